What follows belongs to an exercise in optimizing a design on an open flow for a short achievable clock period and few clock cycles per item; a production flow would make more cautious choices.
At most, simulation tests tie the RTL to the original design; equivalence was not proved.
Runs are listed by start time; runs that overlapped did not see each other's results, and the first one shown may already differ from the original design.
The series may have gaps, and a smaller design here may also do less where the tests do not look.
The RTL of run 2 was laid out without a check of its function.

==> flow/constraint.sdc <==
create_clock -name core_clock -period 10.0 [get_ports {clk}]
set_input_delay 2.0000 -clock core_clock [delete_from_list [all_inputs] [get_ports {clk}]]
set_output_delay 2.0000 -clock core_clock [all_outputs]
set_load 0.01 [all_outputs]
==> flow/config.mk <==
export PLATFORM = sky130hd
export DESIGN_NAME = cpu32_core
export DESIGN_NICKNAME = cpu32_core
export VERILOG_FILES = /design/flow/design.v
export SDC_FILE = /design/flow/constraint.sdc
export NUM_CORES = 4
export LEC_CHECK = 0
export CAP_MARGIN = 20
export CORE_MARGIN = 2
export CORE_UTILIZATION = 40
export SLEW_MARGIN = 20
==> flow/run.sh <==
#!/bin/bash
# synth_recipe.tcl (not shown) runs the flow's synth.tcl, then flattens the netlist and writes it again
# the make line also repeats each setting of config.mk as NAME=value (left out here)
make -C /OpenROAD-flow-scripts/flow DESIGN_CONFIG=/design/flow/config.mk WORK_HOME=/design/flow/orfs CLKGATE_MAP_FILE= SYNTH_SCRIPT=/design/flow/synth_recipe.tcl finish
==> flow/design.v <==
module cpu32_core (
    input  wire        clk,
    input  wire        rst,
    output reg         mem_valid,
    output reg         mem_we,
    output reg  [9:0]  mem_addr,
    output reg  [31:0] mem_wdata,
    input  wire        mem_ready,
    input  wire [31:0] mem_rdata,
    output reg         io_valid,
    output reg  [1:0]  io_op,
    output reg  [31:0] io_wdata,
    input  wire        io_ready,
    input  wire [1:0]  io_rkind,
    input  wire [31:0] io_rdata,
    output reg         retire,
    output wire [2:0]  status,
    output wire [31:0] reg_a,
    output wire [31:0] reg_b,
    output wire [31:0] reg_c,
    output wire [31:0] reg_d,
    output wire [31:0] ip,
    output wire [6:0]  stk_size
);
    localparam integer MEM_CELLS = 1024;
    localparam integer STACK_CAP = 64;
    localparam integer BOTTOM    = MEM_CELLS - 1;
    localparam integer ROOF      = MEM_CELLS - STACK_CAP;
    localparam [2:0] ST_OK       = 3'd0;
    localparam [2:0] ST_HALTED   = 3'd1;
    localparam [2:0] ST_ILL_INSN = 3'd2;
    localparam [2:0] ST_ILL_OPND = 3'd3;
    localparam [2:0] ST_BAD_ADDR = 3'd4;
    localparam [2:0] ST_BAD_STK  = 3'd5;
    localparam [2:0] ST_DIV_ZERO = 3'd6;
    localparam [2:0] ST_IO_ERR   = 3'd7;
    localparam [4:0] OP_NOP = 5'd0,  OP_HALT = 5'd1,  OP_ADD  = 5'd2,  OP_SUB  = 5'd3;
    localparam [4:0] OP_MUL = 5'd4,  OP_DIV  = 5'd5,  OP_INC  = 5'd6,  OP_DEC  = 5'd7;
    localparam [4:0] OP_LOOP = 5'd8, OP_MOVR = 5'd9,  OP_LOAD = 5'd10, OP_STORE = 5'd11;
    localparam [4:0] OP_IN  = 5'd12, OP_GET  = 5'd13, OP_OUT  = 5'd14, OP_PUT  = 5'd15;
    localparam [4:0] OP_SWAP = 5'd16, OP_PUSH = 5'd17, OP_POP = 5'd18;
    localparam [1:0] IO_IN_TOKEN = 2'd0, IO_IN_BYTE = 2'd1, IO_OUT_DEC = 2'd2, IO_OUT_BYTE = 2'd3;
    localparam [1:0] RK_VALUE = 2'd0, RK_EOI = 2'd1, RK_MALFORMED = 2'd2;
    localparam [3:0] S_FETCH   = 4'd0;    
    localparam [3:0] S_OPC     = 4'd1;    
    localparam [3:0] S_RD1     = 4'd2;    
    localparam [3:0] S_OPND1   = 4'd3;    
    localparam [3:0] S_RD2     = 4'd4;    
    localparam [3:0] S_OPND2   = 4'd5;    
    localparam [3:0] S_EXEC    = 4'd6;    
    localparam [3:0] S_DIV     = 4'd7;    
    localparam [3:0] S_MEMRD   = 4'd8;    
    localparam [3:0] S_MEMDATA = 4'd9;    
    localparam [3:0] S_MEMWR   = 4'd10;   
    localparam [3:0] S_IO      = 4'd11;   
    localparam [3:0] S_STOP    = 4'd12;   
    reg [31:0] x [0:3];
    reg [31:0] ip_q;
    reg [2:0]  status_q;
    reg [6:0]  size_q;        
    wire [9:0] top = (size_q == 7'd0) ? BOTTOM[9:0] : (BOTTOM[9:0] - {3'd0, size_q} + 10'd1);
    assign status   = status_q;
    assign reg_a    = x[0];
    assign reg_b    = x[1];
    assign reg_c    = x[2];
    assign reg_d    = x[3];
    assign ip       = ip_q;
    assign stk_size = size_q;
    reg [3:0]  state;
    reg [4:0]  opc;
    reg [31:0] o1;
    reg [31:0] o2;
    reg [31:0] mdata;         
    wire [1:0] width = (opc == OP_NOP || opc == OP_HALT) ? 2'd1 :
                       (opc == OP_MOVR || opc == OP_LOAD || opc == OP_STORE || opc == OP_SWAP) ? 2'd3 :
                       2'd2;
    wire has_r1 = !(opc == OP_NOP || opc == OP_HALT || opc == OP_LOOP);
    wire has_r2 = (opc == OP_SWAP);
    wire r1_ok = (o1[31:2] == 30'd0);
    wire r2_ok = (o2[31:2] == 30'd0);
    wire [1:0] r1 = o1[1:0];
    wire [1:0] r2 = o2[1:0];
    wire [31:0] v1 = x[r1];
    wire [31:0] v2 = x[r2];
    wire ip_ok = !ip_q[31] && (ip_q < ROOF);
    wire [31:0] ip_last = ip_q + {30'd0, width} - 32'd1;
    wire opnd_in_image = (ip_last < MEM_CELLS);
    wire opc_cell_ok = (mem_rdata[31:5] == 27'd0) && (mem_rdata[4:0] <= 5'd18);
    wire signed [33:0] d_plus_num = {{2{x[3][31]}}, x[3]} + {{2{o2[31]}}, o2};
    wire signed [33:0] frame_sum  = {24'd0, top} + d_plus_num;
    wire frame_ok = (size_q != 7'd0) && !d_plus_num[33] && (frame_sum <= BOTTOM);
    wire [9:0] frame_addr = frame_sum[9:0];
    wire [9:0] push_addr = BOTTOM[9:0] - {3'd0, size_q};
    wire push_ok = (size_q != STACK_CAP[6:0]);
    wire [31:0] add_res = x[0] + v1;
    wire [31:0] sub_res = x[0] - v1;
    wire [31:0] mul_res = x[0] * v1;
    reg [31:0] div_rem;
    reg [31:0] div_quo;
    reg [31:0] div_den;
    reg [5:0]  div_cnt;
    reg        div_neg;
    wire [32:0] div_trial = {div_rem, div_quo[31]} - {1'b0, div_den};
    wire [31:0] a_mag = x[0][31] ? (32'd0 - x[0]) : x[0];
    wire [31:0] b_mag = v1[31] ? (32'd0 - v1) : v1;
    wire [31:0] div_res = div_neg ? (32'd0 - div_quo) : div_quo;
    always @(posedge clk) begin
        if (rst) begin
            x[0]      <= 32'd0;
            x[1]      <= 32'd0;
            x[2]      <= 32'd0;
            x[3]      <= 32'd0;
            ip_q      <= 32'd0;
            status_q  <= ST_OK;
            size_q    <= 7'd0;
            state     <= S_FETCH;
            retire    <= 1'b0;
            mem_valid <= 1'b0;
            mem_we    <= 1'b0;
            io_valid  <= 1'b0;
        end else begin
            retire <= 1'b0;
            case (state)
                S_FETCH: begin
                    if (status_q != ST_OK) begin
                        state <= S_STOP;
                    end else if (!ip_ok) begin
                        status_q <= ST_BAD_ADDR;
                        retire   <= 1'b1;
                        state    <= S_STOP;
                    end else if (mem_valid && mem_ready) begin
                        mem_valid <= 1'b0;
                        state     <= S_OPC;
                    end else begin
                        mem_valid <= 1'b1;
                        mem_we    <= 1'b0;
                        mem_addr  <= ip_q[9:0];
                    end
                end
                S_OPC: begin
                    opc <= mem_rdata[4:0];
                    if (!opc_cell_ok) begin
                        status_q <= ST_ILL_INSN;
                        retire   <= 1'b1;
                        state    <= S_STOP;
                    end else if (mem_rdata[4:0] == OP_NOP || mem_rdata[4:0] == OP_HALT) begin
                        state <= S_EXEC;
                    end else begin
                        state <= S_RD1;
                    end
                end
                S_RD1: begin
                    if (!opnd_in_image) begin
                        status_q <= ST_BAD_ADDR;
                        retire   <= 1'b1;
                        state    <= S_STOP;
                    end else if (mem_valid && mem_ready) begin
                        mem_valid <= 1'b0;
                        state     <= S_OPND1;
                    end else begin
                        mem_valid <= 1'b1;
                        mem_we    <= 1'b0;
                        mem_addr  <= ip_q[9:0] + 10'd1;
                    end
                end
                S_OPND1: begin
                    o1    <= mem_rdata;
                    state <= (width == 2'd3) ? S_RD2 : S_EXEC;
                end
                S_RD2: begin
                    if (mem_valid && mem_ready) begin
                        mem_valid <= 1'b0;
                        state     <= S_OPND2;
                    end else begin
                        mem_valid <= 1'b1;
                        mem_we    <= 1'b0;
                        mem_addr  <= ip_q[9:0] + 10'd2;
                    end
                end
                S_OPND2: begin
                    o2    <= mem_rdata;
                    state <= S_EXEC;
                end
                S_EXEC: begin
                    if ((has_r1 && !r1_ok) || (has_r2 && !r2_ok)) begin
                        status_q <= ST_ILL_OPND;
                        retire   <= 1'b1;
                        state    <= S_STOP;
                    end else begin
                        retire <= 1'b1;
                        ip_q   <= ip_q + {30'd0, width};
                        state  <= S_FETCH;
                        case (opc)
                            OP_NOP: ;
                            OP_HALT: begin
                                status_q <= ST_HALTED;
                                state    <= S_STOP;
                            end
                            OP_ADD: x[0] <= add_res;
                            OP_SUB: x[0] <= sub_res;
                            OP_MUL: x[0] <= mul_res;
                            OP_DIV: begin
                                retire <= 1'b0;
                                ip_q   <= ip_q;
                                if (v1 == 32'd0) begin
                                    status_q <= ST_DIV_ZERO;
                                    retire   <= 1'b1;
                                    state    <= S_STOP;
                                end else begin
                                    div_rem <= 32'd0;
                                    div_quo <= a_mag;
                                    div_den <= b_mag;
                                    div_neg <= x[0][31] ^ v1[31];
                                    div_cnt <= 6'd32;
                                    state   <= S_DIV;
                                end
                            end
                            OP_INC: x[r1] <= v1 + 32'd1;
                            OP_DEC: x[r1] <= v1 - 32'd1;
                            OP_LOOP: begin
                                if (x[2] != 32'd0) ip_q <= o1;
                            end
                            OP_MOVR: x[r1] <= o2;
                            OP_SWAP: begin
                                x[r1] <= v2;
                                x[r2] <= v1;
                            end
                            OP_LOAD, OP_POP: begin
                                retire <= 1'b0;
                                ip_q   <= ip_q;
                                if ((opc == OP_LOAD) ? !frame_ok : (size_q == 7'd0)) begin
                                    status_q <= ST_BAD_STK;
                                    retire   <= 1'b1;
                                    state    <= S_STOP;
                                end else begin
                                    mem_addr <= (opc == OP_LOAD) ? frame_addr : top;
                                    state    <= S_MEMRD;
                                end
                            end
                            OP_STORE, OP_PUSH: begin
                                retire <= 1'b0;
                                ip_q   <= ip_q;
                                if ((opc == OP_STORE) ? !frame_ok : !push_ok) begin
                                    status_q <= ST_BAD_STK;
                                    retire   <= 1'b1;
                                    state    <= S_STOP;
                                end else begin
                                    mem_addr  <= (opc == OP_STORE) ? frame_addr : push_addr;
                                    mem_wdata <= v1;
                                    state     <= S_MEMWR;
                                end
                            end
                            OP_IN, OP_GET, OP_OUT, OP_PUT: begin
                                retire <= 1'b0;
                                ip_q   <= ip_q;
                                if (opc == OP_PUT && v1[31:8] != 24'd0) begin
                                    status_q <= ST_ILL_OPND;
                                    retire   <= 1'b1;
                                    state    <= S_STOP;
                                end else begin
                                    io_op    <= (opc == OP_IN)  ? IO_IN_TOKEN :
                                                (opc == OP_GET) ? IO_IN_BYTE  :
                                                (opc == OP_OUT) ? IO_OUT_DEC  : IO_OUT_BYTE;
                                    io_wdata <= v1;
                                    state    <= S_IO;
                                end
                            end
                            default: ;
                        endcase
                    end
                end
                S_DIV: begin
                    if (div_cnt == 6'd0) begin
                        x[0]   <= div_res;
                        ip_q   <= ip_q + 32'd2;
                        retire <= 1'b1;
                        state  <= S_FETCH;
                    end else begin
                        if (!div_trial[32]) begin
                            div_rem <= div_trial[31:0];
                            div_quo <= {div_quo[30:0], 1'b1};
                        end else begin
                            div_rem <= {div_rem[30:0], div_quo[31]};
                            div_quo <= {div_quo[30:0], 1'b0};
                        end
                        div_cnt <= div_cnt - 6'd1;
                    end
                end
                S_MEMRD: begin
                    if (mem_valid && mem_ready) begin
                        mem_valid <= 1'b0;
                        state     <= S_MEMDATA;
                    end else begin
                        mem_valid <= 1'b1;
                        mem_we    <= 1'b0;
                    end
                end
                S_MEMDATA: begin
                    if (opc == OP_LOAD) begin
                        x[r1]  <= mem_rdata;
                        ip_q   <= ip_q + 32'd3;
                        retire <= 1'b1;
                        state  <= S_FETCH;
                    end else begin
                        mdata     <= mem_rdata;
                        mem_wdata <= 32'd0;
                        state     <= S_MEMWR;
                    end
                end
                S_MEMWR: begin
                    if (mem_valid && mem_ready) begin
                        mem_valid <= 1'b0;
                        mem_we    <= 1'b0;
                        retire    <= 1'b1;
                        state     <= S_FETCH;
                        case (opc)
                            OP_STORE: ip_q <= ip_q + 32'd3;
                            OP_PUSH: begin
                                size_q <= size_q + 7'd1;
                                ip_q   <= ip_q + 32'd2;
                            end
                            default: begin   
                                size_q <= size_q - 7'd1;
                                x[r1]  <= mdata;
                                ip_q   <= ip_q + 32'd2;
                            end
                        endcase
                    end else begin
                        mem_valid <= 1'b1;
                        mem_we    <= 1'b1;
                    end
                end
                S_IO: begin
                    if (io_valid && io_ready) begin
                        io_valid <= 1'b0;
                        if ((io_op == IO_IN_TOKEN) && (io_rkind == RK_MALFORMED)) begin
                            status_q <= ST_IO_ERR;
                            retire   <= 1'b1;
                            state    <= S_STOP;
                        end else begin
                            if (io_op == IO_IN_TOKEN || io_op == IO_IN_BYTE) begin
                                if (io_rkind == RK_EOI) begin
                                    x[2]  <= 32'd0;
                                    x[r1] <= 32'hFFFF_FFFF;
                                end else if (io_op == IO_IN_BYTE) begin
                                    x[r1] <= {24'd0, io_rdata[7:0]};
                                end else begin
                                    x[r1] <= io_rdata;
                                end
                            end
                            ip_q   <= ip_q + 32'd2;
                            retire <= 1'b1;
                            state  <= S_FETCH;
                        end
                    end else begin
                        io_valid <= 1'b1;
                    end
                end
                default: begin   
                    mem_valid <= 1'b0;
                    io_valid  <= 1'b0;
                end
            endcase
        end
    end
endmodule
==> tab_implementation.tex, run 1 <==
\begin{tabular}{lr}
\hline
Metric & Value \\
\hline
\multicolumn{2}{l}{\textbf{Layout}} \\
\quad Fraction of layout instances using a drive strength above 1 & 6.67\% \\
\quad Fillcell total & 12200 \\
\quad Fraction of the core area covered by cells at the end of the flow & 45.9\% \\
\quad Area growth, synth to finish & 13.7\% \\
\quad Multi-input combinational cell area & 33900 sq um \\
\quad Most common library cell in the layout ignoring fill and taps & sky130\_fd\_sc\_hd\_\_nand2\_1 \\
\quad Storage element area & 13300 sq um \\
\quad Top library cells by usage in the layout, fill and taps aside & 875 x sky130\_fd\_sc\_hd\_\_nand2\_1, 569 x sky130\_fd\_sc\_hd\_\_inv\_1, 415 x sky130\_fd\_sc\_hd\_\_fa\_1 \\
\quad Nets & 6658 \\
\multicolumn{2}{l}{\textbf{GRT}} \\
\quad Maximum number of pins on one net before global-route repair & 71 \\
\quad Number of antenna violations at the first check in global routing & 14 \\
\quad Wire length of the first global-routing pass & 311000 um \\
\quad Overall Global Routing Usage & 32.2\% \\
\quad Via count of the first global-routing pass & 44800 \\
\quad Global-route congestion overflow total & 0 \\
\multicolumn{2}{l}{\textbf{STA}} \\
\quad Worst clock skew & 0.0492 ns \\
\quad Worst-margin pin slew & 1.14 ns \\
\quad Post-route fraction of the period consumed by the critical path & 91.9\% \\
\quad Least setup slack across all paths after layout & 0.811 ns \\
\quad Minimum clock period & 9.19 ns \\
\quad Final setup violating endpoints & 0 \\
\quad Slew headroom & 23.1\% \\
\quad Hold Violations, Final & 0 \\
\quad Number of max-slew violations in the final report & 0 \\
\quad Final sum of negative setup slack & 0 ns \\
\quad Highest Clock Rate & 109 MHz \\
\quad RSZ-0062 raised after global routing & false \\
\multicolumn{2}{l}{\textbf{Setup path}} \\
\quad Worst reg-to-reg path cell count & 26 \\
\quad Slowest cell delay on critical path & 0.84 ns \\
\quad Most Frequent Cell on Critical Path & sky130\_fd\_sc\_hd\_\_fa\_1 \\
\quad Highest fanout seen on the critical path & 21 \\
\quad Buffer and inverter count on the worst path & 3 \\
\quad Slowest CP cell & sky130\_fd\_sc\_hd\_\_mux4\_2 \\
\quad Reg2Reg Setup Slack & 0.81 ns \\
\quad Top delay family on crit path & adder cells \\
\quad Critical path launch point type & flip-flop \\
\quad Endpoint of the worst register-to-register path & x[0][30] \\
\quad CP Data Required Time & 10.37 ns \\
\quad Worst Setup Path Type & reg -> reg \\
\quad Data arrival time of the critical path & 9.56 ns \\
\quad Critical Path End Type & flip-flop \\
\multicolumn{2}{l}{\textbf{Die}} \\
\quad Starting density of the core & 40.3\% \\
\quad Floorplan row count & 130 \\
\quad Width of the chip & 360 um \\
\quad Y dimension of the die & 360 um \\
\quad Area of the placeable core & 126000 sq um \\
\quad Floorplan die area & 130000 sq um \\
\quad I/O Pins & 320 \\
\multicolumn{2}{l}{\textbf{Logic synthesis}} \\
\quad Mapped Nets & 6505 \\
\quad Async set-or-reset flop fraction in the synthesized netlist & 0\% \\
\quad Number of enable-type register cells in the synthesized netlist & 408 \\
\quad Synth Warn \# & 1 \\
\quad Post-synthesis instance area & 50700 sq um \\
\quad Gate count after technology mapping & 5746 \\
\quad Leading area contributor after synthesis & sky130\_fd\_sc\_hd\_\_edfxtp\_1 \\
\quad Sequential share of the synthesized area & 26.3\% \\
\quad Unique cell type count in the Yosys netlist & 89 \\
\quad Top FF cell, synth & sky130\_fd\_sc\_hd\_\_edfxtp\_1 \\
\quad Top-area cell type share of the netlist area & 24.2\% \\
\quad Post-Syn Area per Cell & 8.82 sq um \\
\quad Largest cells by area after synthesis & sky130\_fd\_sc\_hd\_\_edfxtp\_1 24\%, sky130\_fd\_sc\_hd\_\_fa\_1 16\%, sky130\_fd\_sc\_hd\_\_ha\_1 6.8\%, sky130\_fd\_sc\_hd\_\_nand2\_1 6.5\%, sky130\_fd\_sc\_hd\_\_inv\_1 4.2\% \\
\quad Yosys reg bits & 462 \\
\multicolumn{2}{l}{\textbf{Clocking}} \\
\quad Setup repair bufs after CTS & 0 \\
\quad Clock slew at reported path FFs & 0.08 ns \\
\quad TritonCTS Sinks & 462 \\
\quad Post-CTS Hold Fix Bufs & 0 \\
\quad Deepest level of the CTS H-tree & 2 \\
\quad Latest clock arrival within the worst-skew pair & 0.66 ns \\
\quad Clock Root Buffer & sky130\_fd\_sc\_hd\_\_clkbuf\_16 \\
\quad Number of buffers added by the clock tree synthesis step & 52 \\
\quad Number of instances resized during post-cts repair & 0 \\
\quad CTS tree & built \\
\quad Bufs on Longest Clock Path & 3 \\
\multicolumn{2}{l}{\textbf{Placement}} \\
\quad Total half-perimeter wirelength after legalization and detailed placement & 162000 um \\
\quad Setup slack at placement & 0.888 ns \\
\quad Routability Congestion & 0.966 \\
\quad Number of I/O port buffers & 319 \\
\multicolumn{2}{l}{\textbf{Worst hold path}} \\
\quad Hold Crit Class & reg -> reg \\
\quad Min-Delay Endpoint & status\_q[2] \\
\quad Number of cells traversed by the worst hold path & 2 \\
\quad Hold\_sp & status\_q[2] \\
\multicolumn{2}{l}{\textbf{Routing}} \\
\quad Number of nets with antenna violations after routing & 0 \\
\quad Via density per instance & 6.18 \\
\quad Wire per inst & 28.0 um \\
\quad Drt total wl & 213000 um \\
\quad Detailed-route DRC error count & 0 \\
\quad Via total after detailed routing & 47000 \\
\quad Detailed Route Iter0 Violations & 6034 \\
\quad First-pass DRT Iterations & 6 \\
\multicolumn{2}{l}{\textbf{Run}} \\
\quad Number of max-cap violations & 0 \\
\multicolumn{2}{l}{\textbf{Outcome}} \\
\quad Result of the run & timing/DRC/antenna clean \\
\hline
\end{tabular}
==> registers in the layout, summed over array words and instances (netlist names), 2 cells and up, named ones only <==
register   cells
io_wdata      32
status_q       3
x            128
state          4
o2            32
mem_addr      10
div_rem       32
size_q         7
mem_wdata     32
opc            5
div_quo       32
ip_q          32
mdata         32
div_den       32
io_op          2
div_cnt        6
o1            32
==> synthesized netlist by cell type (54+ instances only) <==
library cell               instances
sky130_fd_sc_hd__ha_1            274
sky130_fd_sc_hd__nand2_1         875
sky130_fd_sc_hd__dfxtp_1          54
sky130_fd_sc_hd__a21o_1           56
sky130_fd_sc_hd__or3_1            56
sky130_fd_sc_hd__inv_1           569
sky130_fd_sc_hd__xnor2_1         211
sky130_fd_sc_hd__fa_1            415
sky130_fd_sc_hd__edfxtp_1        408
sky130_fd_sc_hd__clkbuf_1        305
sky130_fd_sc_hd__buf_1            54
sky130_fd_sc_hd__and2_1          154
sky130_fd_sc_hd__o21ai_0         309
sky130_fd_sc_hd__mux4_2           62
sky130_fd_sc_hd__a21oi_1         257
sky130_fd_sc_hd__xor2_1          160
sky130_fd_sc_hd__nor3_1          103
sky130_fd_sc_hd__nor2b_1          58
sky130_fd_sc_hd__a211oi_1         68
sky130_fd_sc_hd__o21a_1           55
sky130_fd_sc_hd__nand3_1         114
sky130_fd_sc_hd__nor2_1          338
sky130_fd_sc_hd__o211ai_1         71
==> kinds of logic (layout without fill, tap and decap cells) <==
group           after synthesis  after routing  share of synthesized area [%]
fa+ha+maj                   689            689                           23.1
buf+inv                     944           1139                           7.06
simple gates               1982           1982                           18.3
flops                       462            462                           26.3
other cells                   0              8                              0
mux                          91             91                           3.35
compound gates             1207           1207                           15.5
xor+xnor                    371            371                           6.41
==> how the worst max path moves through the flow <==
stage | start | end | depth (start not counted)
after floorplan | flip-flop | x[0][30] | 31
after global placement | flip-flop | x[0][30] | 26
after detailed placement | flip-flop | x[0][30] | 26
after CTS | flip-flop | x[0][30] | 26
after global routing | flip-flop | x[0][30] | 26
final | flip-flop | x[0][30] | 26
==> metrics by stage <==
stage | instances | hold WS (ns) | instance area, sq um
2_1_floorplan | 5746 | 0.514 | 50700
3_3_place_gp | 7493 | 0.509 | 55800
3_5_place_dp | 7494 | 0.519 | 55800
4_1_cts | 7590 | 0.529 | 57600
5_1_grt | 7591 | 0.552 | 57600
6_report | 7599 | 0.533 | 57700
==> tightest hold or removal path, delay by kind of cell, from the launching register on <==
kind	cells	cell delay [ns]
compound gates	2	0.14
flops	1	0.35
==> per-layer routing <==
layer,vias to the layer above,GRT usage (%),part of all wire [%]
met5,-,0.777,0.11
met4,14,12.4,4.6
met3,530,10.3,13
met2,3000,46.9,42
met1,23200,44.3,41
li1,20200,-,-
==> final cells by class <==
cell class / instances / area share [%]
timing repair buffer: 473 / 7.56
sequential: 462 / 23.1
clock buffer: 58 / 2.33
antenna: 8 / 0.0347
inverter: 570 / 3.71
multi-input combinational: 4340 / 58.8
tap: 1650 / 3.58
clock inverter: 38 / 0.866
Testbench counts, summed over its fixed seeds: cycles 194,789, steps 22,112.
Power of run 1 is not shown: the default activity estimate is doubtful for this run.
==> run 2, diff against run 1 <==
==> flow/design.v (replaced) <==
module cpu32_core (
    input  wire        clk,
    input  wire        rst,
    output reg         mem_valid,
    output reg         mem_we,
    output reg  [9:0]  mem_addr,
    output reg  [31:0] mem_wdata,
    input  wire        mem_ready,
    input  wire [31:0] mem_rdata,
    output reg         io_valid,
    output reg  [1:0]  io_op,
    output reg  [31:0] io_wdata,
    input  wire        io_ready,
    input  wire [1:0]  io_rkind,
    input  wire [31:0] io_rdata,
    output reg         retire,
    output wire [2:0]  status,
    output wire [31:0] reg_a,
    output wire [31:0] reg_b,
    output wire [31:0] reg_c,
    output wire [31:0] reg_d,
    output wire [31:0] ip,
    output wire [6:0]  stk_size
);
    localparam [2:0] ST_OK       = 3'd0;
    localparam [2:0] ST_HALTED   = 3'd1;
    localparam [2:0] ST_ILL_INSN = 3'd2;
    localparam [2:0] ST_ILL_OPND = 3'd3;
    localparam [2:0] ST_BAD_ADDR = 3'd4;
    localparam [2:0] ST_BAD_STK  = 3'd5;
    localparam [2:0] ST_DIV_ZERO = 3'd6;
    localparam [2:0] ST_IO_ERR   = 3'd7;
    localparam [4:0] OP_NOP = 5'd0,  OP_HALT = 5'd1,  OP_ADD  = 5'd2,  OP_SUB  = 5'd3;
    localparam [4:0] OP_MUL = 5'd4,  OP_DIV  = 5'd5,  OP_INC  = 5'd6,  OP_DEC  = 5'd7;
    localparam [4:0] OP_LOOP = 5'd8, OP_MOVR = 5'd9,  OP_LOAD = 5'd10, OP_STORE = 5'd11;
    localparam [4:0] OP_IN  = 5'd12, OP_GET  = 5'd13, OP_OUT  = 5'd14, OP_PUT  = 5'd15;
    localparam [4:0] OP_SWAP = 5'd16, OP_PUSH = 5'd17, OP_POP = 5'd18;
    localparam [1:0] RK_EOI = 2'd1, RK_MALFORMED = 2'd2;
    localparam [9:0] WINDOW = 10'd64;
    localparam integer IXB = 7;
    localparam integer NE = 1 << IXB;
    reg [31:0] xa, xb, xc, xd;
    reg [31:0] ip_q;
    reg [2:0]  status_q;
    reg [6:0]  size_q;
    reg [9:0]  top_q;         
    reg [9:0]  paddr_q;       
    assign status   = status_q;
    assign reg_a    = xa;
    assign reg_b    = xb;
    assign reg_c    = xc;
    assign reg_d    = xd;
    assign ip       = ip_q;
    assign stk_size = size_q;
    wire run = (status_q == ST_OK);
    function [31:0] xsel;
        input [1:0] r;
        input [31:0] a, b, c, d;
        case (r)
            2'd0: xsel = a;
            2'd1: xsel = b;
            2'd2: xsel = c;
            default: xsel = d;
        endcase
    endfunction
    function [1:0] op_width;
        input [4:0] o;
        case (o)
            OP_NOP, OP_HALT: op_width = 2'd1;
            OP_MOVR, OP_LOAD, OP_STORE, OP_SWAP: op_width = 2'd3;
            default: op_width = 2'd2;
        endcase
    endfunction
    localparam EW = 46;
    reg [EW-1:0] ic_data [0:NE-1];
    reg [9-IXB:0] ic_tag [0:NE-1];
    reg [NE-1:0] ic_v;
    reg        ir_v;
    reg [4:0]  ir_opc;
    reg [2:0]  ir_err;        
    reg [1:0]  ir_r1, ir_r2;
    reg [31:0] ir_val;
    reg [1:0]  ir_w;
    reg        ir_taken;      
    reg [1:0]  ph;            
    reg  [31:0] ip1;
    wire [IXB-1:0] ix  = ip1[IXB-1:0];
    wire [EW-1:0] ent  = ic_data[ix];
    wire        ip1_ok = (ip1[31:10] == 22'd0) && (ip1[9:6] != 4'hF);
    wire        hit    = ic_v[ix] && (ic_tag[ix] == ip1[9:IXB]);
    wire [31:0] e_val  = ent[31:0];
    wire [4:0]  e_opc  = ent[36:32];
    wire [1:0]  e_r1   = ent[38:37];
    wire [1:0]  e_r2   = ent[40:39];
    wire [1:0]  e_err  = ent[42:41];
    wire [1:0]  e_w    = ent[44:43];
    wire        e_once = ent[45];
    wire        e_loop = (e_opc == OP_LOOP) && (e_err == 2'd0);
    wire ir_wr_c_dec  = (ir_opc == OP_DEC)  && (ir_r1 == 2'd2);
    wire ir_wr_c_inc  = (ir_opc == OP_INC)  && (ir_r1 == 2'd2);
    wire ir_wr_c_movr = (ir_opc == OP_MOVR) && (ir_r1 == 2'd2);
    wire ir_wr_c_other =
        ((ir_opc == OP_SWAP) && ((ir_r1 == 2'd2) || (ir_r2 == 2'd2))) ||
        (((ir_opc == OP_LOAD) || (ir_opc == OP_POP)) && (ir_r1 == 2'd2)) ||
        (ir_opc == OP_IN) || (ir_opc == OP_GET);
    wire c_nz_now = (xc != 32'd0);
    wire c_nz_next = !ir_v         ? c_nz_now :
                     ir_wr_c_dec   ? (xc != 32'd1) :
                     ir_wr_c_inc   ? (xc != 32'hFFFF_FFFF) :
                     ir_wr_c_movr  ? (ir_val != 32'd0) :
                     c_nz_now;
    wire loop_wait = ir_v && ir_wr_c_other;
    wire [31:0] v1 = xsel(ir_r1, xa, xb, xc, xd);
    wire [31:0] v2 = xsel(ir_r2, xa, xb, xc, xd);
    wire [32:0] fsum    = {xd[31], xd} + {ir_val[31], ir_val};
    wire        frame_ok = (size_q != 7'd0) && (fsum[32:10] == 23'd0) && (fsum[9:0] <= ~top_q);
    wire [9:0]  faddr   = top_q + xd[9:0] + ir_val[9:0];
    wire [32*32-1:0] ml0;
    genvar mg;
    generate
        for (mg = 0; mg < 32; mg = mg + 1) begin : mpp
            assign ml0[mg*32 +: 32] = v1[mg] ? (xa << mg) : 32'd0;
        end
    endgenerate
    wire [22*32-1:0] ml1;
    genvar ml1_g;
    generate
        for (ml1_g = 0; ml1_g < 10; ml1_g = ml1_g + 1) begin : ml1_csa
            wire [31:0] p = ml0[(3*ml1_g)*32 +: 32];
            wire [31:0] q = ml0[(3*ml1_g+1)*32 +: 32];
            wire [31:0] r = ml0[(3*ml1_g+2)*32 +: 32];
            wire [31:0] cy = (p & q) | (p & r) | (q & r);
            assign ml1[(2*ml1_g)*32 +: 32] = p ^ q ^ r;
            assign ml1[(2*ml1_g+1)*32 +: 32] = {cy[30:0], 1'b0};
        end
    endgenerate
    assign ml1[22*32-1:20*32] = ml0[32*32-1:30*32];
    wire [15*32-1:0] ml2;
    genvar ml2_g;
    generate
        for (ml2_g = 0; ml2_g < 7; ml2_g = ml2_g + 1) begin : ml2_csa
            wire [31:0] p = ml1[(3*ml2_g)*32 +: 32];
            wire [31:0] q = ml1[(3*ml2_g+1)*32 +: 32];
            wire [31:0] r = ml1[(3*ml2_g+2)*32 +: 32];
            wire [31:0] cy = (p & q) | (p & r) | (q & r);
            assign ml2[(2*ml2_g)*32 +: 32] = p ^ q ^ r;
            assign ml2[(2*ml2_g+1)*32 +: 32] = {cy[30:0], 1'b0};
        end
    endgenerate
    assign ml2[15*32-1:14*32] = ml1[22*32-1:21*32];
    wire [10*32-1:0] ml3;
    genvar ml3_g;
    generate
        for (ml3_g = 0; ml3_g < 5; ml3_g = ml3_g + 1) begin : ml3_csa
            wire [31:0] p = ml2[(3*ml3_g)*32 +: 32];
            wire [31:0] q = ml2[(3*ml3_g+1)*32 +: 32];
            wire [31:0] r = ml2[(3*ml3_g+2)*32 +: 32];
            wire [31:0] cy = (p & q) | (p & r) | (q & r);
            assign ml3[(2*ml3_g)*32 +: 32] = p ^ q ^ r;
            assign ml3[(2*ml3_g+1)*32 +: 32] = {cy[30:0], 1'b0};
        end
    endgenerate
    wire [7*32-1:0] ml4;
    genvar ml4_g;
    generate
        for (ml4_g = 0; ml4_g < 3; ml4_g = ml4_g + 1) begin : ml4_csa
            wire [31:0] p = ml3[(3*ml4_g)*32 +: 32];
            wire [31:0] q = ml3[(3*ml4_g+1)*32 +: 32];
            wire [31:0] r = ml3[(3*ml4_g+2)*32 +: 32];
            wire [31:0] cy = (p & q) | (p & r) | (q & r);
            assign ml4[(2*ml4_g)*32 +: 32] = p ^ q ^ r;
            assign ml4[(2*ml4_g+1)*32 +: 32] = {cy[30:0], 1'b0};
        end
    endgenerate
    assign ml4[7*32-1:6*32] = ml3[10*32-1:9*32];
    wire [5*32-1:0] ml5;
    genvar ml5_g;
    generate
        for (ml5_g = 0; ml5_g < 2; ml5_g = ml5_g + 1) begin : ml5_csa
            wire [31:0] p = ml4[(3*ml5_g)*32 +: 32];
            wire [31:0] q = ml4[(3*ml5_g+1)*32 +: 32];
            wire [31:0] r = ml4[(3*ml5_g+2)*32 +: 32];
            wire [31:0] cy = (p & q) | (p & r) | (q & r);
            assign ml5[(2*ml5_g)*32 +: 32] = p ^ q ^ r;
            assign ml5[(2*ml5_g+1)*32 +: 32] = {cy[30:0], 1'b0};
        end
    endgenerate
    assign ml5[5*32-1:4*32] = ml4[7*32-1:6*32];
    reg  [32*5-1:0] mul_rows;
    wire [4*32-1:0] ml6;
    genvar ml6_g;
    generate
        for (ml6_g = 0; ml6_g < 1; ml6_g = ml6_g + 1) begin : ml6_csa
            wire [31:0] p = mul_rows[(3*ml6_g)*32 +: 32];
            wire [31:0] q = mul_rows[(3*ml6_g+1)*32 +: 32];
            wire [31:0] r = mul_rows[(3*ml6_g+2)*32 +: 32];
            wire [31:0] cy = (p & q) | (p & r) | (q & r);
            assign ml6[(2*ml6_g)*32 +: 32] = p ^ q ^ r;
            assign ml6[(2*ml6_g+1)*32 +: 32] = {cy[30:0], 1'b0};
        end
    endgenerate
    assign ml6[4*32-1:2*32] = mul_rows[5*32-1:3*32];
    wire [3*32-1:0] ml7;
    genvar ml7_g;
    generate
        for (ml7_g = 0; ml7_g < 1; ml7_g = ml7_g + 1) begin : ml7_csa
            wire [31:0] p = ml6[(3*ml7_g)*32 +: 32];
            wire [31:0] q = ml6[(3*ml7_g+1)*32 +: 32];
            wire [31:0] r = ml6[(3*ml7_g+2)*32 +: 32];
            wire [31:0] cy = (p & q) | (p & r) | (q & r);
            assign ml7[(2*ml7_g)*32 +: 32] = p ^ q ^ r;
            assign ml7[(2*ml7_g+1)*32 +: 32] = {cy[30:0], 1'b0};
        end
    endgenerate
    assign ml7[3*32-1:2*32] = ml6[4*32-1:3*32];
    wire [2*32-1:0] ml8;
    genvar ml8_g;
    generate
        for (ml8_g = 0; ml8_g < 1; ml8_g = ml8_g + 1) begin : ml8_csa
            wire [31:0] p = ml7[(3*ml8_g)*32 +: 32];
            wire [31:0] q = ml7[(3*ml8_g+1)*32 +: 32];
            wire [31:0] r = ml7[(3*ml8_g+2)*32 +: 32];
            wire [31:0] cy = (p & q) | (p & r) | (q & r);
            assign ml8[(2*ml8_g)*32 +: 32] = p ^ q ^ r;
            assign ml8[(2*ml8_g+1)*32 +: 32] = {cy[30:0], 1'b0};
        end
    endgenerate
    wire [31:0] mul_res = ml8[31:0] + ml8[63:32];
    reg  [31:0] dv_a, dv_b;        
    reg         dv_neg;
    reg  [31:0] dv_q;              
    reg  [31:0] dv_r;              
    reg  [3:0]  dv_cnt;            
    reg  [35:0] dm3, dm5, dm7, dm9, dm11, dm13, dm15;
    wire [31:0] a_mag = xa[31] ? (32'd0 - xa) : xa;
    wire [31:0] b_mag = v1[31] ? (32'd0 - v1) : v1;
    wire [35:0] db  = {4'd0, dv_b};
    wire [35:0] n3  = db + {db[34:0], 1'b0};
    wire [35:0] n5  = db + {db[33:0], 2'b0};
    wire [35:0] n9  = db + {db[32:0], 3'b0};
    wire [35:0] n7  = {db[32:0], 3'b0} - db;
    wire [35:0] n15 = {db[31:0], 4'b0} - db;
    wire [35:0] n11 = {db[32:0], 3'b0} + n3;
    wire [35:0] n13 = {db[31:0], 4'b0} - n3;
    wire dz1 = (dv_a[31:28] < dv_b);
    wire dz2 = (dv_a[31:24] < dv_b);
    wire dz3 = (dv_a[31:20] < dv_b);
    wire dz4 = (dv_a[31:16] < dv_b);
    wire dz5 = (dv_a[31:12] < dv_b);
    wire dz6 = (dv_a[31:8]  < dv_b);
    wire dz7 = (dv_a[31:4]  < dv_b);
    wire dz8 = (dv_a        < dv_b);
    reg  [3:0]  dv_k;
    reg  [31:0] dv_a_sh;
    reg  [31:0] dv_a_hi;
    always @* begin
        dv_k = 4'd0; dv_a_sh = dv_a; dv_a_hi = 32'd0;
        if (dz1) begin dv_k = 4'd1; dv_a_sh = {dv_a[27:0], 4'd0};  dv_a_hi = {28'd0, dv_a[31:28]}; end
        if (dz2) begin dv_k = 4'd2; dv_a_sh = {dv_a[23:0], 8'd0};  dv_a_hi = {24'd0, dv_a[31:24]}; end
        if (dz3) begin dv_k = 4'd3; dv_a_sh = {dv_a[19:0], 12'd0}; dv_a_hi = {20'd0, dv_a[31:20]}; end
        if (dz4) begin dv_k = 4'd4; dv_a_sh = {dv_a[15:0], 16'd0}; dv_a_hi = {16'd0, dv_a[31:16]}; end
        if (dz5) begin dv_k = 4'd5; dv_a_sh = {dv_a[11:0], 20'd0}; dv_a_hi = {12'd0, dv_a[31:12]}; end
        if (dz6) begin dv_k = 4'd6; dv_a_sh = {dv_a[7:0], 24'd0};  dv_a_hi = {8'd0, dv_a[31:8]};   end
        if (dz7) begin dv_k = 4'd7; dv_a_sh = {dv_a[3:0], 28'd0};  dv_a_hi = {4'd0, dv_a[31:4]};   end
        if (dz8) begin dv_k = 4'd8; dv_a_sh = 32'd0;               dv_a_hi = dv_a;                 end
    end
    wire [35:0] dm1  = {4'd0, dv_b};
    wire [35:0] dm2  = {3'd0, dv_b, 1'b0};
    wire [35:0] dm4  = {2'd0, dv_b, 2'b0};
    wire [35:0] dm8  = {1'd0, dv_b, 3'b0};
    wire [35:0] dm6  = {dm3[34:0], 1'b0};
    wire [35:0] dm10 = {dm5[34:0], 1'b0};
    wire [35:0] dm12 = {dm3[33:0], 2'b0};
    wire [35:0] dm14 = {dm7[34:0], 1'b0};
    wire [36:0] dr = {1'b0, dv_r, dv_q[31:28]};
    wire [36:0] t1  = dr - {1'b0, dm1};
    wire [36:0] t2  = dr - {1'b0, dm2};
    wire [36:0] t3  = dr - {1'b0, dm3};
    wire [36:0] t4  = dr - {1'b0, dm4};
    wire [36:0] t5  = dr - {1'b0, dm5};
    wire [36:0] t6  = dr - {1'b0, dm6};
    wire [36:0] t7  = dr - {1'b0, dm7};
    wire [36:0] t8  = dr - {1'b0, dm8};
    wire [36:0] t9  = dr - {1'b0, dm9};
    wire [36:0] t10 = dr - {1'b0, dm10};
    wire [36:0] t11 = dr - {1'b0, dm11};
    wire [36:0] t12 = dr - {1'b0, dm12};
    wire [36:0] t13 = dr - {1'b0, dm13};
    wire [36:0] t14 = dr - {1'b0, dm14};
    wire [36:0] t15 = dr - {1'b0, dm15};
    reg  [3:0]  dgt;
    reg  [31:0] dnr;
    always @* begin
        dgt = 4'd0;  dnr = dr[31:0];
        if (!t1[36])  begin dgt = 4'd1;  dnr = t1[31:0];  end
        if (!t2[36])  begin dgt = 4'd2;  dnr = t2[31:0];  end
        if (!t3[36])  begin dgt = 4'd3;  dnr = t3[31:0];  end
        if (!t4[36])  begin dgt = 4'd4;  dnr = t4[31:0];  end
        if (!t5[36])  begin dgt = 4'd5;  dnr = t5[31:0];  end
        if (!t6[36])  begin dgt = 4'd6;  dnr = t6[31:0];  end
        if (!t7[36])  begin dgt = 4'd7;  dnr = t7[31:0];  end
        if (!t8[36])  begin dgt = 4'd8;  dnr = t8[31:0];  end
        if (!t9[36])  begin dgt = 4'd9;  dnr = t9[31:0];  end
        if (!t10[36]) begin dgt = 4'd10; dnr = t10[31:0]; end
        if (!t11[36]) begin dgt = 4'd11; dnr = t11[31:0]; end
        if (!t12[36]) begin dgt = 4'd12; dnr = t12[31:0]; end
        if (!t13[36]) begin dgt = 4'd13; dnr = t13[31:0]; end
        if (!t14[36]) begin dgt = 4'd14; dnr = t14[31:0]; end
        if (!t15[36]) begin dgt = 4'd15; dnr = t15[31:0]; end
    end
    wire [31:0] dv_res = dv_neg ? (32'd0 - dv_q) : dv_q;
    reg [9:0]  st_addr;
    reg [31:0] st_data;
    reg        st_ok;         
    wire go = ir_v && run;
    wire is_err = (ir_err != 3'd0);
    reg        s2_mreq;        
    reg        s2_we;
    reg [9:0]  s2_addr;
    reg [31:0] s2_wdata;
    reg        s2_ioreq;
    reg        done;           
    reg [1:0]  ph_next;        
    always @* begin
        ph_next  = ph;
        s2_mreq  = 1'b0;
        s2_we    = 1'b0;
        s2_addr  = top_q;
        s2_wdata = 32'd0;
        s2_ioreq = 1'b0;
        done     = 1'b0;
        if (go) begin
            if (is_err) done = 1'b1;
            else case (ir_opc)
                OP_MUL: begin
                    done    = (ph == 2'd1);
                    ph_next = 2'd1;
                end
                OP_DIV: begin
                    done    = (v1 == 32'd0 && ph == 2'd0) ||
                              (ph == 2'd2 && (dv_cnt == 4'd0 || (dv_cnt == 4'd1 && !dv_neg)));
                    ph_next = (ph == 2'd0) ? 2'd1 : 2'd2;
                end
                OP_STORE: begin
                    if (ph == 2'd0) begin
                        ph_next = 2'd1;
                    end else begin
                        s2_mreq  = st_ok;
                        s2_we    = 1'b1;
                        s2_addr  = st_addr;
                        s2_wdata = st_data;
                        done     = !st_ok || mem_ready;
                    end
                end
                OP_PUSH: begin
                    s2_mreq  = (size_q != 7'd64);
                    s2_we    = 1'b1;
                    s2_addr  = paddr_q;
                    s2_wdata = v1;
                    done     = (size_q == 7'd64) || mem_ready;
                end
                OP_POP: begin
                    s2_mreq = (size_q != 7'd0);
                    s2_we   = 1'b1;
                    s2_addr = top_q;
                    done    = (size_q == 7'd0) || mem_ready;
                end
                OP_IN, OP_GET, OP_OUT: begin
                    s2_ioreq = 1'b1;
                    done     = io_ready;
                end
                OP_PUT: begin
                    s2_ioreq = (v1[31:8] == 24'd0);
                    done     = (v1[31:8] != 24'd0) || io_ready;
                end
                default: done = 1'b1;
            endcase
        end
    end
    reg  [9:0]  fa;            
    reg         rq_pend;       
    reg  [9:0]  fs_start;      
    reg  [1:0]  fs_pos;        
    reg  [4:0]  fs_opc;
    reg  [1:0]  fs_w;
    reg  [1:0]  fs_r1;
    reg         fs_r1bad;
    reg         fs_stop;
    wire        resp = rq_pend && !fs_stop;
    wire [9:0] fa_ahead = fa - ip1[9:0];
    wire       fa_stack = (fa[9:6] == 4'hF);
    wire       fill_req = run && !fs_stop && (fa_ahead < WINDOW) &&
                          (!fa_stack || ((fs_start == ip1[9:0]) && !ir_v));
    wire s1_miss   = run && ip1_ok && !hit;
    wire restart   = s1_miss && (fs_stop || (fs_start != ip1[9:0]));
    wire [31:0] cel       = mem_rdata;
    wire        cell_legal = (cel[31:5] == 27'd0) && (cel[4:0] <= 5'd18);
    wire [1:0]  cell_w     = op_width(cel[4:0]);
    wire        cell_rbad  = (cel[31:2] != 30'd0);
    reg         f_done;        
    reg [EW-1:0] f_ent;
    reg [1:0]   f_w;
    always @* begin
        f_done = 1'b0;
        f_w    = fs_w;
        f_ent  = {EW{1'b0}};
        if (resp) begin
            case (fs_pos)
                2'd0: begin
                    f_w = cell_w;
                    if (!cell_legal) begin
                        f_done = 1'b1;
                        f_ent  = {1'b0, 2'd1, 2'd1, 2'd0, 2'd0, 5'd0, 32'd0};
                    end else if (cell_w == 2'd1) begin
                        f_done = 1'b1;
                        f_ent  = {1'b0, 2'd1, 2'd0, 2'd0, 2'd0, cel[4:0], 32'd0};
                    end
                end
                2'd1: begin
                    if (fs_w == 2'd2) begin
                        f_done = 1'b1;
                        f_ent  = {1'b0, 2'd2,
                                  ((fs_opc != OP_LOOP) && cell_rbad) ? 2'd2 : 2'd0,
                                  2'd0, cel[1:0], fs_opc, cel};
                    end
                end
                default: begin
                    f_done = 1'b1;
                    f_ent  = {1'b0, 2'd3,
                              (fs_r1bad || ((fs_opc == OP_SWAP) && cell_rbad)) ? 2'd2 : 2'd0,
                              cel[1:0], fs_r1, fs_opc, cel};
                end
            endcase
        end
    end
    wire [9:0] fs_last = fs_start + {8'd0, f_w} - 10'd1;
    wire       f_once  = (fs_last[9:6] == 4'hF);
    wire [9:0] fs_next = fs_start + {8'd0, f_w};
    wire          stk_we = s2_mreq && s2_we && mem_ready;
    wire [2047:0] stk_flat;
    genvar sg;
    generate
        for (sg = 0; sg < 64; sg = sg + 1) begin : stk
            reg [31:0] c;
            always @(posedge clk)
                if (rst) c <= 32'd0;
                else if (stk_we && s2_addr[5:0] == sg) c <= s2_wdata;
            assign stk_flat[sg*32 +: 32] = c;
        end
    endgenerate
    wire [31:0] ld_data  = stk_flat[faddr[5:0]*32 +: 32];
    wire [31:0] pop_data = stk_flat[top_q[5:0]*32 +: 32];
    always @* begin
        if (s2_mreq) begin
            mem_valid = 1'b1;
            mem_we    = s2_we;
            mem_addr  = s2_addr;
            mem_wdata = s2_wdata;
        end else begin
            mem_valid = fill_req;
            mem_we    = 1'b0;
            mem_addr  = fa;
            mem_wdata = s2_wdata;
        end
        io_valid = s2_ioreq;
        io_op    = (ir_opc == OP_IN)  ? 2'd0 :
                   (ir_opc == OP_GET) ? 2'd1 :
                   (ir_opc == OP_OUT) ? 2'd2 : 2'd3;
        io_wdata = v1;
    end
    wire fill_acc = fill_req && !s2_mreq && mem_ready;
    wire s2_free = !ir_v || done;
    wire s1_bad  = run && !ip1_ok;
    wire s1_hit_issue = run && ip1_ok && hit && !(e_loop && loop_wait);
    wire s1_issue = s2_free && (s1_bad || s1_hit_issue);
    wire e_taken  = e_loop && c_nz_next;
    integer k;
    always @(posedge clk) begin
        if (f_done && !rst)
            ic_data[fs_start[IXB-1:0]] <= {f_once, f_ent[EW-2:0]};
        if (f_done && !rst)
            ic_tag[fs_start[IXB-1:0]] <= fs_start[9:IXB];
    end
    always @(posedge clk) begin
        if (rst) begin
            xa <= 32'd0; xb <= 32'd0; xc <= 32'd0; xd <= 32'd0;
            ip_q     <= 32'd0;
            status_q <= ST_OK;
            size_q   <= 7'd0;
            top_q    <= 10'd1023;
            paddr_q  <= 10'd1023;
            retire   <= 1'b0;
            ir_v     <= 1'b0;
            ph       <= 2'd0;
            ip1      <= 32'd0;
            ic_v     <= {NE{1'b0}};
            fa       <= 10'd0;
            rq_pend  <= 1'b0;
            fs_start <= 10'd0;
            fs_pos   <= 2'd0;
            fs_stop  <= 1'b0;
        end else begin
            retire <= 1'b0;
            rq_pend <= fill_acc && !restart;
            if (fill_acc) fa <= fa + 10'd1;
            if (resp) begin
                if (fs_pos == 2'd0) begin
                    fs_opc <= cel[4:0];
                    fs_w   <= cell_w;
                end
                if (fs_pos == 2'd1) begin
                    fs_r1    <= cel[1:0];
                    fs_r1bad <= cell_rbad;
                end
                if (f_done) begin
                    fs_pos   <= 2'd0;
                    fs_start <= fs_next;
                    if ((fs_pos == 2'd0 && !cell_legal) || (fs_next[9:6] == 4'hF))
                        fs_stop <= 1'b1;
                end else begin
                    fs_pos <= fs_pos + 2'd1;
                end
            end
            if (f_done) begin
                ic_v[fs_start[IXB-1:0]] <= 1'b1;
            end
            if (restart) begin
                fa       <= ip1[9:0];
                fs_start <= ip1[9:0];
                fs_pos   <= 2'd0;
                fs_stop  <= 1'b0;
            end
            if (s1_issue) begin
                ir_v     <= 1'b1;
                ph       <= 2'd0;
                if (s1_bad) begin
                    ir_err <= ST_BAD_ADDR;
                    ir_opc <= OP_NOP;
                end else begin
                    ir_err   <= (e_err == 2'd1) ? ST_ILL_INSN : (e_err == 2'd2) ? ST_ILL_OPND : ST_OK;
                    ir_opc   <= e_opc;
                    ir_r1    <= e_r1;
                    ir_r2    <= e_r2;
                    ir_val   <= e_val;
                    ir_w     <= e_w;
                    ir_taken <= e_taken;
                    if (e_taken) ip1 <= e_val;
                    else         ip1 <= ip1 + {30'd0, e_w};
                    if (e_once && !(f_done && fs_start[IXB-1:0] == ix))
                        ic_v[ix] <= 1'b0;
                end
            end else if (done) begin
                ir_v <= 1'b0;
            end
            if (go) begin
                if (!done) ph <= ph_next;
                if (done) begin
                    retire <= 1'b1;
                    if (!is_err)
                        ip_q <= ir_taken ? ir_val : (ip_q + {30'd0, ir_w});
                end
                if (is_err) begin
                    status_q <= ir_err;
                end else case (ir_opc)
                    OP_HALT: status_q <= ST_HALTED;
                    OP_ADD:  xa <= xa + v1;
                    OP_SUB:  xa <= xa - v1;
                    OP_MUL: begin
                        if (ph == 2'd0) mul_rows <= ml5;
                        else            xa <= mul_res;
                    end
                    OP_DIV: begin
                        if (ph == 2'd0) begin
                            if (v1 == 32'd0) begin
                                status_q <= ST_DIV_ZERO;
                                ip_q     <= ip_q;
                            end else begin
                                dv_a   <= a_mag;
                                dv_b   <= b_mag;
                                dv_neg <= xa[31] ^ v1[31];
                            end
                        end else if (ph == 2'd1) begin
                            dm3  <= n3;  dm5  <= n5;  dm7  <= n7;  dm9 <= n9;
                            dm11 <= n11; dm13 <= n13; dm15 <= n15;
                            dv_q   <= dv_a_sh;
                            dv_r   <= dv_a_hi;
                            dv_cnt <= 4'd8 - dv_k;
                        end else begin
                            if (dv_cnt == 4'd0) begin
                                xa <= dv_res;
                            end else if (dv_cnt == 4'd1 && !dv_neg) begin
                                xa <= {dv_q[27:0], dgt};
                            end else begin
                                dv_r   <= dnr;
                                dv_q   <= {dv_q[27:0], dgt};
                                dv_cnt <= dv_cnt - 4'd1;
                            end
                        end
                    end
                    OP_INC: case (ir_r1)
                        2'd0: xa <= v1 + 32'd1;
                        2'd1: xb <= v1 + 32'd1;
                        2'd2: xc <= v1 + 32'd1;
                        default: xd <= v1 + 32'd1;
                    endcase
                    OP_DEC: case (ir_r1)
                        2'd0: xa <= v1 - 32'd1;
                        2'd1: xb <= v1 - 32'd1;
                        2'd2: xc <= v1 - 32'd1;
                        default: xd <= v1 - 32'd1;
                    endcase
                    OP_MOVR: case (ir_r1)
                        2'd0: xa <= ir_val;
                        2'd1: xb <= ir_val;
                        2'd2: xc <= ir_val;
                        default: xd <= ir_val;
                    endcase
                    OP_SWAP: begin
                        case (ir_r1)
                            2'd0: xa <= v2;
                            2'd1: xb <= v2;
                            2'd2: xc <= v2;
                            default: xd <= v2;
                        endcase
                        case (ir_r2)
                            2'd0: xa <= v1;
                            2'd1: xb <= v1;
                            2'd2: xc <= v1;
                            default: xd <= v1;
                        endcase
                    end
                    OP_LOAD: begin
                        if (!frame_ok) begin
                            status_q <= ST_BAD_STK;
                            ip_q     <= ip_q;
                        end else case (ir_r1)
                            2'd0: xa <= ld_data;
                            2'd1: xb <= ld_data;
                            2'd2: xc <= ld_data;
                            default: xd <= ld_data;
                        endcase
                    end
                    OP_STORE: begin
                        if (ph == 2'd0) begin
                            st_ok   <= frame_ok;
                            st_addr <= faddr;
                            st_data <= v1;
                        end else if (!st_ok) begin
                            status_q <= ST_BAD_STK;
                            ip_q     <= ip_q;
                        end
                    end
                    OP_PUSH: begin
                        if (size_q == 7'd64) begin
                            status_q <= ST_BAD_STK;
                            ip_q     <= ip_q;
                        end else if (mem_ready) begin
                            size_q  <= size_q + 7'd1;
                            paddr_q <= paddr_q - 10'd1;
                            top_q   <= paddr_q;
                        end
                    end
                    OP_POP: begin
                        if (size_q == 7'd0) begin
                            status_q <= ST_BAD_STK;
                            ip_q     <= ip_q;
                        end else if (mem_ready) begin
                            case (ir_r1)
                                2'd0: xa <= pop_data;
                                2'd1: xb <= pop_data;
                                2'd2: xc <= pop_data;
                                default: xd <= pop_data;
                            endcase
                            size_q  <= size_q - 7'd1;
                            paddr_q <= paddr_q + 10'd1;
                            top_q   <= (size_q == 7'd1) ? 10'd1023 : (top_q + 10'd1);
                        end
                    end
                    OP_IN, OP_GET: begin
                        if (io_ready) begin
                            if ((ir_opc == OP_IN) && (io_rkind == RK_MALFORMED)) begin
                                status_q <= ST_IO_ERR;
                                ip_q     <= ip_q;
                            end else if (io_rkind == RK_EOI) begin
                                xc <= 32'd0;
                                case (ir_r1)
                                    2'd0: xa <= 32'hFFFF_FFFF;
                                    2'd1: xb <= 32'hFFFF_FFFF;
                                    2'd2: xc <= 32'hFFFF_FFFF;
                                    default: xd <= 32'hFFFF_FFFF;
                                endcase
                            end else begin
                                case (ir_r1)
                                    2'd0: xa <= (ir_opc == OP_GET) ? {24'd0, io_rdata[7:0]} : io_rdata;
                                    2'd1: xb <= (ir_opc == OP_GET) ? {24'd0, io_rdata[7:0]} : io_rdata;
                                    2'd2: xc <= (ir_opc == OP_GET) ? {24'd0, io_rdata[7:0]} : io_rdata;
                                    default: xd <= (ir_opc == OP_GET) ? {24'd0, io_rdata[7:0]} : io_rdata;
                                endcase
                            end
                        end
                    end
                    OP_PUT: begin
                        if (v1[31:8] != 24'd0) begin
                            status_q <= ST_ILL_OPND;
                            ip_q     <= ip_q;
                        end
                    end
                    default: ;
                endcase
            end
        end
    end
endmodule
--- a/flow/config.mk
+++ b/flow/config.mk
@@ -5,7 +5,10 @@
 export SDC_FILE = /design/flow/constraint.sdc
 export NUM_CORES = 4
 export LEC_CHECK = 0
+export ABC_CLOCK_PERIOD_IN_PS = 4000
 export CAP_MARGIN = 20
 export CORE_MARGIN = 2
 export CORE_UTILIZATION = 40
+export SETUP_SLACK_MARGIN = 5.0
 export SLEW_MARGIN = 20
+export TNS_END_PERCENT = 100
==> tab_implementation.tex, run 2 <==
\begin{tabular}{lr}
\hline
Metric & Value \\
\hline
\multicolumn{2}{l}{\textbf{Outcome}} \\
\quad Stopped at & synthesis \\
\quad Tool error & ERROR: TCL interpreter returned an error: Source files actually used in the design: \\
\quad Result of the run & stopped before the end \\
\multicolumn{2}{l}{\textbf{Logic synthesis}} \\
\quad Synth Warn \# & 1 \\
\hline
\end{tabular}
==> run 3, diff against run 2 <==
--- a/flow/design.v
+++ b/flow/design.v
@@ -36,8 +36,8 @@
     localparam [4:0] OP_IN  = 5'd12, OP_GET  = 5'd13, OP_OUT  = 5'd14, OP_PUT  = 5'd15;
     localparam [4:0] OP_SWAP = 5'd16, OP_PUSH = 5'd17, OP_POP = 5'd18;
     localparam [1:0] RK_EOI = 2'd1, RK_MALFORMED = 2'd2;
-    localparam [9:0] WINDOW = 10'd64;
-    localparam integer IXB = 7;
+    localparam [9:0] WINDOW = 10'd32;
+    localparam integer IXB = 6;
     localparam integer NE = 1 << IXB;
     reg [31:0] xa, xb, xc, xd;
     reg [31:0] ip_q;
@@ -111,8 +111,43 @@
                      c_nz_now;
     wire loop_wait = ir_v && ir_wr_c_other;
     wire [31:0] v1 = xsel(ir_r1, xa, xb, xc, xd);
+    function [39:0] ks40;
+        input [39:0] a, b;
+        input        cin;
+        reg   [39:0] g, p, pp;
+        integer i, d;
+        begin
+            g  = a & b;
+            p  = a ^ b;
+            pp = p;
+            g[0] = g[0] | (p[0] & cin);
+            for (d = 1; d < 40; d = d * 2)
+                for (i = 39; i >= d; i = i - 1) begin
+                    g[i]  = g[i] | (pp[i] & g[i-d]);
+                    pp[i] = pp[i] & pp[i-d];
+                end
+            ks40 = p ^ {g[38:0], cin};
+        end
+    endfunction
+    function [31:0] ks_add;
+        input [31:0] a, b;
+        input        cin;
+        reg   [39:0] t;
+        begin
+            t = ks40({8'd0, a}, {8'd0, b}, cin);
+            ks_add = t[31:0];
+        end
+    endfunction
+    wire        alu_ab  = (ir_opc == OP_ADD) || (ir_opc == OP_SUB);
+    wire [31:0] alu_a   = alu_ab ? xa : v1;
+    wire [31:0] alu_b   = (ir_opc == OP_ADD) ? v1 :
+                          (ir_opc == OP_SUB) ? ~v1 :
+                          (ir_opc == OP_INC) ? 32'd0 : 32'hFFFF_FFFF;
+    wire        alu_cin = (ir_opc == OP_SUB) || (ir_opc == OP_INC);
+    wire [31:0] alu_res = ks_add(alu_a, alu_b, alu_cin);
     wire [31:0] v2 = xsel(ir_r2, xa, xb, xc, xd);
-    wire [32:0] fsum    = {xd[31], xd} + {ir_val[31], ir_val};
+    wire [39:0] fsum40  = ks40({{8{xd[31]}}, xd}, {{8{ir_val[31]}}, ir_val}, 1'b0);
+    wire [32:0] fsum    = fsum40[32:0];
     wire        frame_ok = (size_q != 7'd0) && (fsum[32:10] == 23'd0) && (fsum[9:0] <= ~top_q);
     wire [9:0]  faddr   = top_q + xd[9:0] + ir_val[9:0];
     wire [32*32-1:0] ml0;
@@ -225,23 +260,30 @@
             assign ml8[(2*ml8_g+1)*32 +: 32] = {cy[30:0], 1'b0};
         end
     endgenerate
-    wire [31:0] mul_res = ml8[31:0] + ml8[63:32];
+    wire [31:0] mul_res = ks_add(ml8[31:0], ml8[63:32], 1'b0);
     reg  [31:0] dv_a, dv_b;        
     reg         dv_neg;
     reg  [31:0] dv_q;              
     reg  [31:0] dv_r;              
     reg  [3:0]  dv_cnt;            
     reg  [35:0] dm3, dm5, dm7, dm9, dm11, dm13, dm15;
-    wire [31:0] a_mag = xa[31] ? (32'd0 - xa) : xa;
-    wire [31:0] b_mag = v1[31] ? (32'd0 - v1) : v1;
+    wire [31:0] a_mag = xa[31] ? ks_add(~xa, 32'd0, 1'b1) : xa;
+    wire [31:0] b_mag = v1[31] ? ks_add(~v1, 32'd0, 1'b1) : v1;
     wire [35:0] db  = {4'd0, dv_b};
-    wire [35:0] n3  = db + {db[34:0], 1'b0};
-    wire [35:0] n5  = db + {db[33:0], 2'b0};
-    wire [35:0] n9  = db + {db[32:0], 3'b0};
-    wire [35:0] n7  = {db[32:0], 3'b0} - db;
-    wire [35:0] n15 = {db[31:0], 4'b0} - db;
-    wire [35:0] n11 = {db[32:0], 3'b0} + n3;
-    wire [35:0] n13 = {db[31:0], 4'b0} - n3;
+    wire [39:0] n3w  = ks40({4'd0, db}, {4'd0, db[34:0], 1'b0}, 1'b0);
+    wire [39:0] n5w  = ks40({4'd0, db}, {4'd0, db[33:0], 2'b0}, 1'b0);
+    wire [39:0] n9w  = ks40({4'd0, db}, {4'd0, db[32:0], 3'b0}, 1'b0);
+    wire [39:0] n7w  = ks40({4'd0, db[32:0], 3'b0}, ~{4'd0, db}, 1'b1);
+    wire [39:0] n15w = ks40({4'd0, db[31:0], 4'b0}, ~{4'd0, db}, 1'b1);
+    wire [35:0] n3  = n3w[35:0];
+    wire [35:0] n5  = n5w[35:0];
+    wire [35:0] n9  = n9w[35:0];
+    wire [35:0] n7  = n7w[35:0];
+    wire [35:0] n15 = n15w[35:0];
+    wire [39:0] n11w = ks40({4'd0, db[32:0], 3'b0}, {4'd0, n3}, 1'b0);
+    wire [39:0] n13w = ks40({4'd0, db[31:0], 4'b0}, ~{4'd0, n3}, 1'b1);
+    wire [35:0] n11 = n11w[35:0];
+    wire [35:0] n13 = n13w[35:0];
     wire dz1 = (dv_a[31:28] < dv_b);
     wire dz2 = (dv_a[31:24] < dv_b);
     wire dz3 = (dv_a[31:20] < dv_b);
@@ -273,21 +315,36 @@
     wire [35:0] dm12 = {dm3[33:0], 2'b0};
     wire [35:0] dm14 = {dm7[34:0], 1'b0};
     wire [36:0] dr = {1'b0, dv_r, dv_q[31:28]};
-    wire [36:0] t1  = dr - {1'b0, dm1};
-    wire [36:0] t2  = dr - {1'b0, dm2};
-    wire [36:0] t3  = dr - {1'b0, dm3};
-    wire [36:0] t4  = dr - {1'b0, dm4};
-    wire [36:0] t5  = dr - {1'b0, dm5};
-    wire [36:0] t6  = dr - {1'b0, dm6};
-    wire [36:0] t7  = dr - {1'b0, dm7};
-    wire [36:0] t8  = dr - {1'b0, dm8};
-    wire [36:0] t9  = dr - {1'b0, dm9};
-    wire [36:0] t10 = dr - {1'b0, dm10};
-    wire [36:0] t11 = dr - {1'b0, dm11};
-    wire [36:0] t12 = dr - {1'b0, dm12};
-    wire [36:0] t13 = dr - {1'b0, dm13};
-    wire [36:0] t14 = dr - {1'b0, dm14};
-    wire [36:0] t15 = dr - {1'b0, dm15};
+    wire [39:0] t1w = ks40({3'd0, dr}, ~{4'd0, dm1}, 1'b1);
+    wire [36:0] t1 = t1w[36:0];
+    wire [39:0] t2w = ks40({3'd0, dr}, ~{4'd0, dm2}, 1'b1);
+    wire [36:0] t2 = t2w[36:0];
+    wire [39:0] t3w = ks40({3'd0, dr}, ~{4'd0, dm3}, 1'b1);
+    wire [36:0] t3 = t3w[36:0];
+    wire [39:0] t4w = ks40({3'd0, dr}, ~{4'd0, dm4}, 1'b1);
+    wire [36:0] t4 = t4w[36:0];
+    wire [39:0] t5w = ks40({3'd0, dr}, ~{4'd0, dm5}, 1'b1);
+    wire [36:0] t5 = t5w[36:0];
+    wire [39:0] t6w = ks40({3'd0, dr}, ~{4'd0, dm6}, 1'b1);
+    wire [36:0] t6 = t6w[36:0];
+    wire [39:0] t7w = ks40({3'd0, dr}, ~{4'd0, dm7}, 1'b1);
+    wire [36:0] t7 = t7w[36:0];
+    wire [39:0] t8w = ks40({3'd0, dr}, ~{4'd0, dm8}, 1'b1);
+    wire [36:0] t8 = t8w[36:0];
+    wire [39:0] t9w = ks40({3'd0, dr}, ~{4'd0, dm9}, 1'b1);
+    wire [36:0] t9 = t9w[36:0];
+    wire [39:0] t10w = ks40({3'd0, dr}, ~{4'd0, dm10}, 1'b1);
+    wire [36:0] t10 = t10w[36:0];
+    wire [39:0] t11w = ks40({3'd0, dr}, ~{4'd0, dm11}, 1'b1);
+    wire [36:0] t11 = t11w[36:0];
+    wire [39:0] t12w = ks40({3'd0, dr}, ~{4'd0, dm12}, 1'b1);
+    wire [36:0] t12 = t12w[36:0];
+    wire [39:0] t13w = ks40({3'd0, dr}, ~{4'd0, dm13}, 1'b1);
+    wire [36:0] t13 = t13w[36:0];
+    wire [39:0] t14w = ks40({3'd0, dr}, ~{4'd0, dm14}, 1'b1);
+    wire [36:0] t14 = t14w[36:0];
+    wire [39:0] t15w = ks40({3'd0, dr}, ~{4'd0, dm15}, 1'b1);
+    wire [36:0] t15 = t15w[36:0];
     reg  [3:0]  dgt;
     reg  [31:0] dnr;
     always @* begin
@@ -308,74 +365,231 @@
         if (!t14[36]) begin dgt = 4'd14; dnr = t14[31:0]; end
         if (!t15[36]) begin dgt = 4'd15; dnr = t15[31:0]; end
     end
-    wire [31:0] dv_res = dv_neg ? (32'd0 - dv_q) : dv_q;
+    wire [31:0] dv_res = dv_neg ? ks_add(~dv_q, 32'd0, 1'b1) : dv_q;
     reg [9:0]  st_addr;
     reg [31:0] st_data;
     reg        st_ok;         
+    reg        r_v;           
+    reg        r_we;
+    reg        r_s2;          
+    reg        r_stale;       
+    reg [9:0]  r_addr;
+    reg [31:0] r_wd;
+    reg        o_v;           
+    reg [1:0]  o_op;
+    reg [31:0] o_wd;
+    always @* begin
+        mem_valid = r_v && run;
+        mem_we    = r_we;
+        mem_addr  = r_addr;
+        mem_wdata = r_wd;
+        io_valid  = o_v && run;
+        io_op     = o_op;
+        io_wdata  = o_wd;
+    end
+    wire m_acc  = r_v && run && mem_ready;     
+    wire s2_acc = m_acc && r_s2;               
+    wire io_acc = o_v && run && io_ready;
+    function [1:0] io_code;
+        input [4:0] o;
+        io_code = (o == OP_IN) ? 2'd0 : (o == OP_GET) ? 2'd1 : (o == OP_OUT) ? 2'd2 : 2'd3;
+    endfunction
+    wire          stk_we = s2_acc && r_we;
+    wire [2047:0] stk_flat;
+    genvar sg;
+    generate
+        for (sg = 0; sg < 64; sg = sg + 1) begin : stk
+            reg [31:0] c;
+            always @(posedge clk)
+                if (rst) c <= 32'd0;
+                else if (stk_we && r_addr[5:0] == sg) c <= r_wd;
+            assign stk_flat[sg*32 +: 32] = c;
+        end
+    endgenerate
+    wire [31:0] ld_data  = stk_flat[faddr[5:0]*32 +: 32];
+    wire [31:0] pop_data = stk_flat[top_q[5:0]*32 +: 32];
     wire go = ir_v && run;
     wire is_err = (ir_err != 3'd0);
-    reg        s2_mreq;        
-    reg        s2_we;
-    reg [9:0]  s2_addr;
-    reg [31:0] s2_wdata;
-    reg        s2_ioreq;
+    reg [31:0] xa_n, xb_n, xc_n, xd_n, ip_n;
+    reg [2:0]  status_n;
+    reg [6:0]  size_n;
+    reg [9:0]  top_n, paddr_n;
     reg        done;           
+    reg        fail;           
     reg [1:0]  ph_next;        
+    reg        s2_wr_now;      
+    reg [9:0]  s2_wr_addr;
+    reg [31:0] s2_wr_data;
+    reg        s2_io_now;      
+    reg        wen;            
+    reg [31:0] wv;
+    reg        wen_a;          
+    reg        swp;            
+    reg        eoi;            
     always @* begin
-        ph_next  = ph;
-        s2_mreq  = 1'b0;
-        s2_we    = 1'b0;
-        s2_addr  = top_q;
-        s2_wdata = 32'd0;
-        s2_ioreq = 1'b0;
-        done     = 1'b0;
+        status_n   = status_q;
+        size_n     = size_q;
+        top_n      = top_q;
+        paddr_n    = paddr_q;
+        done       = 1'b0;
+        fail       = 1'b0;
+        ph_next    = ph;
+        s2_wr_now  = 1'b0;
+        s2_wr_addr = st_addr;
+        s2_wr_data = st_data;
+        s2_io_now  = 1'b0;
+        wen        = 1'b0;
+        wen_a      = 1'b0;
+        wv         = ir_val;
+        swp        = 1'b0;
+        eoi        = 1'b0;
         if (go) begin
-            if (is_err) done = 1'b1;
-            else case (ir_opc)
+            if (is_err) begin
+                done = 1'b1; fail = 1'b1; status_n = ir_err;
+            end else case (ir_opc)
+                OP_HALT: begin
+                    done = 1'b1; status_n = ST_HALTED;
+                end
+                OP_ADD: begin
+                    done = 1'b1; wen_a = 1'b1; wv = alu_res;
+                end
+                OP_SUB: begin
+                    done = 1'b1; wen_a = 1'b1; wv = alu_res;
+                end
                 OP_MUL: begin
-                    done    = (ph == 2'd1);
                     ph_next = 2'd1;
+                    if (ph == 2'd1) begin
+                        done = 1'b1; wen_a = 1'b1; wv = mul_res;
+                    end
                 end
                 OP_DIV: begin
-                    done    = (v1 == 32'd0 && ph == 2'd0) ||
-                              (ph == 2'd2 && (dv_cnt == 4'd0 || (dv_cnt == 4'd1 && !dv_neg)));
                     ph_next = (ph == 2'd0) ? 2'd1 : 2'd2;
+                    if (ph == 2'd1 && dv_b == 32'd0) begin
+                        done = 1'b1; fail = 1'b1; status_n = ST_DIV_ZERO;
+                    end else if (ph == 2'd2 && dv_cnt == 4'd0) begin
+                        done = 1'b1; wen_a = 1'b1; wv = dv_res;
+                    end else if (ph == 2'd2 && dv_cnt == 4'd1 && !dv_neg) begin
+                        done = 1'b1; wen_a = 1'b1; wv = {dv_q[27:0], dgt};
+                    end
+                end
+                OP_INC: begin
+                    done = 1'b1; wen = 1'b1; wv = alu_res;
+                end
+                OP_DEC: begin
+                    done = 1'b1; wen = 1'b1; wv = alu_res;
+                end
+                OP_MOVR: begin
+                    done = 1'b1; wen = 1'b1; wv = ir_val;
+                end
+                OP_SWAP: begin
+                    done = 1'b1; swp = 1'b1;
+                end
+                OP_LOAD: begin
+                    ph_next = 2'd1;
+                    if (ph != 2'd0) begin
+                        done = 1'b1;
+                        if (!st_ok) begin
+                            fail = 1'b1; status_n = ST_BAD_STK;
+                        end else begin
+                            wen = 1'b1; wv = st_data;
+                        end
+                    end
                 end
                 OP_STORE: begin
                     if (ph == 2'd0) begin
-                        ph_next = 2'd1;
+                        ph_next    = 2'd1;
+                        s2_wr_now  = 1'b1;     
+                        s2_wr_addr = faddr;
+                        s2_wr_data = v1;
+                    end else if (!st_ok) begin
+                        done = 1'b1; fail = 1'b1; status_n = ST_BAD_STK;
+                    end else if (r_v && r_s2) begin
+                        done = mem_ready;
                     end else begin
-                        s2_mreq  = st_ok;
-                        s2_we    = 1'b1;
-                        s2_addr  = st_addr;
-                        s2_wdata = st_data;
-                        done     = !st_ok || mem_ready;
+                        s2_wr_now = 1'b1;
                     end
                 end
                 OP_PUSH: begin
-                    s2_mreq  = (size_q != 7'd64);
-                    s2_we    = 1'b1;
-                    s2_addr  = paddr_q;
-                    s2_wdata = v1;
-                    done     = (size_q == 7'd64) || mem_ready;
+                    if (size_q == 7'd64) begin
+                        done = 1'b1; fail = 1'b1; status_n = ST_BAD_STK;
+                    end else if (r_v && r_s2) begin
+                        done = mem_ready;
+                        if (mem_ready) begin
+                            size_n  = size_q + 7'd1;
+                            paddr_n = paddr_q - 10'd1;
+                            top_n   = paddr_q;
+                        end
+                    end else begin
+                        s2_wr_now  = 1'b1;
+                        s2_wr_addr = paddr_q;
+                        s2_wr_data = v1;
+                    end
                 end
                 OP_POP: begin
-                    s2_mreq = (size_q != 7'd0);
-                    s2_we   = 1'b1;
-                    s2_addr = top_q;
-                    done    = (size_q == 7'd0) || mem_ready;
-                end
-                OP_IN, OP_GET, OP_OUT: begin
-                    s2_ioreq = 1'b1;
-                    done     = io_ready;
-                end
-                OP_PUT: begin
-                    s2_ioreq = (v1[31:8] == 24'd0);
-                    done     = (v1[31:8] != 24'd0) || io_ready;
+                    if (size_q == 7'd0) begin
+                        done = 1'b1; fail = 1'b1; status_n = ST_BAD_STK;
+                    end else if (r_v && r_s2) begin
+                        done = mem_ready;
+                        if (mem_ready) begin
+                            wen     = 1'b1;
+                            wv      = pop_data;
+                            size_n  = size_q - 7'd1;
+                            paddr_n = paddr_q + 10'd1;
+                            top_n   = (size_q == 7'd1) ? 10'd1023 : (top_q + 10'd1);
+                        end
+                    end else begin
+                        s2_wr_now  = 1'b1;
+                        s2_wr_addr = top_q;
+                        s2_wr_data = 32'd0;
+                    end
+                end
+                OP_IN, OP_GET, OP_OUT, OP_PUT: begin
+                    if (o_v) begin
+                        done = io_ready;
+                        if (io_ready && (ir_opc == OP_IN || ir_opc == OP_GET)) begin
+                            if (ir_opc == OP_IN && io_rkind == RK_MALFORMED) begin
+                                fail = 1'b1; status_n = ST_IO_ERR;
+                            end else if (io_rkind == RK_EOI) begin
+                                eoi = 1'b1;
+                            end else begin
+                                wen = 1'b1;
+                                wv  = (ir_opc == OP_GET) ? {24'd0, io_rdata[7:0]} : io_rdata;
+                            end
+                        end
+                    end else if (ph != 2'd0) begin
+                        done = 1'b1; fail = 1'b1; status_n = ST_ILL_OPND;
+                    end else begin
+                        ph_next   = 2'd1;
+                        s2_io_now = !(ir_opc == OP_PUT && v1[31:8] != 24'd0);
+                    end
                 end
-                default: done = 1'b1;
+                default: done = 1'b1;    
+            endcase
+        end
+        xa_n = xa; xb_n = xb; xc_n = xc; xd_n = xd;
+        if (wen_a) xa_n = wv;
+        if (eoi) xc_n = 32'd0;
+        if (wen || eoi) case (ir_r1)
+            2'd0: xa_n = eoi ? 32'hFFFF_FFFF : wv;
+            2'd1: xb_n = eoi ? 32'hFFFF_FFFF : wv;
+            2'd2: xc_n = eoi ? 32'hFFFF_FFFF : wv;
+            default: xd_n = eoi ? 32'hFFFF_FFFF : wv;
+        endcase
+        if (swp) begin
+            case (ir_r1)
+                2'd0: xa_n = v2;
+                2'd1: xb_n = v2;
+                2'd2: xc_n = v2;
+                default: xd_n = v2;
+            endcase
+            case (ir_r2)
+                2'd0: xa_n = v1;
+                2'd1: xb_n = v1;
+                2'd2: xc_n = v1;
+                default: xd_n = v1;
             endcase
         end
+        ip_n = (done && !fail) ? (ir_taken ? ir_val : {22'd0, ip_q[9:0] + {8'd0, ir_w}}) : ip_q;
     end
     reg  [9:0]  fa;            
     reg         rq_pend;       
@@ -387,13 +601,38 @@
     reg         fs_r1bad;
     reg         fs_stop;
     wire        resp = rq_pend && !fs_stop;
-    wire [9:0] fa_ahead = fa - ip1[9:0];
-    wire       fa_stack = (fa[9:6] == 4'hF);
-    wire       fill_req = run && !fs_stop && (fa_ahead < WINDOW) &&
-                          (!fa_stack || ((fs_start == ip1[9:0]) && !ir_v));
+    wire s2_free = !ir_v || done;
+    wire s1_bad  = run && !ip1_ok;
+    wire s1_hit_issue = run && ip1_ok && hit && !(e_loop && loop_wait);
+    wire s1_issue = s2_free && (s1_bad || s1_hit_issue);
+    wire s1_good  = s1_issue && !s1_bad && (e_err == 2'd0);
+    wire e_taken  = e_loop && c_nz_next;
     wire s1_miss   = run && ip1_ok && !hit;
     wire restart   = s1_miss && (fs_stop || (fs_start != ip1[9:0]));
-    wire [31:0] cel       = mem_rdata;
+    wire [9:0] fs_end   = fs_start + {8'd0, fs_w};
+    wire [9:0] fa_ahead = fa - ip1[9:0];
+    wire       fa_stack = (fa[9:6] == 4'hF);
+    wire       drain_ok = (fs_start == ip1[9:0]) && (fs_pos != 2'd0) && !rq_pend &&
+                          (fa < fs_end) && !ir_v && !s1_issue;
+    wire       fill_go  = run && (restart ||
+                          (!fs_stop && (fa_ahead < WINDOW) && (!fa_stack || drain_ok)));
+    wire [9:0] fill_addr = restart ? ip1[9:0] : fa;
+    wire       r_hold    = r_v && run && !mem_ready;
+    wire ir_wr_a  = (ir_opc == OP_ADD) || (ir_opc == OP_SUB) || (ir_opc == OP_MUL) || (ir_opc == OP_DIV);
+    wire ir_wr_r1 = (ir_opc == OP_INC) || (ir_opc == OP_DEC) || (ir_opc == OP_MOVR) ||
+                    (ir_opc == OP_LOAD) || (ir_opc == OP_POP) || (ir_opc == OP_IN) ||
+                    (ir_opc == OP_GET) || (ir_opc == OP_SWAP);
+    wire ir_wr_r2 = (ir_opc == OP_SWAP);
+    wire ir_wr_c  = (ir_opc == OP_IN) || (ir_opc == OP_GET);
+    wire hazard   = ir_v && ((ir_wr_a && e_r1 == 2'd0) || (ir_wr_r1 && e_r1 == ir_r1) ||
+                             (ir_wr_r2 && e_r1 == ir_r2) || (ir_wr_c && e_r1 == 2'd2));
+    wire [31:0] fwd_v1 = xsel(e_r1, xa, xb, xc, xd);
+    wire st_res = go && (ir_opc == OP_STORE) && (ph == 2'd0) && !is_err;
+    wire j_push = s1_good && !hazard && (e_opc == OP_PUSH) && (size_n != 7'd64);
+    wire j_pop  = s1_good && (e_opc == OP_POP)  && (size_n != 7'd0);
+    wire j_io   = s1_good && !hazard && ((e_opc == OP_IN) || (e_opc == OP_GET) || (e_opc == OP_OUT));
+    wire fill_load = !r_hold && !j_push && !j_pop && !s2_wr_now && fill_go;
+    wire [31:0] cel        = mem_rdata;
     wire        cell_legal = (cel[31:5] == 27'd0) && (cel[4:0] <= 5'd18);
     wire [1:0]  cell_w     = op_width(cel[4:0]);
     wire        cell_rbad  = (cel[31:2] != 30'd0);
@@ -436,49 +675,10 @@
     wire [9:0] fs_last = fs_start + {8'd0, f_w} - 10'd1;
     wire       f_once  = (fs_last[9:6] == 4'hF);
     wire [9:0] fs_next = fs_start + {8'd0, f_w};
-    wire          stk_we = s2_mreq && s2_we && mem_ready;
-    wire [2047:0] stk_flat;
-    genvar sg;
-    generate
-        for (sg = 0; sg < 64; sg = sg + 1) begin : stk
-            reg [31:0] c;
-            always @(posedge clk)
-                if (rst) c <= 32'd0;
-                else if (stk_we && s2_addr[5:0] == sg) c <= s2_wdata;
-            assign stk_flat[sg*32 +: 32] = c;
-        end
-    endgenerate
-    wire [31:0] ld_data  = stk_flat[faddr[5:0]*32 +: 32];
-    wire [31:0] pop_data = stk_flat[top_q[5:0]*32 +: 32];
-    always @* begin
-        if (s2_mreq) begin
-            mem_valid = 1'b1;
-            mem_we    = s2_we;
-            mem_addr  = s2_addr;
-            mem_wdata = s2_wdata;
-        end else begin
-            mem_valid = fill_req;
-            mem_we    = 1'b0;
-            mem_addr  = fa;
-            mem_wdata = s2_wdata;
-        end
-        io_valid = s2_ioreq;
-        io_op    = (ir_opc == OP_IN)  ? 2'd0 :
-                   (ir_opc == OP_GET) ? 2'd1 :
-                   (ir_opc == OP_OUT) ? 2'd2 : 2'd3;
-        io_wdata = v1;
-    end
-    wire fill_acc = fill_req && !s2_mreq && mem_ready;
-    wire s2_free = !ir_v || done;
-    wire s1_bad  = run && !ip1_ok;
-    wire s1_hit_issue = run && ip1_ok && hit && !(e_loop && loop_wait);
-    wire s1_issue = s2_free && (s1_bad || s1_hit_issue);
-    wire e_taken  = e_loop && c_nz_next;
-    integer k;
     always @(posedge clk) begin
-        if (f_done && !rst)
+        if (resp && !rst)
             ic_data[fs_start[IXB-1:0]] <= {f_once, f_ent[EW-2:0]};
-        if (f_done && !rst)
+        if (resp && !rst)
             ic_tag[fs_start[IXB-1:0]] <= fs_start[9:IXB];
     end
     always @(posedge clk) begin
@@ -499,10 +699,58 @@
             fs_start <= 10'd0;
             fs_pos   <= 2'd0;
             fs_stop  <= 1'b0;
+            r_v      <= 1'b0;
+            r_s2     <= 1'b0;
+            r_stale  <= 1'b0;
+            o_v      <= 1'b0;
         end else begin
-            retire <= 1'b0;
-            rq_pend <= fill_acc && !restart;
-            if (fill_acc) fa <= fa + 10'd1;
+            xa <= xa_n; xb <= xb_n; xc <= xc_n; xd <= xd_n;
+            ip_q     <= ip_n;
+            status_q <= status_n;
+            size_q   <= size_n;
+            top_q    <= top_n;
+            paddr_q  <= paddr_n;
+            retire   <= go && done;
+            rq_pend <= m_acc && !r_s2 && !r_stale && !restart;
+            if (r_hold) begin
+                if (restart && !r_s2) r_stale <= 1'b1;
+            end else if (j_push || j_pop) begin
+                r_v     <= 1'b1;
+                r_we    <= 1'b1;
+                r_s2    <= 1'b1;
+                r_stale <= 1'b0;
+                r_addr  <= j_push ? paddr_n : top_n;
+                r_wd    <= j_push ? fwd_v1 : 32'd0;
+            end else if (s2_wr_now) begin
+                r_v     <= !st_res || frame_ok;
+                r_we    <= 1'b1;
+                r_s2    <= 1'b1;
+                r_stale <= 1'b0;
+                r_addr  <= s2_wr_addr;
+                r_wd    <= s2_wr_data;
+            end else if (fill_go) begin
+                r_v     <= 1'b1;
+                r_we    <= 1'b0;
+                r_s2    <= 1'b0;
+                r_stale <= 1'b0;
+                r_addr  <= fill_addr;
+                fa      <= fill_addr + 10'd1;
+            end else begin
+                r_v     <= 1'b0;
+                r_s2    <= 1'b0;
+            end
+            if (o_v && run && !io_ready) begin
+            end else if (j_io) begin
+                o_v  <= 1'b1;
+                o_op <= io_code(e_opc);
+                o_wd <= fwd_v1;
+            end else if (s2_io_now) begin
+                o_v  <= 1'b1;
+                o_op <= io_code(ir_opc);
+                o_wd <= v1;
+            end else begin
+                o_v  <= 1'b0;
+            end
             if (resp) begin
                 if (fs_pos == 2'd0) begin
                     fs_opc <= cel[4:0];
@@ -521,14 +769,14 @@
                     fs_pos <= fs_pos + 2'd1;
                 end
             end
-            if (f_done) begin
-                ic_v[fs_start[IXB-1:0]] <= 1'b1;
+            if (resp) begin
+                ic_v[fs_start[IXB-1:0]] <= f_done;
             end
             if (restart) begin
-                fa       <= ip1[9:0];
                 fs_start <= ip1[9:0];
                 fs_pos   <= 2'd0;
                 fs_stop  <= 1'b0;
+                if (!fill_load) fa <= ip1[9:0];
             end
             if (s1_issue) begin
                 ir_v     <= 1'b1;
@@ -545,169 +793,44 @@
                     ir_w     <= e_w;
                     ir_taken <= e_taken;
                     if (e_taken) ip1 <= e_val;
-                    else         ip1 <= ip1 + {30'd0, e_w};
+                    else         ip1 <= {22'd0, ip1[9:0] + {8'd0, e_w}};
                     if (e_once && !(f_done && fs_start[IXB-1:0] == ix))
                         ic_v[ix] <= 1'b0;
                 end
             end else if (done) begin
                 ir_v <= 1'b0;
             end
-            if (go) begin
-                if (!done) ph <= ph_next;
-                if (done) begin
-                    retire <= 1'b1;
-                    if (!is_err)
-                        ip_q <= ir_taken ? ir_val : (ip_q + {30'd0, ir_w});
-                end
-                if (is_err) begin
-                    status_q <= ir_err;
-                end else case (ir_opc)
-                    OP_HALT: status_q <= ST_HALTED;
-                    OP_ADD:  xa <= xa + v1;
-                    OP_SUB:  xa <= xa - v1;
-                    OP_MUL: begin
-                        if (ph == 2'd0) mul_rows <= ml5;
-                        else            xa <= mul_res;
-                    end
-                    OP_DIV: begin
-                        if (ph == 2'd0) begin
-                            if (v1 == 32'd0) begin
-                                status_q <= ST_DIV_ZERO;
-                                ip_q     <= ip_q;
-                            end else begin
-                                dv_a   <= a_mag;
-                                dv_b   <= b_mag;
-                                dv_neg <= xa[31] ^ v1[31];
-                            end
-                        end else if (ph == 2'd1) begin
-                            dm3  <= n3;  dm5  <= n5;  dm7  <= n7;  dm9 <= n9;
-                            dm11 <= n11; dm13 <= n13; dm15 <= n15;
-                            dv_q   <= dv_a_sh;
-                            dv_r   <= dv_a_hi;
-                            dv_cnt <= 4'd8 - dv_k;
-                        end else begin
-                            if (dv_cnt == 4'd0) begin
-                                xa <= dv_res;
-                            end else if (dv_cnt == 4'd1 && !dv_neg) begin
-                                xa <= {dv_q[27:0], dgt};
-                            end else begin
-                                dv_r   <= dnr;
-                                dv_q   <= {dv_q[27:0], dgt};
-                                dv_cnt <= dv_cnt - 4'd1;
-                            end
-                        end
-                    end
-                    OP_INC: case (ir_r1)
-                        2'd0: xa <= v1 + 32'd1;
-                        2'd1: xb <= v1 + 32'd1;
-                        2'd2: xc <= v1 + 32'd1;
-                        default: xd <= v1 + 32'd1;
-                    endcase
-                    OP_DEC: case (ir_r1)
-                        2'd0: xa <= v1 - 32'd1;
-                        2'd1: xb <= v1 - 32'd1;
-                        2'd2: xc <= v1 - 32'd1;
-                        default: xd <= v1 - 32'd1;
-                    endcase
-                    OP_MOVR: case (ir_r1)
-                        2'd0: xa <= ir_val;
-                        2'd1: xb <= ir_val;
-                        2'd2: xc <= ir_val;
-                        default: xd <= ir_val;
-                    endcase
-                    OP_SWAP: begin
-                        case (ir_r1)
-                            2'd0: xa <= v2;
-                            2'd1: xb <= v2;
-                            2'd2: xc <= v2;
-                            default: xd <= v2;
-                        endcase
-                        case (ir_r2)
-                            2'd0: xa <= v1;
-                            2'd1: xb <= v1;
-                            2'd2: xc <= v1;
-                            default: xd <= v1;
-                        endcase
-                    end
-                    OP_LOAD: begin
-                        if (!frame_ok) begin
-                            status_q <= ST_BAD_STK;
-                            ip_q     <= ip_q;
-                        end else case (ir_r1)
-                            2'd0: xa <= ld_data;
-                            2'd1: xb <= ld_data;
-                            2'd2: xc <= ld_data;
-                            default: xd <= ld_data;
-                        endcase
-                    end
-                    OP_STORE: begin
-                        if (ph == 2'd0) begin
-                            st_ok   <= frame_ok;
-                            st_addr <= faddr;
-                            st_data <= v1;
-                        end else if (!st_ok) begin
-                            status_q <= ST_BAD_STK;
-                            ip_q     <= ip_q;
-                        end
-                    end
-                    OP_PUSH: begin
-                        if (size_q == 7'd64) begin
-                            status_q <= ST_BAD_STK;
-                            ip_q     <= ip_q;
-                        end else if (mem_ready) begin
-                            size_q  <= size_q + 7'd1;
-                            paddr_q <= paddr_q - 10'd1;
-                            top_q   <= paddr_q;
-                        end
-                    end
-                    OP_POP: begin
-                        if (size_q == 7'd0) begin
-                            status_q <= ST_BAD_STK;
-                            ip_q     <= ip_q;
-                        end else if (mem_ready) begin
-                            case (ir_r1)
-                                2'd0: xa <= pop_data;
-                                2'd1: xb <= pop_data;
-                                2'd2: xc <= pop_data;
-                                default: xd <= pop_data;
-                            endcase
-                            size_q  <= size_q - 7'd1;
-                            paddr_q <= paddr_q + 10'd1;
-                            top_q   <= (size_q == 7'd1) ? 10'd1023 : (top_q + 10'd1);
-                        end
-                    end
-                    OP_IN, OP_GET: begin
-                        if (io_ready) begin
-                            if ((ir_opc == OP_IN) && (io_rkind == RK_MALFORMED)) begin
-                                status_q <= ST_IO_ERR;
-                                ip_q     <= ip_q;
-                            end else if (io_rkind == RK_EOI) begin
-                                xc <= 32'd0;
-                                case (ir_r1)
-                                    2'd0: xa <= 32'hFFFF_FFFF;
-                                    2'd1: xb <= 32'hFFFF_FFFF;
-                                    2'd2: xc <= 32'hFFFF_FFFF;
-                                    default: xd <= 32'hFFFF_FFFF;
-                                endcase
-                            end else begin
-                                case (ir_r1)
-                                    2'd0: xa <= (ir_opc == OP_GET) ? {24'd0, io_rdata[7:0]} : io_rdata;
-                                    2'd1: xb <= (ir_opc == OP_GET) ? {24'd0, io_rdata[7:0]} : io_rdata;
-                                    2'd2: xc <= (ir_opc == OP_GET) ? {24'd0, io_rdata[7:0]} : io_rdata;
-                                    default: xd <= (ir_opc == OP_GET) ? {24'd0, io_rdata[7:0]} : io_rdata;
-                                endcase
-                            end
-                        end
-                    end
-                    OP_PUT: begin
-                        if (v1[31:8] != 24'd0) begin
-                            status_q <= ST_ILL_OPND;
-                            ip_q     <= ip_q;
-                        end
-                    end
-                    default: ;
-                endcase
-            end
+            if (go && !done) ph <= ph_next;
+            if (go) case (ir_opc)
+                OP_MUL: if (ph == 2'd0) mul_rows <= ml5;
+                OP_DIV: begin
+                    if (ph == 2'd0) begin
+                        dv_a   <= a_mag;
+                        dv_b   <= b_mag;
+                        dv_neg <= xa[31] ^ v1[31];
+                    end else if (ph == 2'd1) begin
+                        dm3  <= n3;  dm5  <= n5;  dm7  <= n7;  dm9 <= n9;
+                        dm11 <= n11; dm13 <= n13; dm15 <= n15;
+                        dv_q   <= dv_a_sh;
+                        dv_r   <= dv_a_hi;
+                        dv_cnt <= 4'd8 - dv_k;
+                    end else if (dv_cnt != 4'd0) begin
+                        dv_r   <= dnr;
+                        dv_q   <= {dv_q[27:0], dgt};
+                        dv_cnt <= dv_cnt - 4'd1;
+                    end
+                end
+                OP_STORE: if (ph == 2'd0) begin
+                    st_ok   <= frame_ok;
+                    st_addr <= faddr;
+                    st_data <= v1;
+                end
+                OP_LOAD: if (ph == 2'd0) begin
+                    st_ok   <= frame_ok;
+                    st_data <= ld_data;
+                end
+                default: ;
+            endcase
         end
     end
 endmodule
==> flow/config.mk (replaced) <==
export PLATFORM = sky130hd
export DESIGN_NAME = cpu32_core
export DESIGN_NICKNAME = cpu32_core
export VERILOG_FILES = /design/flow/design.v
export SDC_FILE = /design/flow/constraint.sdc
export NUM_CORES = 4
export LEC_CHECK = 0
export ABC_CLOCK_PERIOD_IN_PS = 1500
export CAP_MARGIN = 20
export CORE_MARGIN = 2
export CORE_UTILIZATION = 25
export PLACE_DENSITY = 0.35
export SETUP_SLACK_MARGIN = 5
export SLEW_MARGIN = 20
export SYNTH_MEMORY_MAX_BITS = 65536
export TNS_END_PERCENT = 100
==> tab_implementation.tex, run 3 <==
\begin{tabular}{lr}
\hline
Metric & Value \\
\hline
\multicolumn{2}{l}{\textbf{Logic synthesis}} \\
\quad Number of enable-type register cells in the synthesized netlist & 3833 \\
\quad Post-synthesis instance area & 338000 sq um \\
\quad Yosys reg bits & 6205 \\
\quad Top-area cell type share of the netlist area & 34.0\% \\
\quad Leading area contributor after synthesis & sky130\_fd\_sc\_hd\_\_edfxtp\_1 \\
\quad Async set-or-reset flop fraction in the synthesized netlist & 0\% \\
\quad Most frequent cell after synthesis & sky130\_fd\_sc\_hd\_\_nand2\_1 \\
\quad Mapped Nets & 31800 \\
\quad Synth Warn \# & 1 \\
\quad Post-Syn Area per Cell & 11.2 sq um \\
\quad Sequential share of the synthesized area & 48.1\% \\
\quad Top FF cell, synth & sky130\_fd\_sc\_hd\_\_edfxtp\_1 \\
\quad Synth cell count leaders & 5672 x sky130\_fd\_sc\_hd\_\_nand2\_1, 3833 x sky130\_fd\_sc\_hd\_\_edfxtp\_1, 3302 x sky130\_fd\_sc\_hd\_\_a21oi\_1 \\
\quad Largest cells by area after synthesis & sky130\_fd\_sc\_hd\_\_edfxtp\_1 34\%, sky130\_fd\_sc\_hd\_\_dfxtp\_1 14\%, sky130\_fd\_sc\_hd\_\_mux4\_2 14\%, sky130\_fd\_sc\_hd\_\_nand2\_1 6.3\%, sky130\_fd\_sc\_hd\_\_a21oi\_1 4.9\% \\
\quad Unique cell type count in the Yosys netlist & 99 \\
\quad Gate count after technology mapping & 30200 \\
\multicolumn{2}{l}{\textbf{Clocking}} \\
\quad Number of buffers added by the clock tree synthesis step & 762 \\
\quad CTS tree & built \\
\quad TritonCTS Sinks & 6205 \\
\quad Clock Root Buffer & sky130\_fd\_sc\_hd\_\_clkbuf\_16 \\
\quad Clock slew at reported path FFs & 0.06 ns \\
\quad Post-CTS Hold Fix Bufs & 0 \\
\quad Latest clock arrival within the worst-skew pair & 1.21 ns \\
\quad Bufs on Longest Clock Path & 5 \\
\quad Deepest level of the CTS H-tree & 6 \\
\multicolumn{2}{l}{\textbf{Worst hold path}} \\
\quad Hold Crit Class & reg -> reg \\
\quad Number of cells traversed by the worst hold path & 2 \\
\multicolumn{2}{l}{\textbf{Routing}} \\
\quad Max layer used & met5 \\
\quad Via density per instance & 5.45 \\
\quad Detailed-route DRC error count & 0 \\
\quad Amount of wire on met3 after detailed routing & 132000 um \\
\quad Number of nets with antenna violations after routing & 0 \\
\quad Sum of met2 wire segment lengths after detailed routing & 814000 um \\
\quad Detailed Route Iter0 Violations & 32300 \\
\quad Wire per inst & 36.3 um \\
\quad Drt total wl & 1800000 um \\
\quad First-pass DRT Iterations & 9 \\
\quad Via total after detailed routing & 271000 \\
\quad Met1 layer wirelength in the final routing & 744000 um \\
\multicolumn{2}{l}{\textbf{STA}} \\
\quad Worst-margin pin slew & 1.42 ns \\
\quad RSZ-0062 raised after global routing & true \\
\quad Hold Violations, Final & 0 \\
\quad Worst clock skew & 0.0924 ns \\
\quad Final sum of negative setup slack & 0 ns \\
\quad Minimum clock period & 5.53 ns \\
\quad Number of max-slew violations in the final report & 0 \\
\quad Final setup violating endpoints & 0 \\
\quad Post-route fraction of the period consumed by the critical path & 55.3\% \\
\quad Highest Clock Rate & 181 MHz \\
\quad Slew headroom & 5.08\% \\
\multicolumn{2}{l}{\textbf{GRT}} \\
\quad Number of antenna violations at the first check in global routing & 212 \\
\quad Overall Global Routing Usage & 25.3\% \\
\quad Global-route congestion overflow total & 0 \\
\quad Via count of the first global-routing pass & 261000 \\
\quad Wire length of the first global-routing pass & 2390000 um \\
\quad Maximum number of pins on one net before global-route repair & 204 \\
\multicolumn{2}{l}{\textbf{Die}} \\
\quad Starting density of the core & 25.0\% \\
\quad Floorplan die area & 1360000 sq um \\
\quad Y dimension of the die & 1170 um \\
\quad I/O Pins & 320 \\
\quad Floorplan row count & 427 \\
\quad Width of the chip & 1170 um \\
\quad Area of the placeable core & 1350000 sq um \\
\multicolumn{2}{l}{\textbf{Setup path}} \\
\quad Reg2Reg Setup Slack & 4.47 ns \\
\quad Crit. path cell count & 26 \\
\quad Worst Setup Path Type & reg -> reg \\
\quad Critical path launch point type & flip-flop \\
\quad Slowest CP cell & sky130\_fd\_sc\_hd\_\_edfxtp\_1 \\
\quad Data arrival time of the critical path & 6.45 ns \\
\quad Slowest cell delay on critical path & 0.42 ns \\
\quad Highest fanout seen on the critical path & 5 \\
\quad Buffer and inverter count on the worst path & 3 \\
\quad Worst reg-to-reg path cell count & 26 \\
\quad CP Data Required Time & 10.92 ns \\
\quad Top delay family on crit path & compound AO/OA/AOI/OAI gates \\
\quad Critical Path End Type & flip-flop \\
\multicolumn{2}{l}{\textbf{Layout}} \\
\quad Multi-input combinational cell area & 171000 sq um \\
\quad Top library cells by usage in the layout, fill and taps aside & 5525 x sky130\_fd\_sc\_hd\_\_nand2\_1, 3833 x sky130\_fd\_sc\_hd\_\_edfxtp\_1, 3181 x sky130\_fd\_sc\_hd\_\_a21oi\_1 \\
\quad Most common library cell in the layout ignoring fill and taps & sky130\_fd\_sc\_hd\_\_nand2\_1 \\
\quad Fraction of layout instances using a drive strength above 1 & 20.5\% \\
\quad Final design instance area without fill & 408000 sq um \\
\quad Fillcell total & 137000 \\
\quad Max FFs per register & 2944 \\
\quad Nets & 32600 \\
\quad Area growth, synth to finish & 20.8\% \\
\quad Storage element area & 163000 sq um \\
\multicolumn{2}{l}{\textbf{Run}} \\
\quad Number of max-cap violations & 0 \\
\multicolumn{2}{l}{\textbf{Placement}} \\
\quad Total half-perimeter wirelength after legalization and detailed placement & 1120000 um \\
\quad Number of I/O port buffers & 319 \\
\quad Routability Congestion & 0.924 \\
\quad Post-DP Area & 367000 sq um \\
\multicolumn{2}{l}{\textbf{Outcome}} \\
\quad Result of the run & timing/DRC/antenna clean \\
\hline
\end{tabular}
run 3: metrics by stage:
stage	worst slack, ns	utilization (%)	std cells	hold WS (ns)
CTS	4.36	29.8	49400	0.463
floorplan	3.76	-	30200	0.437
global placement	1.97	27.1	47400	0.445
detailed placement	2.49	27.2	47400	0.448
finish	4.47	30.3	49700	0.461
global route	4.22	30.2	49700	0.476
run 3: path summary, 6_finish.rpt:
kind | startpoint | end
worst max-delay path | dv_b[1] | dm11[34]
worst min-delay path | stk[19].c[17] | stk[19].c[17]
worst max register to register | dv_b[1] | dm11[34]
worst min register to register | stk[19].c[17] | stk[19].c[17]
run 3: worst min-delay path: stages, from the launching register on:
cell and delay, ns:
sky130_fd_sc_hd__dfxtp_1 0.31, sky130_fd_sc_hd__nand2_1 0.05, sky130_fd_sc_hd__a21oi_1 0.05
run 3: layout make-up:
cell class	instances	share of cell area [%]
tap	18000	5.52
clock inverter	328	0.774
inverter	926	0.872
sequential	6205	39.8
clock buffer	1068	5.21
antenna	128	0.0784
timing repair buffer	2150	5.79
multi-input combinational	20900	41.9
run 3: cells by family after synthesis:
logic type / Yosys count / synth area share, %
simple gates: 8899 / 11.2
mux: 2787 / 16.1
flops: 6205 / 48.1
compound gates: 6787 / 12.2
xor+xnor: 855 / 2.21
fa+ha+maj: 1555 / 6.73
buf+inv: 3129 / 3.52
run 3: per-layer routing:
metal	track usage, %	vias up
li1	-	114000
met1	33.3	142000
met2	40.0	12200
met3	4.49	3097
met4	13.0	50
met5	0	-
run 3: timing repair:
item / in CTS / in global routing
gates cloned: 71 / 36
pin swaps: 263 / 411
setup endpoints to repair: 1942 / 831
gates resized for setup: 1110 / 861
setup buffers: 470 / 197
Testbench counts for the RTL of run 3, summed over its fixed seeds: cycles 32,118, steps 22,112.
Power of run 3 is not shown: the default activity estimate is doubtful for this run.

## static timing again, ports no longer ideal
Ports are ideal in the flow. The routed layouts listed here were re-timed in OpenROAD. Step 1: set_driving_cell puts a clkbuf_16 on clk and a buf_2 on each other input, an assumption about the parent block. Step 2 also shifts input and output timing later by t, the mid clock arrival at the registers, as if the neighbouring blocks saw the same clock. Slacks: no drivers / after step 1 / after step 2; pairs: no drivers / after step 1.
run	t, ns	setup WS [ns]	worst setup path after step 2	clock arrival spread, ns
run 1	0.710	0.811 / 0.811 / 0.811	register to register	0.050 / 0.050
run 3	1.331	4.470 / 4.461 / 3.131	input to register	0.106 / 0.105
After both steps setup and hold are still met in every run listed. For run 3, which loses most, drivers alone change the setup slack by -0.009 ns; drivers and shift together by -1.339 ns.
